From an optimization exercise on the open Yosys and OpenROAD flow, aimed at small area, a short achievable clock period and few clock cycles; shortcuts taken in it are not production practice.
In this exercise RTL edits were held to simulation tests only and were not proved equivalent to the original.
The runs stand in the order in which they began. Some may have run side by side, so a run need not build on the results above it, and the first need not be the original design.
Not every run is shown, and edits may drop behaviour that the tests do not exercise.

==> flow/design.v <==
module hfe_encoder (
    input  wire       clk,
    input  wire       rst,           
    input  wire       src_we,
    input  wire [5:0] src_addr,
    input  wire [7:0] src_wdata,
    input  wire       start,
    input  wire [6:0] src_h,         
    input  wire [6:0] src_w,         
    input  wire       src_rgb,       
    input  wire [7:0] req_h,         
    input  wire [7:0] req_w,         
    input  wire [1:0] req_fmt,       
    input  wire       abort,
    output wire       tx_valid,
    output wire [7:0] tx_data,
    input  wire       tx_ready,
    output wire       busy
);
    localparam [2:0] S_IDLE = 3'd0,
                     S_PIX  = 3'd1,    
                     S_ACC  = 3'd2,    
                     S_DIV  = 3'd3,    
                     S_CONV = 3'd4,    
                     S_SEND = 3'd5;    
    reg [2:0] state;
    reg [7:0] mem [0:63];
    always @(posedge clk) begin
        if (!rst && state == S_IDLE && src_we)
            mem[src_addr] <= src_wdata;
    end
    reg [6:0] sh, sw;
    reg       rgb;
    reg [7:0] h, w;
    reg [1:0] fmt;
    reg [6:0] area;                  
    reg [7:0]  i, j;
    reg [15:0] row_lo, row_hi;       
    reg [15:0] col_lo, col_hi;       
    reg [6:0]  y, x;
    reg [15:0] y_lo, y_hi;           
    reg [15:0] x_lo, x_hi;           
    reg [5:0]  addr;                 
    reg [15:0] acc0, acc1, acc2;
    function [15:0] overlap;
        input [15:0] a_lo, a_hi, b_lo, b_hi;
        reg   [15:0] lo, hi;
        begin
            lo = (a_lo > b_lo) ? a_lo : b_lo;
            hi = (a_hi < b_hi) ? a_hi : b_hi;
            overlap = (hi > lo) ? (hi - lo) : 16'd0;
        end
    endfunction
    wire [15:0] oy = overlap(row_lo, row_hi, y_lo, y_hi);
    wire [15:0] ox = overlap(col_lo, col_hi, x_lo, x_hi);
    wire [13:0] wgt = oy[6:0] * ox[6:0];
    wire [7:0] s0 = mem[addr];
    wire [7:0] s1 = mem[addr + 6'd1];
    wire [7:0] s2 = mem[addr + 6'd2];
    wire last_x = (x == sw - 7'd1);
    wire last_y = (y == sh - 7'd1);
    reg [16:0] num0, num1, num2;
    reg [7:0]  rem0, rem1, rem2;
    reg [4:0]  div_cnt;
    wire [7:0] den = {area, 1'b0};
    wire [8:0] rs0 = {rem0, num0[16]};
    wire [8:0] rs1 = {rem1, num1[16]};
    wire [8:0] rs2 = {rem2, num2[16]};
    wire       ge0 = (rs0 >= {1'b0, den});
    wire       ge1 = (rs1 >= {1'b0, den});
    wire       ge2 = (rs2 >= {1'b0, den});
    wire [7:0] q0 = num0[7:0];
    wire [7:0] q1 = num1[7:0];
    wire [7:0] q2 = num2[7:0];
    wire [7:0] r = q0;
    wire [7:0] g = rgb ? q1 : q0;
    wire [7:0] b = rgb ? q2 : q0;
    wire [21:0] luma_sum = 22'd4899 * r + 22'd9617 * g + 22'd1868 * b + 22'd8192;
    wire [7:0]  luma = luma_sum[21:14];
    wire [7:0]  gray = rgb ? luma : q0;
    wire [15:0] p565 = {r[7:3], g[7:2], b[7:3]};
    reg [7:0] pb0, pb1, pb2;         
    reg [1:0] nbytes;                
    reg [1:0] bidx;
    reg last_pix;
    assign busy     = (state != S_IDLE);
    assign tx_valid = (state == S_SEND);
    assign tx_data  = (bidx == 2'd0) ? pb0 : (bidx == 2'd1) ? pb1 : pb2;
    wire tx_fire = tx_valid && tx_ready;
    always @(posedge clk) begin
        if (rst) begin
            state <= S_IDLE;
        end else begin
            case (state)
            S_IDLE: begin
                if (start) begin
                    sh     <= src_h;
                    sw     <= src_w;
                    rgb    <= src_rgb;
                    h      <= req_h;
                    w      <= req_w;
                    fmt    <= req_fmt;
                    area   <= src_h * src_w;
                    i      <= 8'd0;
                    j      <= 8'd0;
                    row_lo <= 16'd0;
                    row_hi <= {9'd0, src_h};
                    col_lo <= 16'd0;
                    col_hi <= {9'd0, src_w};
                    state  <= S_PIX;
                end
            end
            S_PIX: begin
                acc0  <= 16'd0;
                acc1  <= 16'd0;
                acc2  <= 16'd0;
                y     <= 7'd0;
                x     <= 7'd0;
                y_lo  <= 16'd0;
                y_hi  <= {8'd0, h};
                x_lo  <= 16'd0;
                x_hi  <= {8'd0, w};
                addr  <= 6'd0;
                state <= S_ACC;
            end
            S_ACC: begin
                acc0 <= acc0 + wgt * s0;
                acc1 <= acc1 + wgt * s1;
                acc2 <= acc2 + wgt * s2;
                addr <= addr + (rgb ? 6'd3 : 6'd1);
                if (last_x) begin
                    x    <= 7'd0;
                    x_lo <= 16'd0;
                    x_hi <= {8'd0, w};
                    y    <= y + 7'd1;
                    y_lo <= y_hi;
                    y_hi <= y_hi + {8'd0, h};
                    if (last_y)
                        state <= S_DIV;
                end else begin
                    x    <= x + 7'd1;
                    x_lo <= x_hi;
                    x_hi <= x_hi + {8'd0, w};
                end
                div_cnt <= 5'd0;
            end
            S_DIV: begin
                if (div_cnt == 5'd0) begin
                    num0 <= {acc0, 1'b0} + {10'd0, area};
                    num1 <= {acc1, 1'b0} + {10'd0, area};
                    num2 <= {acc2, 1'b0} + {10'd0, area};
                    rem0 <= 8'd0;
                    rem1 <= 8'd0;
                    rem2 <= 8'd0;
                    div_cnt <= 5'd1;
                end else begin
                    rem0 <= ge0 ? (rs0 - {1'b0, den}) : rs0[7:0];
                    rem1 <= ge1 ? (rs1 - {1'b0, den}) : rs1[7:0];
                    rem2 <= ge2 ? (rs2 - {1'b0, den}) : rs2[7:0];
                    num0 <= {num0[15:0], ge0};
                    num1 <= {num1[15:0], ge1};
                    num2 <= {num2[15:0], ge2};
                    div_cnt <= div_cnt + 5'd1;
                    if (div_cnt == 5'd17)
                        state <= S_CONV;
                end
            end
            S_CONV: begin
                case (fmt)
                2'd2: begin
                    pb0    <= p565[15:8];
                    pb1    <= p565[7:0];
                    pb2    <= 8'd0;
                    nbytes <= 2'd1;
                end
                2'd3: begin
                    pb0    <= r;
                    pb1    <= g;
                    pb2    <= b;
                    nbytes <= 2'd2;
                end
                default: begin
                    pb0    <= gray;
                    pb1    <= 8'd0;
                    pb2    <= 8'd0;
                    nbytes <= 2'd0;
                end
                endcase
                bidx     <= 2'd0;
                last_pix <= (i == h - 8'd1) && (j == w - 8'd1);
                state    <= S_SEND;
            end
            S_SEND: begin
                if (tx_fire) begin
                    if (bidx == nbytes) begin
                        if (last_pix) begin
                            state <= S_IDLE;
                        end else begin
                            if (j == w - 8'd1) begin
                                j      <= 8'd0;
                                col_lo <= 16'd0;
                                col_hi <= {9'd0, sw};
                                i      <= i + 8'd1;
                                row_lo <= row_hi;
                                row_hi <= row_hi + {9'd0, sh};
                            end else begin
                                j      <= j + 8'd1;
                                col_lo <= col_hi;
                                col_hi <= col_hi + {9'd0, sw};
                            end
                            state <= S_PIX;
                        end
                    end else begin
                        bidx <= bidx + 2'd1;
                    end
                end
            end
            default: state <= S_IDLE;
            endcase
            if (abort && state != S_IDLE)
                state <= S_IDLE;
        end
    end
endmodule
==> flow/run.sh <==
#!/bin/bash
# synth_recipe.tcl (not shown) runs the flow's synth.tcl, then flattens the netlist and writes it again
# the make line also repeats each setting of config.mk as NAME=value (left out here)
make -C /OpenROAD-flow-scripts/flow DESIGN_CONFIG=/design/flow/config.mk WORK_HOME=/design/flow/orfs CLKGATE_MAP_FILE= SYNTH_SCRIPT=/design/flow/synth_recipe.tcl finish
==> flow/config.mk <==
export PLATFORM = sky130hd
export DESIGN_NAME = hfe_encoder
export DESIGN_NICKNAME = hfe_encoder
export VERILOG_FILES = /design/flow/design.v
export SDC_FILE = /design/flow/constraint.sdc
export NUM_CORES = 4
export LEC_CHECK = 0
export CAP_MARGIN = 20
export CORE_MARGIN = 2
export CORE_UTILIZATION = 40
export SLEW_MARGIN = 20
==> flow/constraint.sdc <==
create_clock -name core_clock -period 15.0 [get_ports {clk}]
set_input_delay 3.0000 -clock core_clock [delete_from_list [all_inputs] [get_ports {clk}]]
set_output_delay 3.0000 -clock core_clock [all_outputs]
set_load 0.01 [all_outputs]
==> results.tsv, run 1 <==
metric	value	unit
outcome	timing/DRC/antenna clean	
Reg2Reg Setup Slack	1.16	ns
Detail Placement HPWL	123900	um
Die X-Extent	411.7	um
largest net degree at the start of global routing	130	
multiplexer share of the synthesized area	0.1759	
max-cap violation count	0	
hold_buf cts	0	
Post-Syn Instances	5328	
Placement Rows	149	
First DRT Iteration DRCs	4157	
Avg Cell Area, Syn	12.48	sq um
number of distinct library cells after synthesis	81	
Final GP Congestion	0.8774	
Ports	63	
Fin Clk Skew	0.03454	ns
fillers	14940	
first-pass GRT wire length	272200	um
Synth top area share	0.3943	
Synth Cell Area	0.06648	sq mm
TritonCTS clock tree	built	
largest family of logic cells by synthesized area	adder cells	
clk root buf	clkbuf_16	
die area	0.1695	sq mm
startpoint types	flip-flop	
ys flop type	edfxtp_1	
Final Util	0.4420	
crit path DAT	14.31	ns
hold_sp	num1[15]	
worst setup path category	reg -> reg	
Final setup viols	0	
DRT antenna net count	0	
post-synthesis simple-gate area fraction	0.09146	
# resized after CTS	0	
H-tree depth	3	
CTS sink cnt	882	
hold path endpoint	num1[16]	
core footprint	0.1650	sq mm
vias	43120	
die height	411.7	um
Synth warnings	1	
Final Slew Violations	0	
WHS	0.5272	ns
worst hold path type	reg -> reg	
Tmin final	13.84	ns
DRC errors left	0	
clock slew at reported path FFs	0.06	ns
gr ovfl total	0	
Post-CTS Setup Bufs	0	
hold path cells	2	
Critical-path top delay cell	a2bb2oi_1	
Final Hold Fails	0	
largest cells by area after synthesis	edfxtp_1 39%, mux4_2 15%, fa_1 11%	
crit end category	flip-flop	
vias in the first global route	43830	
fin crit share	0.9228	
PortBufs	62	
final cell count without fillers	7642	
clock buffer depth	3	
register area share after synthesis	0.3970	
Post-synth EDFFs	873	
placed insts	7463	
worst reg2reg endpoint	acc2[15]	
Async SR Flop Fraction	0	
routed vias/inst	5.642	
ratio of cells with drive above 1 in the final layout	0.1508	
most frequent cells in the layout	873 x edfxtp_1, 678 x inv_1, 444 x mux4_2	
Adder-Cell Fraction of Synth Area	0.1889	
final wirelength	176500	um
DRT Pass-1 Iters	5	
Reg2Reg Depth	54	
nets@finish	6220	
Slew @ Worst Pin	1.188	ns
complex-gate fraction of the synthesized area	0.05140	
antenna violations before repair	4	
TritonCTS Buffers	95	
Total GRT Usage	0.2109	
Critical Path Max Stage Delay	0.57	ns
wire per inst	23.10	um
#FFs+latches synth	882	
Synthesized Nets	6175	
Setup TNS	0	ns
RSZ-0062 raised after global routing	false	
XOR/XNOR Fraction of Synth Area	0.04010	
area grow syn2layout	9.690	%
insertion delay to the later sink of the worst-skew pair	0.75	ns
reg2reg start	x_hi[1]	
relative slew slack	0.2049	
Initial Util	0.4030	
most common cell after layout, fill and taps aside	edfxtp_1	
CP required	15.47	ns
Yosys top cell by area	edfxtp_1	
CP most frequent cell	fa_1	
crit path max fanout	13	
FMAX	0.07225	GHz
==> critical path, delay by kind of cell (launching register included) <==
family                   cells  cell delay, ns
multiplexers                 1            0.35
AO/OA/AOI/OAI               24            4.85
XOR/XNOR                     2            0.50
adder cells (fa/ha/maj)     12            5.17
flip-flops                   1            0.39
AND/OR/NAND/NOR              7            1.29
buffers and inverters        8            0.99
==> area by class of cell <==
cell class / count / area [sq um] / area share
inverter: 681 / 2559 / 0.03509
clock inverter: 65 / 631.9 / 0.008664
antenna: 2 / 5.005 / 0.00006863
sequential: 882 / 26410 / 0.3621
tap: 2189 / 2739 / 0.03756
timing repair buffer: 173 / 1490 / 0.02043
multi-input combinational: 3540 / 36620 / 0.5022
clock buffer: 110 / 2476 / 0.03395
==> kinds of logic (layout without fill, tap and decap cells) <==
logic type | after synthesis | after routing
mux | 567 | 567
flops | 882 | 882
fa+ha+maj | 794 | 794
compound gates | 556 | 556
simple gates | 1330 | 1330
other cells | 0 | 2
buf+inv | 906 | 1029
xor+xnor | 293 | 293
==> registers in the layout, summed over array words and instances (netlist names), 17 cells and up, named ones only <==
register and cells:
num2 17, num1 17, num0 17, mem 512
==> through the flow <==
| step | instance area [sq um] | setup WS, ns |
|---|---|---|
| after floorplan | 66480 | 2.116 |
| after global placement | 69660 | 1.425 |
| after detailed placement | 69760 | 1.175 |
| after CTS | 72860 | 1.158 |
| after global routing | 72930 | 0.1405 |
| final | 72930 | 1.158 |
==> synth_stat cells (26+ instances only) <==
master	n
a21oi_1	183
nor3_1	56
a21o_1	64
nand2b_1	51
edfxtp_1	873
clkbuf_1	111
buf_2	58
nor2_1	454
and2_1	52
ha_1	444
xnor2_1	187
nand4_1	51
fa_1	350
mux4_2	444
nand2_1	408
mux2_2	40
xor2_1	96
buf_1	26
o21bai_1	26
inv_1	679
nor2b_1	50
o21ai_0	155
nand3_1	65
and3_1	67
mux2i_1	57
==> worst max path at each step <==
stage | start | depth (start not counted) | endpoint | slack, ns
detailed placement | x_hi[1] | 54 | acc2[15] | 1.17
floorplan | x_hi[1] | 56 | acc2[15] | 2.12
finish | x_hi[1] | 54 | acc2[15] | 1.16
global placement | y_hi[1] | 55 | acc2[15] | 1.43
global route | x_hi[1] | 55 | acc2[15] | 0.14
CTS | x_hi[1] | 54 | acc2[15] | 1.16
==> metal layers <==
metal	up-vias	track usage	wire length (um)
li1	19280	-	-
met1	21970	0.2835	73130
met2	1574	0.3490	85280
met4	2	0.06631	5881
met3	292	0.03483	12190
met5	-	0	18
Testbench counts, summed over its fixed seeds: cycles 631,847.
Power of run 1 is not shown: the default activity estimate is doubtful for this run.
==> run 2: changes to the inputs <==
==> flow/design.v (replaced) <==
module hfe_encoder (
    input  wire       clk,
    input  wire       rst,           
    input  wire       src_we,
    input  wire [5:0] src_addr,
    input  wire [7:0] src_wdata,
    input  wire       start,
    input  wire [6:0] src_h,         
    input  wire [6:0] src_w,         
    input  wire       src_rgb,       
    input  wire [7:0] req_h,         
    input  wire [7:0] req_w,         
    input  wire [1:0] req_fmt,       
    input  wire       abort,
    output wire       tx_valid,
    output wire [7:0] tx_data,
    input  wire       tx_ready,
    output wire       busy
);
    reg busy_r;
    assign busy = busy_r;
    reg [7:0] mem [0:63];
    always @(posedge clk) begin
        if (!rst && !busy_r && src_we)
            mem[src_addr] <= src_wdata;
    end
    reg [6:0] sh, sw;
    reg       rgb;
    reg [7:0] hh, ww;
    reg [1:0] fmt;
    always @(posedge clk) begin
        if (!busy_r) begin
            sh  <= src_h;
            sw  <= src_w;
            rgb <= src_rgb;
            hh  <= req_h;
            ww  <= req_w;
            fmt <= req_fmt;
        end
    end
    wire [5:0] sc     = rgb ? 6'd3 : 6'd1;
    wire [5:0] stride = rgb ? (sw[5:0] + {sw[4:0], 1'b0}) : sw[5:0];    
    wire [1:0] clast_v = rgb ? 2'd2 : 2'd0;
    reg init;                        
    reg run;                         
    wire kill = rst || (busy_r && abort);
    wire adv;                        
    reg  job_end;                    
    reg [5:0] x_off;                 
    reg [7:0] xa;
    reg [6:0] xn;
    reg [5:0] y_base;                
    reg [7:0] ya;
    reg [6:0] yn;
    reg [1:0] ch;
    reg       first;
    reg [5:0] cx_off;                
    reg [7:0] cxa;
    reg [5:0] ry_base;               
    reg [7:0] rya;
    reg [7:0] ir;                    
    wire       x_last = ({1'b0, xn} <= xa);
    wire       y_last = ({1'b0, yn} <= ya);
    wire       x_eq   = ({1'b0, xn} == xa);
    wire       y_eq   = ({1'b0, yn} == ya);
    wire [6:0] lx     = x_last ? xn : xa[6:0];
    wire [6:0] ly     = y_last ? yn : ya[6:0];
    wire       c_last = (ch == clast_v);
    wire [5:0] x_nxt  = x_off + sc;
    wire [5:0] y_nxt  = y_base + stride;
    wire       i_last = (ir == 8'd0);
    wire       e_last = x_last && y_last;            
    wire       px_last = e_last && c_last;            
    wire [5:0] ncx_off = (x_eq ? x_nxt : x_off) - {4'd0, ch};
    wire [7:0] ncxa    = x_eq ? ww : (xa - {1'b0, xn});
    wire       j_last  = x_eq && (ncx_off == stride);
    wire [5:0] nry     = y_eq ? y_nxt : y_base;
    wire [7:0] nrya    = y_eq ? hh : (ya - {1'b0, yn});
    wire      jb_last = px_last && j_last && i_last;  
    reg       e_v, e_first, e_last_r, e_clast, e_jl, e_init;
    reg [1:0] e_ch;
    reg [5:0] e_addr;
    reg [6:0] e_lx, e_ly;
    always @(posedge clk) begin
        if (kill || job_end) begin
            run  <= 1'b0;
            init <= 1'b0;
            e_v  <= 1'b0;
            e_init <= 1'b0;
        end else if (!busy_r) begin
            init <= start;
            e_v  <= 1'b0;
            e_init <= 1'b0;
        end else if (init) begin
            init    <= 1'b0;
            run     <= 1'b1;
            e_v     <= 1'b0;
            e_init  <= 1'b1;
            e_lx    <= sw;
            e_ly    <= sh;
            x_off   <= 6'd0;
            xa      <= ww;
            xn      <= sw;
            y_base  <= 6'd0;
            ya      <= hh;
            yn      <= sh;
            ch      <= 2'd0;
            first   <= 1'b1;
            cx_off  <= 6'd0;
            cxa     <= ww;
            ry_base <= 6'd0;
            rya     <= hh;
            ir      <= hh - 8'd1;
        end else if (adv) begin
            e_init   <= 1'b0;
            e_v      <= run;
            e_first  <= first;
            e_last_r <= e_last;
            e_clast  <= c_last;
            e_jl     <= jb_last;
            e_ch     <= ch;
            e_addr   <= y_base + x_off;
            e_lx     <= lx;
            e_ly     <= ly;
            if (run) begin
                if (!x_last) begin
                    x_off <= x_nxt;
                    xn    <= xn - xa[6:0];
                    xa    <= ww;
                    first <= 1'b0;
                end else if (!y_last) begin
                    y_base <= y_nxt;
                    yn     <= yn - ya[6:0];
                    ya     <= hh;
                    x_off  <= cx_off + {4'd0, ch};
                    xn     <= sw;
                    xa     <= cxa;
                    first  <= 1'b0;
                end else if (!c_last) begin
                    ch     <= ch + 2'd1;
                    y_base <= ry_base;
                    yn     <= sh;
                    ya     <= rya;
                    x_off  <= cx_off + {4'd0, ch} + 6'd1;
                    xn     <= sw;
                    xa     <= cxa;
                    first  <= 1'b1;
                end else begin
                    ch    <= 2'd0;
                    first <= 1'b1;
                    xn    <= sw;
                    yn    <= sh;
                    if (!j_last) begin
                        cx_off <= ncx_off;
                        cxa    <= ncxa;
                        x_off  <= ncx_off;
                        xa     <= ncxa;
                        y_base <= ry_base;
                        ya     <= rya;
                    end else begin
                        cx_off <= 6'd0;
                        cxa    <= ww;
                        x_off  <= 6'd0;
                        xa     <= ww;
                        ir     <= ir - 8'd1;
                        ry_base <= nry;
                        rya     <= nrya;
                        y_base  <= nry;
                        ya      <= nrya;
                        if (i_last)
                            run <= 1'b0;
                    end
                end
            end
        end
    end
    reg       s_v, s_first, s_last, s_clast, s_jl;
    reg [1:0] s_ch;
    reg [7:0] s_smp;
    reg [6:0] s_w;
    reg [6:0] area;                  
    always @(posedge clk) begin
        if (kill || job_end || !busy_r) begin
            s_v <= 1'b0;
        end else if (adv) begin
            s_v     <= e_v;
            s_first <= e_first;
            s_last  <= e_last_r;
            s_clast <= e_clast;
            s_jl    <= e_jl;
            s_ch    <= e_ch;
            s_smp   <= mem[e_addr];
            s_w     <= e_lx * e_ly;
        end
        if (busy_r && e_init)
            area <= e_lx * e_ly;
    end
    reg        p_v, p_first, p_last, p_clast, p_jl;
    reg [1:0]  p_ch;
    reg [13:0] p_prod;
    always @(posedge clk) begin
        if (kill || job_end || !busy_r) begin
            p_v <= 1'b0;
        end else if (adv) begin
            p_v     <= s_v;
            p_first <= s_first;
            p_last  <= s_last;
            p_clast <= s_clast;
            p_jl    <= s_jl;
            p_ch    <= s_ch;
            p_prod  <= s_w * s_smp;
        end
    end
    reg        a_v, a_clast, a_jl;
    reg [1:0]  a_ch;
    reg [13:0] acc;
    always @(posedge clk) begin
        if (kill || job_end || !busy_r) begin
            a_v <= 1'b0;
        end else if (adv) begin
            a_v <= p_v && p_last;
            if (p_v) begin
                acc     <= (p_first ? {8'd0, area[6:1]} : acc) + p_prod;
                a_clast <= p_clast;
                a_jl    <= p_jl;
                a_ch    <= p_ch;
            end
        end
    end
    function [6:0] dstep_rem;
        input [5:0] rem;
        input       nb;
        input [6:0] d;
        reg   [6:0] t;
        begin
            t = {rem, nb};
            dstep_rem = (t >= d) ? (t - d) : t;
        end
    endfunction
    reg        d1_v, d1_clast, d1_jl;
    reg [1:0]  d1_ch;
    reg [5:0]  d1_rem;
    reg [4:0]  d1_n;
    reg [2:0]  d1_q;
    reg        d2_v, d2_clast, d2_jl;
    reg [1:0]  d2_ch;
    reg [5:0]  d2_rem;
    reg [1:0]  d2_n;
    reg [5:0]  d2_q;
    reg        d3_v, d3_clast, d3_jl;
    reg [1:0]  d3_ch;
    reg [7:0]  d3_q;
    reg [6:0] r1, r2;
    reg [5:0] rr;
    reg [2:0] q1;
    reg [5:0] q2;
    reg [7:0] q3;
    integer k;
    always @(*) begin
        rr = acc[13:8];
        for (k = 0; k < 3; k = k + 1) begin
            r1 = {rr, acc[7-k]};
            q1[2-k] = (r1 >= area);
            rr = q1[2-k] ? (r1 - area) : r1;
        end
    end
    wire [5:0] d1_rem_n = rr;
    reg [5:0] rr2;
    always @(*) begin
        rr2 = d1_rem;
        q2 = {d1_q, 3'b000};
        for (k = 0; k < 3; k = k + 1) begin
            r2 = {rr2, d1_n[4-k]};
            q2[2-k] = (r2 >= area);
            rr2 = q2[2-k] ? (r2 - area) : r2;
        end
    end
    reg [5:0] rr3;
    reg [6:0] r3;
    always @(*) begin
        rr3 = d2_rem;
        q3 = {d2_q, 2'b00};
        for (k = 0; k < 2; k = k + 1) begin
            r3 = {rr3, d2_n[1-k]};
            q3[1-k] = (r3 >= area);
            rr3 = q3[1-k] ? (r3 - area) : r3;
        end
    end
    always @(posedge clk) begin
        if (kill || job_end || !busy_r) begin
            d1_v <= 1'b0;
            d2_v <= 1'b0;
            d3_v <= 1'b0;
        end else if (adv) begin
            d1_v     <= a_v;
            d1_clast <= a_clast;
            d1_jl    <= a_jl;
            d1_ch    <= a_ch;
            d1_rem   <= d1_rem_n;
            d1_n     <= acc[4:0];
            d1_q     <= q1;
            d2_v     <= d1_v;
            d2_clast <= d1_clast;
            d2_jl    <= d1_jl;
            d2_ch    <= d1_ch;
            d2_rem   <= rr2;
            d2_n     <= d1_n[1:0];
            d2_q     <= q2;
            d3_v     <= d2_v;
            d3_clast <= d2_clast;
            d3_jl    <= d2_jl;
            d3_ch    <= d2_ch;
            d3_q     <= q3;
        end
    end
    reg        c1_full, c1_jl;
    reg [7:0]  pr, pg, pb;
    reg [21:0] lacc;
    wire [13:0] kc = (d3_ch == 2'd0) ? 14'd4899 :
                     (d3_ch == 2'd1) ? 14'd9617 : 14'd1868;
    wire [21:0] lacc_n = ((d3_ch == 2'd0) ? 22'd8192 : lacc) + kc * d3_q;
    reg        o_v, o_jl;
    reg [7:0]  ob0, ob1, ob2;
    reg [1:0]  o_cnt;                
    wire fire   = o_v && tx_ready;
    wire o_done = fire && (o_cnt == 2'd1);
    wire xfer   = c1_full && (!o_v || o_done);
    assign adv  = !c1_full || xfer;
    always @(*) job_end = o_done && o_jl;
    always @(posedge clk) begin
        if (kill || job_end || !busy_r) begin
            c1_full <= 1'b0;
        end else if (adv) begin
            c1_full <= d3_v && d3_clast;
            if (d3_v) begin
                c1_jl <= d3_jl;
                lacc  <= lacc_n;
                if (d3_ch == 2'd0)
                    pr <= d3_q;
                if (d3_ch == 2'd1 || (d3_ch == 2'd0 && d3_clast))
                    pg <= d3_q;
                if (d3_clast)
                    pb <= d3_q;
            end
        end
    end
    wire [7:0] luma = lacc[21:14];
    reg  [7:0] nb0, nb1, nb2;
    reg  [1:0] ncnt;
    always @(*) begin
        case (fmt)
        2'd2: begin
            nb0 = {pr[7:3], pg[7:5]};
            nb1 = {pg[4:2], pb[7:3]};
            nb2 = 8'd0;
            ncnt = 2'd2;
        end
        2'd3: begin
            nb0 = pr;
            nb1 = pg;
            nb2 = pb;
            ncnt = 2'd3;
        end
        default: begin
            nb0 = rgb ? luma : pr;
            nb1 = 8'd0;
            nb2 = 8'd0;
            ncnt = 2'd1;
        end
        endcase
    end
    always @(posedge clk) begin
        if (kill || job_end || !busy_r) begin
            o_v <= 1'b0;
        end else if (xfer) begin
            o_v   <= 1'b1;
            o_jl  <= c1_jl;
            ob0   <= nb0;
            ob1   <= nb1;
            ob2   <= nb2;
            o_cnt <= ncnt;
        end else if (fire) begin
            o_v   <= !o_done;
            ob0   <= ob1;
            ob1   <= ob2;
            o_cnt <= o_cnt - 2'd1;
        end
    end
    assign tx_valid = o_v;
    assign tx_data  = ob0;
    always @(posedge clk) begin
        if (rst)
            busy_r <= 1'b0;
        else if (!busy_r)
            busy_r <= start;
        else if (abort || job_end)
            busy_r <= 1'b0;
    end
endmodule
==> run 2 against run 1 <==
Compared with the run above: still clean on timing, DRC and antenna; worst hold slack got worse by 0.12 ns; sequential share of layout area is 16 points higher; wire length shrank 48%; synthesized cell count shrank 43%; cell count down 40%; critical path depth fell by 25; core utilization is 0.74 points higher; die area is 34% lower; global-route usage decreased by 4.4 points; setup slack better by 6.4 ns; register-to-register slack improved by 6.4 ns; first-iteration DRC count shrank 54%; highest routed layer unchanged.
==> results.tsv, run 2 <==
metric	value	unit
Final GP Congestion	0.8237	
worst hold path type	reg -> reg	
reg2reg start	area[1]	
RSZ-0062 raised after global routing	false	
Initial Util	0.4026	
H-tree depth	3	
most common cell after layout, fill and taps aside	edfxtp_1	
antenna violations before repair	1	
clk root buf	clkbuf_16	
clock buffer depth	3	
hold path endpoint	p_ch[0]	
Reg2Reg Setup Slack	7.53	ns
# resized after CTS	0	
Detail Placement HPWL	62180	um
nets@finish	3520	
worst reg2reg endpoint	d1_rem[4]	
fin crit share	0.4977	
hold_sp	s_ch[0]	
Avg Cell Area, Syn	14.35	sq um
Commonest cells post-synth	840 x edfxtp_1, 286 x inv_1, 238 x nand2_1	
Critical Path Max Stage Delay	0.54	ns
Largest Register	mem	
largest cells by area after synthesis	edfxtp_1 58%, mux4_2 8.6%, fa_1 6.1%	
First DRT Iteration DRCs	1910	
Async SR Flop Fraction	0	
TritonCTS Buffers	91	
dpl cell area	0.04594	sq mm
hold_buf cts	0	
die height	334.8	um
ratio of cells with drive above 1 in the final layout	0.1246	
ys flop type	edfxtp_1	
hold path cells	0	
number of distinct library cells after synthesis	80	
crit path max fanout	16	
crit path DAT	7.94	ns
Total GRT Usage	0.1672	
insertion delay to the later sink of the worst-skew pair	0.68	ns
largest net degree at the start of global routing	129	
Post-Syn Instances	3049	
CP required	15.47	ns
Synth Cell Area	0.04377	sq mm
vias	23940	
routed vias/inst	5.195	
max-cap violation count	0	
largest registers	mem x512, lacc x22	
DRC errors left	0	
Setup TNS	0	ns
clock slew at reported path FFs	0.06	ns
FMAX	0.1339	GHz
top-count cell post-synth	edfxtp_1	
Synth warnings	1	
Tmin final	7.466	ns
#FFs+latches synth	853	
Die X-Extent	334.8	um
register area share after synthesis	0.5823	
core footprint	0.1087	sq mm
most frequent cells in the layout	840 x edfxtp_1, 285 x inv_1, 237 x nand2_1	
Synthesized Nets	3447	
die area	0.1121	sq mm
Final Slew Violations	0	
CP most frequent cell	o21ai_0	
relative slew slack	0.2776	
Slew @ Worst Pin	1.084	ns
worst setup path category	reg -> reg	
final wirelength	92320	um
gr ovfl total	0	
Post-CTS Setup Bufs	0	
DRT antenna net count	0	
area grow syn2layout	11.62	%
Final setup viols	0	
Critical-path top delay cell	inv_1	
Fin Clk Skew	0.05536	ns
post-route design area	0.04885	sq mm
Placement Rows	121	
ant diodes	0	
Final Hold Fails	0	
TritonCTS clock tree	built	
DRT Pass-1 Iters	9	
Reg2Reg Depth	29	
first-pass GRT wire length	144500	um
startpoint types	flip-flop	
outcome	timing/DRC/antenna clean	
Synth top area share	0.5763	
crit end category	flip-flop	
wire per inst	20.04	um
CTS sink cnt	853	
max FFs per register	512	
Yosys top cell by area	edfxtp_1	
PortBufs	62	
Post-synth EDFFs	840	
Ports	63	
vias in the first global route	24680	
run 2: worst max path at each step:
| stage | from | end | cells past startpoint |
|---|---|---|---|
| floorplan | rst | pg[0] | 6 |
| global placement | area[1] | d1_rem[3] | 29 |
| detailed placement | area[1] | d1_rem[4] | 29 |
| CTS | area[1] | d1_rem[4] | 29 |
| global route | area[1] | d1_rem[3] | 29 |
| finish | area[1] | d1_rem[4] | 29 |
run 2: through the flow:
stage / utilization / hold WS (ns) / setup slack, ns / cells
after global routing: 0.4494 / 0.4137 / 6.588 / 4607
final: 0.4494 / 0.4099 / 7.534 / 4607
after floorplan: - / 0.4003 / 5.904 / 3049
after detailed placement: 0.4226 / 0.4054 / 7.557 / 4443
after CTS: 0.4493 / 0.4126 / 7.531 / 4607
after global placement: 0.4226 / 0.4021 / 7.686 / 4443
run 2: cell families after synthesis:
| group | share of synthesized area |
|---|---|
| AOI/OAI and AO/OA | 0.05515 |
| xor gates and xnor gates | 0.02864 |
| adders and majority gates | 0.1218 |
| buffers and inverters | 0.03428 |
| DFF | 0.5823 |
| muxes | 0.1048 |
| other | 0.0001716 |
| and+or+nand+nor | 0.07287 |
run 2: routing by layer:
metal / share of wire / GRT usage
met2: 0.49 / 0.2805
met3: 0.038 / 0.02302
met1: 0.45 / 0.2306
met5: 0.00014 / 0
met4: 0.019 / 0.04026
run 2: cell type report:
| class | count | area, sq um |
|---|---|---|
| multi-input combinational | 1802 | 16820 |
| tap | 1414 | 1769 |
| inverter | 287 | 1077 |
| timing repair buffer | 87 | 795.8 |
| clock inverter | 61 | 561.8 |
| clock buffer | 103 | 2344 |
| fill | 9576 | 59850 |
| sequential | 853 | 25490 |
run 2: worst max-delay path, delay by kind of cell, from the launching register on:
| family | cells | cell delay, ns |
|---|---|---|
| and+or+nand+nor | 6 | 1.15 |
| buffers and inverters | 2 | 0.59 |
| DFF | 1 | 0.48 |
| muxes | 1 | 0.37 |
| AOI/OAI and AO/OA | 17 | 3.79 |
| adders and majority gates | 3 | 0.93 |
Testbench counts for the RTL of run 2, summed over its fixed seeds: cycles 63,838.
Power of run 2 is not shown: the default activity estimate is doubtful for this run.
==> run 3: changes to the inputs <==
==> flow/design.v (replaced) <==
module hfe_encoder (
    input  wire       clk,
    input  wire       rst,           
    input  wire       src_we,
    input  wire [5:0] src_addr,
    input  wire [7:0] src_wdata,
    input  wire       start,
    input  wire [6:0] src_h,         
    input  wire [6:0] src_w,         
    input  wire       src_rgb,       
    input  wire [7:0] req_h,         
    input  wire [7:0] req_w,         
    input  wire [1:0] req_fmt,       
    input  wire       abort,
    output wire       tx_valid,
    output wire [7:0] tx_data,
    input  wire       tx_ready,
    output wire       busy
);
    reg busy_r;
    assign busy = busy_r;
    reg [7:0] mem [0:63];
    reg       wr_en;
    reg [5:0] wr_addr;
    reg [7:0] wr_data;
    always @(posedge clk) begin
        wr_en   <= !rst && !busy_r && src_we;
        wr_addr <= src_addr;
        wr_data <= src_wdata;
        if (wr_en)
            mem[wr_addr] <= wr_data;
    end
    reg [6:0] sh, sw;
    reg       rgb;
    reg [7:0] hh, ww;
    reg [1:0] fmt;
    always @(posedge clk) begin
        if (!busy_r) begin
            sh  <= src_h;
            sw  <= src_w;
            rgb <= src_rgb;
            hh  <= req_h;
            ww  <= req_w;
            fmt <= req_fmt;
        end
    end
    wire [5:0] sc      = rgb ? 6'd3 : 6'd1;
    wire [5:0] stride  = rgb ? (sw[5:0] + {sw[4:0], 1'b0}) : sw[5:0];    
    wire [1:0] clast_v = rgb ? 2'd2 : 2'd0;
    reg  init;                       
    reg  run;                        
    wire kill = rst || (busy_r && abort);
    wire adv;                        
    wire job_end;                    
    wire clr = kill || job_end || !busy_r;
    reg [5:0] x_off;                 
    reg [7:0] xa;
    reg [6:0] xn;
    reg [5:0] y_base;                
    reg [7:0] ya;
    reg [6:0] yn;
    reg [1:0] ch;
    reg       first;
    reg [5:0] cx_off;                
    reg [7:0] cxa;
    reg [5:0] ry_base;               
    reg [7:0] rya;
    reg [7:0] ir;                    
    reg [5:0] xe_off;                
    wire       x_last = ({1'b0, xn} <= xa);
    wire       y_last = ({1'b0, yn} <= ya);
    wire       x_eq   = ({1'b0, xn} == xa);
    wire       y_eq   = ({1'b0, yn} == ya);
    wire [6:0] lx     = x_last ? xn : xa[6:0];
    wire [6:0] ly     = y_last ? yn : ya[6:0];
    wire       c_last = (ch == clast_v);
    wire [5:0] x_nxt  = x_off + sc;
    wire [5:0] y_nxt  = y_base + stride;
    wire       i_last = (ir == 8'd0);
    wire       j_last = x_eq && (x_off == xe_off);
    wire       e_last = x_last && y_last;            
    wire [5:0] ncx_off = (x_eq ? x_nxt : x_off) - {4'd0, ch};
    wire [7:0] ncxa    = x_eq ? ww : (xa - {1'b0, xn});
    wire [5:0] nry     = y_eq ? y_nxt : y_base;
    wire [7:0] nrya    = y_eq ? hh : (ya - {1'b0, yn});
    reg       e_v, e_first, e_last_r, e_init;
    reg [7:0] e_smp;
    reg [6:0] e_w;
    reg [6:0] area;                  
    reg [7:0] area3;                 
    wire [6:0] m_a = init ? sw : lx;
    wire [6:0] m_b = init ? sh : ly;
    wire [6:0] m_w = m_a * m_b;
    always @(posedge clk) begin
        if (kill || job_end) begin
            run    <= 1'b0;
            init   <= 1'b0;
            e_v    <= 1'b0;
            e_init <= 1'b0;
        end else if (!busy_r) begin
            init   <= start;
            e_v    <= 1'b0;
            e_init <= 1'b0;
        end else if (init) begin
            init    <= 1'b0;
            run     <= 1'b1;
            e_v     <= 1'b0;
            e_init  <= 1'b1;
            e_w     <= m_w;
            x_off   <= 6'd0;
            xa      <= ww;
            xn      <= sw;
            y_base  <= 6'd0;
            ya      <= hh;
            yn      <= sh;
            ch      <= 2'd0;
            first   <= 1'b1;
            cx_off  <= 6'd0;
            cxa     <= ww;
            ry_base <= 6'd0;
            rya     <= hh;
            ir      <= hh - 8'd1;
            xe_off  <= stride - sc;
        end else if (adv) begin
            e_init   <= 1'b0;
            e_v      <= run;
            e_first  <= first;
            e_last_r <= e_last;
            e_smp    <= mem[y_base + x_off];
            e_w      <= m_w;
            if (run) begin
                if (!x_last) begin
                    x_off <= x_nxt;
                    xn    <= xn - xa[6:0];
                    xa    <= ww;
                    first <= 1'b0;
                end else if (!y_last) begin
                    y_base <= y_nxt;
                    yn     <= yn - ya[6:0];
                    ya     <= hh;
                    x_off  <= cx_off + {4'd0, ch};
                    xn     <= sw;
                    xa     <= cxa;
                    first  <= 1'b0;
                end else if (!c_last) begin
                    ch     <= ch + 2'd1;
                    y_base <= ry_base;
                    yn     <= sh;
                    ya     <= rya;
                    x_off  <= cx_off + {4'd0, ch} + 6'd1;
                    xe_off <= xe_off + 6'd1;
                    xn     <= sw;
                    xa     <= cxa;
                    first  <= 1'b1;
                end else begin
                    ch     <= 2'd0;
                    xe_off <= stride - sc;
                    first  <= 1'b1;
                    xn     <= sw;
                    yn     <= sh;
                    if (!j_last) begin
                        cx_off <= ncx_off;
                        cxa    <= ncxa;
                        x_off  <= ncx_off;
                        xa     <= ncxa;
                        y_base <= ry_base;
                        ya     <= rya;
                    end else begin
                        cx_off  <= 6'd0;
                        cxa     <= ww;
                        x_off   <= 6'd0;
                        xa      <= ww;
                        ir      <= ir - 8'd1;
                        ry_base <= nry;
                        rya     <= nrya;
                        y_base  <= nry;
                        ya      <= nrya;
                        if (i_last)
                            run <= 1'b0;
                    end
                end
            end
        end
        if (busy_r && e_init)
            area <= e_w;
        area3 <= {1'b0, area} + {area, 1'b0};
    end
    reg        p_v, p_first, p_last;
    reg [13:0] p_prod;
    always @(posedge clk) begin
        if (clr) begin
            p_v <= 1'b0;
        end else if (adv) begin
            p_v     <= e_v;
            p_first <= e_first;
            p_last  <= e_last_r;
            p_prod  <= e_w * e_smp;
        end
    end
    reg        a_v;
    reg [13:0] acc;
    always @(posedge clk) begin
        if (clr) begin
            a_v <= 1'b0;
        end else if (adv) begin
            a_v <= p_v && p_last;
            if (p_v)
                acc <= (p_first ? {8'd0, area[6:1]} : acc) + p_prod;
        end
    end
    function [7:0] dstep;            
        input [5:0] rem;
        input [1:0] nb;
        input [6:0] a;
        input [7:0] a3;
        reg   [7:0] t;
        reg   [8:0] d1, d2, d3;
        begin
            t  = {rem, nb};
            d1 = {1'b0, t} - {2'b00, a};
            d2 = {1'b0, t} - {1'b0, a, 1'b0};
            d3 = {1'b0, t} - {1'b0, a3};
            if (!d3[8])
                dstep = {2'd3, d3[5:0]};
            else if (!d2[8])
                dstep = {2'd2, d2[5:0]};
            else if (!d1[8])
                dstep = {2'd1, d1[5:0]};
            else
                dstep = {2'd0, t[5:0]};
        end
    endfunction
    wire [7:0] ds1 = dstep(acc[13:8], acc[7:6], area, area3);
    reg        d1_v;
    reg [5:0]  d1_rem;
    reg [5:0]  d1_n;
    reg [1:0]  d1_q;
    wire [7:0] ds2 = dstep(d1_rem, d1_n[5:4], area, area3);
    reg        d2_v;
    reg [5:0]  d2_rem;
    reg [3:0]  d2_n;
    reg [3:0]  d2_q;
    wire [7:0] ds3 = dstep(d2_rem, d2_n[3:2], area, area3);
    reg        d3_v;
    reg [5:0]  d3_rem;
    reg [1:0]  d3_n;
    reg [5:0]  d3_q;
    wire [7:0] ds4 = dstep(d3_rem, d3_n[1:0], area, area3);
    reg        d4_v;
    reg [7:0]  d4_q;
    always @(posedge clk) begin
        if (clr) begin
            d1_v <= 1'b0;
            d2_v <= 1'b0;
            d3_v <= 1'b0;
            d4_v <= 1'b0;
        end else if (adv) begin
            d1_v   <= a_v;
            d1_rem <= ds1[5:0];
            d1_n   <= acc[5:0];
            d1_q   <= ds1[7:6];
            d2_v   <= d1_v;
            d2_rem <= ds2[5:0];
            d2_n   <= d1_n[3:0];
            d2_q   <= {d1_q, ds2[7:6]};
            d3_v   <= d2_v;
            d3_rem <= ds3[5:0];
            d3_n   <= d2_n[1:0];
            d3_q   <= {d2_q, ds3[7:6]};
            d4_v   <= d3_v;
            d4_q   <= {d3_q, ds4[7:6]};
        end
    end
    reg        c1_full;
    reg [1:0]  c1_ch;                
    reg [7:0]  pr, pg, pb, pl;
    wire       c1_last = (c1_ch == clast_v);
    function [14:0] lplane;
        input [2:0] rgb_bits;
        begin
            case (rgb_bits)
            3'b000:  lplane = 15'd0;
            3'b001:  lplane = 15'd1868;
            3'b010:  lplane = 15'd9617;
            3'b011:  lplane = 15'd11485;
            3'b100:  lplane = 15'd4899;
            3'b101:  lplane = 15'd6767;
            3'b110:  lplane = 15'd14516;
            default: lplane = 15'd16384;
            endcase
        end
    endfunction
    wire [21:0] lsum = 22'd8192
                     + {7'd0, lplane({pr[0], pg[0], d4_q[0]})}
                     + {6'd0, lplane({pr[1], pg[1], d4_q[1]}), 1'b0}
                     + {5'd0, lplane({pr[2], pg[2], d4_q[2]}), 2'b0}
                     + {4'd0, lplane({pr[3], pg[3], d4_q[3]}), 3'b0}
                     + {3'd0, lplane({pr[4], pg[4], d4_q[4]}), 4'b0}
                     + {2'd0, lplane({pr[5], pg[5], d4_q[5]}), 5'b0}
                     + {1'd0, lplane({pr[6], pg[6], d4_q[6]}), 6'b0}
                     + {lplane({pr[7], pg[7], d4_q[7]}), 7'b0};
    reg        o_v, q1_v;
    reg [7:0]  ob0, ob1, ob2;
    reg [7:0]  qb0, qb1, qb2;
    reg [1:0]  o_cnt;                
    wire fire   = o_v && tx_ready;
    wire o_done = fire && (o_cnt == 2'd1);
    assign adv  = !c1_full || !q1_v;
    wire push   = c1_full && adv;
    wire in_flight = init || run || e_v || p_v || a_v || d1_v || d2_v ||
                     d3_v || d4_v || c1_full || q1_v;
    assign job_end = o_done && !in_flight;
    always @(posedge clk) begin
        if (clr) begin
            c1_full <= 1'b0;
            c1_ch   <= 2'd0;
        end else if (adv) begin
            c1_full <= d4_v && c1_last;
            if (d4_v) begin
                c1_ch <= c1_last ? 2'd0 : c1_ch + 2'd1;
                if (c1_ch == 2'd0)
                    pr <= d4_q;
                if (c1_ch == 2'd1 || (c1_ch == 2'd0 && c1_last))
                    pg <= d4_q;
                if (c1_last) begin
                    pb <= d4_q;
                    pl <= lsum[21:14];
                end
            end
        end
    end
    reg  [7:0] nb0, nb1, nb2;
    reg  [1:0] ncnt;
    always @(*) begin
        case (fmt)
        2'd2: begin
            nb0  = {pr[7:3], pg[7:5]};
            nb1  = {pg[4:2], pb[7:3]};
            nb2  = 8'd0;
            ncnt = 2'd2;
        end
        2'd3: begin
            nb0  = pr;
            nb1  = pg;
            nb2  = pb;
            ncnt = 2'd3;
        end
        default: begin
            nb0  = rgb ? pl : pr;
            nb1  = 8'd0;
            nb2  = 8'd0;
            ncnt = 2'd1;
        end
        endcase
    end
    always @(posedge clk) begin
        if (clr) begin
            o_v  <= 1'b0;
            q1_v <= 1'b0;
        end else begin
            if (o_done || !o_v) begin
                if (q1_v) begin
                    o_v   <= 1'b1;
                    ob0   <= qb0;
                    ob1   <= qb1;
                    ob2   <= qb2;
                    o_cnt <= ncnt;
                    q1_v  <= push;
                    qb0   <= nb0;
                    qb1   <= nb1;
                    qb2   <= nb2;
                end else begin
                    o_v   <= push;
                    ob0   <= nb0;
                    ob1   <= nb1;
                    ob2   <= nb2;
                    o_cnt <= ncnt;
                end
            end else begin
                if (fire) begin
                    ob0   <= ob1;
                    ob1   <= ob2;
                    o_cnt <= o_cnt - 2'd1;
                end
                if (push) begin
                    q1_v <= 1'b1;
                    qb0  <= nb0;
                    qb1  <= nb1;
                    qb2  <= nb2;
                end
            end
        end
    end
    assign tx_valid = o_v;
    assign tx_data  = ob0;
    always @(posedge clk) begin
        if (rst)
            busy_r <= 1'b0;
        else if (!busy_r)
            busy_r <= start;
        else if (abort || job_end)
            busy_r <= 1'b0;
    end
endmodule
==> run 3 against run 2 <==
Compared with the run above: still clean on timing, DRC and antenna; design area up 3.5%; die area rose by 3.6%; synthesized cell count grew 8.3%; wire length grew 6.0%; critical path depth fell by 8; clock skew decreased by 0.010 ns; via count rose by 7.3%; sequential share of layout area shrank 2.0 points; synthesized area grew 3.6%; highest routed layer is now met4.
==> results.tsv, run 3 <==
metric	value	unit
outcome	timing/DRC/antenna clean	
first-pass GRT wire length	153100	um
Final Slew Violations	0	
vias	25680	
hold path endpoint	d3_q[4]	
most common cell after layout, fill and taps aside	edfxtp_1	
ant diodes	0	
TritonCTS Buffers	89	
Slew @ Worst Pin	1.065	ns
register area	0.02536	sq mm
gr ovfl total	0	
Total GRT Usage	0.1702	
TritonCTS clock tree	built	
Setup TNS	0	ns
Ports	63	
clk root buf	clkbuf_16	
nets@finish	3781	
CTS sink cnt	857	
CP required	15.41	ns
fin crit share	0.4162	
Synth warnings	1	
hold_sp	d2_q[2]	
insertion delay to the later sink of the worst-skew pair	0.68	ns
die height	340.7	um
register area share after synthesis	0.5588	
largest cells by area after synthesis	edfxtp_1 54%, mux4_2 7.9%, ha_1 6.8%	
fillers	9999	
reg2reg start	xa[1]	
DRC errors left	0	
FMAX	0.1602	GHz
Reg2Reg Setup Slack	8.76	ns
Final setup viols	0	
hold path cells	0	
Detail Placement HPWL	68160	um
Post-CTS Setup Bufs	0	
Die X-Extent	340.7	um
wire per inst	19.89	um
DRT Pass-1 Iters	5	
Initial Util	0.4032	
Synthesized Nets	3736	
worst reg2reg endpoint	e_w[6]	
Commonest cells post-synth	818 x edfxtp_1, 258 x inv_1, 247 x ha_1	
most frequent cells in the layout	818 x edfxtp_1, 258 x inv_1, 246 x ha_1	
Synth top area share	0.5416	
Placement Rows	123	
startpoint types	flip-flop	
die area	0.1161	sq mm
crit end category	flip-flop	
PortBufs	62	
max-cap violation count	0	
RSZ-0062 raised after global routing	false	
Yosys top cell by area	edfxtp_1	
area grow syn2layout	11.50	%
max FFs per register	512	
Post-synth EDFFs	818	
largest registers	mem x512, acc x14, p_prod x14	
Post-Syn Instances	3302	
#FFs+latches synth	857	
Largest Register	mem	
top-count cell post-synth	edfxtp_1	
ys flop type	edfxtp_1	
final wirelength	97840	um
worst setup path category	reg -> reg	
Multi-input gate area	0.01853	sq mm
Synth Cell Area	0.04536	sq mm
ratio of cells with drive above 1 in the final layout	0.1167	
number of distinct library cells after synthesis	71	
antenna violations before repair	2	
# resized after CTS	0	
clock slew at reported path FFs	0.06	ns
Reg2Reg Depth	21	
Final Hold Fails	0	
DRT antenna net count	0	
routed vias/inst	5.220	
Avg Cell Area, Syn	13.74	sq um
relative slew slack	0.2873	
clock buffer depth	3	
Final GP Congestion	0.8458	
crit path DAT	6.66	ns
H-tree depth	3	
First DRT Iteration DRCs	1728	
vias in the first global route	26210	
worst hold path type	reg -> reg	
hold_buf cts	0	
Async SR Flop Fraction	0	
Fin Clk Skew	0.04521	ns
crit path max fanout	19	
Tmin final	6.242	ns
largest net degree at the start of global routing	101	
core footprint	0.1125	sq mm
## run 3: changes by cell type after synthesis, sizes merged, moves of 27 or more
| cell | change |
|---|---|
| ha | +36 |
| inv | -28 |
| and2 | -32 |
| nor2 | +43 |
| a21oi | +27 |
| mux2i | +41 |
## run 3: routing by layer
| metal | routed length, um | global-route usage |
|---|---|---|
| met4 | 2017 | 0.04644 |
| met1 | 43600 | 0.2335 |
| met5 | 0 | 0 |
| met3 | 4989 | 0.02674 |
| met2 | 47230 | 0.2821 |
## run 3: cell families after synthesis
logic type,Yosys count,synth area share
XOR/XNOR,155,0.03070
AND/OR/NAND/NOR,741,0.07658
flip-flops,857,0.5588
buffers and inverters,401,0.03454
adder cells (fa/ha/maj),381,0.1273
AO/OA/AOI/OAI,499,0.06753
multiplexers,268,0.1046
## run 3: how the worst max path moves through the flow
stage / start / end / slack [ns] / cells past startpoint
final: xa[1] / e_w[6] / 8.76 / 21
after detailed placement: tx_ready / pg[7] / 8.69 / 10
after floorplan: tx_ready / pb[0] / 6.51 / 7
after global placement: tx_ready / pg[4] / 8.77 / 10
after CTS: xa[1] / e_w[6] / 8.75 / 21
after global routing: xa[2] / e_w[6] / 8.44 / 21
## run 3: area by class of cell
cell class / count / area share
well taps: 1500 / 0.03711
clock inverters: 52 / 0.01175
flip-flops and latches: 857 / 0.5014
multi-input cells: 2044 / 0.3663
clock buffers: 112 / 0.04614
inverters: 259 / 0.01922
repair buffers: 96 / 0.01806
## run 3: critical path: stages (launching register included)
cell and delay [ns]:
edfxtp_1 0.44, inv_1 0.16, ha_1 0.28, and4_1 0.19, and2_4 0.25, nor3_4 0.77, mux2i_1 0.32, mux2i_1 0.13
or2_2 0.34, fa_1 0.55, inv_1 0.04, ha_1 0.26, inv_1 0.07, fa_1 0.42, fa_1 0.49, inv_1 0.04
ha_1 0.29, a21oi_1 0.17, xnor2_1 0.15, xnor2_1 0.16, xnor3_1 0.26, xnor3_1 0.19
## run 3: stage by stage
step | utilization | std cells | area [sq um] | setup slack (ns) | hold slack, ns
after detailed placement | 0.4234 | 4756 | 47640 | 8.692 | 0.4045
after global placement | 0.4231 | 4754 | 47600 | 8.772 | 0.4008
after global routing | 0.4495 | 4920 | 50570 | 8.439 | 0.4244
final | 0.4495 | 4920 | 50570 | 8.758 | 0.4158
after floorplan | - | 3302 | 45360 | 6.515 | 0.4003
after CTS | 0.4495 | 4920 | 50560 | 8.749 | 0.4190
Testbench counts for the RTL of run 3, summed over its fixed seeds: cycles 63,721.
Power of run 3 is not shown: the default activity estimate is doubtful for this run.
==> run 4: changes to the inputs <==
--- a/flow/design.v
+++ b/flow/design.v
@@ -85,11 +85,8 @@
     wire [7:0] nrya    = y_eq ? hh : (ya - {1'b0, yn});
     reg       e_v, e_first, e_last_r, e_init;
-    reg [7:0] e_smp;
-    reg [6:0] e_w;
+    reg [5:0] e_addr;
+    reg [6:0] e_lx, e_ly;
     reg [6:0] area;                  
     reg [7:0] area3;                 
-    wire [6:0] m_a = init ? sw : lx;
-    wire [6:0] m_b = init ? sh : ly;
-    wire [6:0] m_w = m_a * m_b;
     always @(posedge clk) begin
         if (kill || job_end) begin
@@ -103,9 +100,19 @@
             e_init <= 1'b0;
         end else if (init) begin
-            init    <= 1'b0;
-            run     <= 1'b1;
-            e_v     <= 1'b0;
-            e_init  <= 1'b1;
-            e_w     <= m_w;
+            init   <= 1'b0;
+            run    <= 1'b1;
+            e_v    <= 1'b0;
+            e_init <= 1'b1;
+        end else if (adv) begin
+            e_init <= 1'b0;
+            e_v    <= run;
+            if (run && x_last && y_last && c_last && j_last && i_last)
+                run <= 1'b0;
+        end
+    end
+    always @(posedge clk) begin
+        if (init) begin
+            e_lx    <= sw;           
+            e_ly    <= sh;
             x_off   <= 6'd0;
             xa      <= ww;
@@ -123,10 +130,9 @@
             xe_off  <= stride - sc;
         end else if (adv) begin
-            e_init   <= 1'b0;
-            e_v      <= run;
             e_first  <= first;
             e_last_r <= e_last;
-            e_smp    <= mem[y_base + x_off];
-            e_w      <= m_w;
+            e_addr   <= y_base + x_off;
+            e_lx     <= lx;
+            e_ly     <= ly;
             if (run) begin
                 if (!x_last) begin
@@ -176,24 +182,41 @@
                         y_base  <= nry;
                         ya      <= nrya;
-                        if (i_last)
-                            run <= 1'b0;
                     end
                 end
             end
         end
+    end
+    always @(posedge clk) begin
         if (busy_r && e_init)
-            area <= e_w;
+            area <= m_w;
         area3 <= {1'b0, area} + {area, 1'b0};
     end
+    reg        s_v, s_first, s_last;
+    reg [7:0]  s_smp;
+    reg [6:0]  s_w;
+    wire [6:0] m_w = e_lx * e_ly;
+    always @(posedge clk) begin
+        if (clr)
+            s_v <= 1'b0;
+        else if (adv)
+            s_v <= e_v;
+        if (adv) begin
+            s_first <= e_first;
+            s_last  <= e_last_r;
+            s_smp   <= mem[e_addr];
+            s_w     <= m_w;
+        end
+    end
     reg        p_v, p_first, p_last;
     reg [13:0] p_prod;
     always @(posedge clk) begin
-        if (clr) begin
+        if (clr)
             p_v <= 1'b0;
-        end else if (adv) begin
-            p_v     <= e_v;
-            p_first <= e_first;
-            p_last  <= e_last_r;
-            p_prod  <= e_w * e_smp;
+        else if (adv)
+            p_v <= s_v;
+        if (adv) begin
+            p_first <= s_first;
+            p_last  <= s_last;
+            p_prod  <= s_w * s_smp;
         end
     end
@@ -201,11 +224,10 @@
     reg [13:0] acc;
     always @(posedge clk) begin
-        if (clr) begin
+        if (clr)
             a_v <= 1'b0;
-        end else if (adv) begin
+        else if (adv)
             a_v <= p_v && p_last;
-            if (p_v)
-                acc <= (p_first ? {8'd0, area[6:1]} : acc) + p_prod;
-        end
+        if (adv && p_v)
+            acc <= (p_first ? {8'd0, area[6:1]} : acc) + p_prod;
     end
     function [7:0] dstep;            
@@ -257,16 +279,18 @@
         end else if (adv) begin
             d1_v   <= a_v;
+            d2_v   <= d1_v;
+            d3_v   <= d2_v;
+            d4_v   <= d3_v;
+        end
+        if (adv) begin
             d1_rem <= ds1[5:0];
             d1_n   <= acc[5:0];
             d1_q   <= ds1[7:6];
-            d2_v   <= d1_v;
             d2_rem <= ds2[5:0];
             d2_n   <= d1_n[3:0];
             d2_q   <= {d1_q, ds2[7:6]};
-            d3_v   <= d2_v;
             d3_rem <= ds3[5:0];
             d3_n   <= d2_n[1:0];
             d3_q   <= {d2_q, ds3[7:6]};
-            d4_v   <= d3_v;
             d4_q   <= {d3_q, ds4[7:6]};
         end
@@ -274,5 +298,6 @@
     reg        c1_full;
     reg [1:0]  c1_ch;                
-    reg [7:0]  pr, pg, pb, pl;
+    reg [7:0]  pr, pg, pb;
+    reg [19:0] pl;                   
     wire       c1_last = (c1_ch == clast_v);
     function [14:0] lplane;
@@ -291,13 +316,14 @@
         end
     endfunction
-    wire [21:0] lsum = 22'd8192
-                     + {7'd0, lplane({pr[0], pg[0], d4_q[0]})}
-                     + {6'd0, lplane({pr[1], pg[1], d4_q[1]}), 1'b0}
-                     + {5'd0, lplane({pr[2], pg[2], d4_q[2]}), 2'b0}
-                     + {4'd0, lplane({pr[3], pg[3], d4_q[3]}), 3'b0}
-                     + {3'd0, lplane({pr[4], pg[4], d4_q[4]}), 4'b0}
-                     + {2'd0, lplane({pr[5], pg[5], d4_q[5]}), 5'b0}
-                     + {1'd0, lplane({pr[6], pg[6], d4_q[6]}), 6'b0}
-                     + {lplane({pr[7], pg[7], d4_q[7]}), 7'b0};
+    wire [21:0] lsum_hi = {5'd0, lplane({pr[2], pg[2], d4_q[2]}) + 15'd2048, 2'b0}
+                        + {4'd0, lplane({pr[3], pg[3], d4_q[3]}), 3'b0}
+                        + {3'd0, lplane({pr[4], pg[4], d4_q[4]}), 4'b0}
+                        + {2'd0, lplane({pr[5], pg[5], d4_q[5]}), 5'b0}
+                        + {1'd0, lplane({pr[6], pg[6], d4_q[6]}), 6'b0}
+                        + {lplane({pr[7], pg[7], d4_q[7]}), 7'b0};
+    wire [21:0] lsum = {pl, 2'b00}
+                     + {7'd0, lplane({pr[0], pg[0], pb[0]})}
+                     + {6'd0, lplane({pr[1], pg[1], pb[1]}), 1'b0};
+    wire [7:0]  luma = lsum[21:14];
     reg        o_v, q1_v;
     reg [7:0]  ob0, ob1, ob2;
@@ -308,5 +334,5 @@
     assign adv  = !c1_full || !q1_v;
     wire push   = c1_full && adv;
-    wire in_flight = init || run || e_v || p_v || a_v || d1_v || d2_v ||
+    wire in_flight = init || run || e_v || s_v || p_v || a_v || d1_v || d2_v ||
                      d3_v || d4_v || c1_full || q1_v;
     assign job_end = o_done && !in_flight;
@@ -317,6 +343,9 @@
         end else if (adv) begin
             c1_full <= d4_v && c1_last;
-            if (d4_v) begin
+            if (d4_v)
                 c1_ch <= c1_last ? 2'd0 : c1_ch + 2'd1;
+        end
+        if (adv) begin
+            if (d4_v) begin
                 if (c1_ch == 2'd0)
                     pr <= d4_q;
@@ -325,5 +354,5 @@
                 if (c1_last) begin
                     pb <= d4_q;
-                    pl <= lsum[21:14];
+                    pl <= lsum_hi[21:2];
                 end
             end
@@ -347,5 +376,5 @@
         end
         default: begin
-            nb0  = rgb ? pl : pr;
+            nb0  = rgb ? luma : pr;
             nb1  = 8'd0;
             nb2  = 8'd0;
@@ -354,40 +383,29 @@
         endcase
     end
+    wire o_free = o_done || !o_v;
     always @(posedge clk) begin
         if (clr) begin
             o_v  <= 1'b0;
             q1_v <= 1'b0;
-        end else begin
-            if (o_done || !o_v) begin
-                if (q1_v) begin
-                    o_v   <= 1'b1;
-                    ob0   <= qb0;
-                    ob1   <= qb1;
-                    ob2   <= qb2;
-                    o_cnt <= ncnt;
-                    q1_v  <= push;
-                    qb0   <= nb0;
-                    qb1   <= nb1;
-                    qb2   <= nb2;
-                end else begin
-                    o_v   <= push;
-                    ob0   <= nb0;
-                    ob1   <= nb1;
-                    ob2   <= nb2;
-                    o_cnt <= ncnt;
-                end
-            end else begin
-                if (fire) begin
-                    ob0   <= ob1;
-                    ob1   <= ob2;
-                    o_cnt <= o_cnt - 2'd1;
-                end
-                if (push) begin
-                    q1_v <= 1'b1;
-                    qb0  <= nb0;
-                    qb1  <= nb1;
-                    qb2  <= nb2;
-                end
-            end
+        end else if (o_free) begin
+            o_v  <= q1_v || push;
+            q1_v <= q1_v && push;
+        end else if (push) begin
+            q1_v <= 1'b1;
+        end
+        if (o_free) begin
+            ob0   <= q1_v ? qb0 : nb0;
+            ob1   <= q1_v ? qb1 : nb1;
+            ob2   <= q1_v ? qb2 : nb2;
+            o_cnt <= ncnt;
+        end else if (fire) begin
+            ob0   <= ob1;
+            ob1   <= ob2;
+            o_cnt <= o_cnt - 2'd1;
+        end
+        if (push) begin
+            qb0 <= nb0;
+            qb1 <= nb1;
+            qb2 <= nb2;
         end
     end
==> flow/flow/run.sh (new file) <==
#!/bin/bash
# Layout flow: the standard ORFS flow (standard.sh), with two changes in
# how the layout is optimised (the constraints are the standard flow's, unchanged):
#  - I/O ports are buffered with buf_4 cells instead of the default choice
#  - repair_timing aims for a larger setup slack than the default
set -e
cp standard.sh standard_sh.txt
export BUFFER_PORTS_ARGS="-buffer_cell sky130_fd_sc_hd__buf_4"
export SETUP_SLACK_MARGIN=10
bash standard.sh > standard.log 2>&1
==> flow/standard.sh (new file) <==
#!/bin/bash
# synth_recipe.tcl (not shown) runs the flow's synth.tcl, then flattens the netlist and writes it again
# the make line also repeats each setting of config.mk as NAME=value (left out here)
make -C /OpenROAD-flow-scripts/flow DESIGN_CONFIG=/design/flow/config.mk WORK_HOME=/design/flow/orfs CLKGATE_MAP_FILE= SYNTH_SCRIPT=/design/flow/synth_recipe.tcl "${@:-finish}"
removed: flow/run.sh
==> run 4 against run 3 <==
Compared with the run above: synthesized area increased by 2.3%; register-to-register slack improved by 1.5 ns; fmax increased by 31%; critical path type unchanged; global-route usage increased by 0.59 points; clock skew increased by 0.021 ns; synthesized cell count increased by 3.3%; first-iteration DRC count increased by 24%; clock-buffer cell count increased by 14; cell count increased by 2.8%.
==> results.tsv, run 4 <==
metric	value	unit
DRT antenna net count	0	
top-count cell post-synth	edfxtp_1	
Synth warnings	1	
crit end category	flip-flop	
hold path endpoint	s_first	
clock slew at reported path FFs	0.06	ns
gr ovfl total	0	
insertion delay to the later sink of the worst-skew pair	0.69	ns
core footprint	0.1147	sq mm
worst hold path type	reg -> reg	
register area share after synthesis	0.5627	
Post-synth EDFFs	825	
Total GRT Usage	0.1761	
clk root buf	clkbuf_16	
Reg2Reg Setup Slack	10.24	ns
DRC errors left	0	
most frequent cells in the layout	825 x edfxtp_1, 255 x inv_1, 255 x ha_1	
Largest Register	mem	
Die X-Extent	344.6	um
CTS sink cnt	892	
wire per inst	20.45	um
Final setup viols	0	
Setup TNS	0	ns
fillers	10100	
Final Hold Fails	0	
vias in the first global route	27210	
TritonCTS clock tree	built	
Synth Cell Area	0.04641	sq mm
Tmin final	4.761	ns
Ports	63	
FMAX	0.2100	GHz
outcome	timing/DRC/antenna clean	
CP required	15.39	ns
Placement Rows	124	
max-cap violation count	0	
Slew @ Worst Pin	1.060	ns
#FFs+latches synth	892	
fin crit share	0.3174	
largest cells by area after synthesis	edfxtp_1 53%, mux4_2 8.2%, ha_1 6.9%	
Async SR Flop Fraction	0	
number of distinct library cells after synthesis	81	
max FFs per register	512	
Yosys top cell by area	edfxtp_1	
Avg Cell Area, Syn	13.61	sq um
largest registers	mem x512, pl x20	
Initial Util	0.4048	
ratio of cells with drive above 1 in the final layout	0.1352	
first-pass GRT wire length	161300	um
crit path max fanout	4	
reg2reg start	d4_q[2]	
startpoint types	flip-flop	
routed vias/inst	5.300	
First DRT Iteration DRCs	2137	
Reg2Reg Depth	18	
crit path DAT	5.15	ns
Final Slew Violations	0	
DRT Pass-1 Iters	5	
Synthesized Nets	3836	
most common cell after layout, fill and taps aside	edfxtp_1	
area grow syn2layout	11.77	%
vias	26810	
hold path cells	0	
Synth top area share	0.5338	
Fin Clk Skew	0.06574	ns
hold_buf cts	0	
PortBufs	62	
relative slew slack	0.2934	
die height	344.6	um
worst reg2reg endpoint	pl[19]	
ys flop type	edfxtp_1	
Detail Placement HPWL	70080	um
H-tree depth	3	
Final GP Congestion	0.8793	
largest net degree at the start of global routing	69	
RSZ-0062 raised after global routing	false	
die area	0.1188	sq mm
antenna violations before repair	5	
hold_sp	e_first	
final wirelength	103500	um
worst setup path category	reg -> reg	
nets@finish	3889	
Commonest cells post-synth	825 x edfxtp_1, 256 x inv_1, 255 x ha_1	
clock buffer depth	3	
TritonCTS Buffers	96	
Post-Syn Instances	3411	
-- run 4: layout make-up --
type	count	area (sq um)	area share
flip-flops and latches	892	26130	0.5038
multi-input cells	2114	18780	0.3620
clock buffers	126	2638	0.05085
well taps	1512	1892	0.03647
inverters	256	963.4	0.01857
repair buffers	104	780.7	0.01505
clock inverters	52	680.7	0.01312
diodes	3	7.507	0.0001447
-- run 4: worst max-delay path by stage --
stage | slack [ns] | to | from
3_5_place_dp | 9.99 | pl[19] | d4_q[2]
5_1_grt | 10.03 | pl[19] | d4_q[2]
3_3_place_gp | 10.06 | pl[19] | d4_q[2]
4_1_cts | 10.08 | pl[19] | d4_q[2]
2_1_floorplan | 10.32 | pl[19] | d4_q[2]
6_report | 10.24 | pl[19] | d4_q[2]
-- run 4: through the flow --
stage               setup slack [ns]  cells    util  cell area, sq um  hold slack (ns)
detailed placement             9.994   4872  0.4227             48470           0.4045
global placement               10.06   4872  0.4227             48470           0.4024
global route                   10.03   5058  0.4524             51870           0.4254
CTS                            10.08   5052  0.4518             51800           0.4093
finish                         10.24   5059  0.4524             51870           0.4099
floorplan                      10.32   3411       -             46410           0.4003
-- run 4: what timing repair did --
action | in CTS | in global routing
setup buffers | 2 | 4
setup endpoints to repair | 1 | 4
resized for setup | 0 | 8
-- run 4: critical path, stage by stage, from the launching register on --
cell,delay (ns)
edfxtp_1,0.45
xor2_1,0.20
nand2_1,0.09
o21ai_2,0.08
ha_1,0.22
xnor2_1,0.18
fa_1,0.56
inv_1,0.05
fa_1,0.55
fa_1,0.41
ha_1,0.34
a21o_1,0.21
a21oi_2,0.17
nand3_1,0.11
or3_1,0.31
a21oi_1,0.20
o41ai_1,0.11
a21oi_1,0.17
xnor2_1,0.07
-- run 4: cell families after synthesis --
group | count (synthesis) | share of synthesized area
xor gates and xnor gates | 168 | 0.03171
muxes | 241 | 0.09773
DFF | 892 | 0.5627
buffers and inverters | 405 | 0.03375
and+or+nand+nor | 757 | 0.07740
AOI/OAI and AO/OA | 576 | 0.07746
adders and majority gates | 372 | 0.1192
-- run 4: routing by layer --
metal / GRT usage / wire length [um] / vias to the layer above
met4: 0.05109 / 2354 / 6
met5: 0 / 46 / -
met1: 0.2415 / 46390 / 13420
met2: 0.2932 / 50540 / 536
li1: - / - / 12710
met3: 0.02380 / 4137 / 143
Testbench counts for the RTL of run 4, summed over its fixed seeds: cycles 63,913.
Power of run 4 is not shown: the default activity estimate is doubtful for this run.
==> run 5: changes to the inputs <==
--- a/flow/design.v
+++ b/flow/design.v
@@ -300,4 +300,7 @@
     reg [7:0]  pr, pg, pb;
     reg [19:0] pl;                   
+    reg [4:0]  sr, sg;               
+    reg [1:0]  lph;                  
+    wire       gray3 = rgb && fmt != 2'd2 && fmt != 2'd3;
     wire       c1_last = (c1_ch == clast_v);
     function [14:0] lplane;
@@ -316,14 +319,14 @@
         end
     endfunction
-    wire [21:0] lsum_hi = {5'd0, lplane({pr[2], pg[2], d4_q[2]}) + 15'd2048, 2'b0}
-                        + {4'd0, lplane({pr[3], pg[3], d4_q[3]}), 3'b0}
-                        + {3'd0, lplane({pr[4], pg[4], d4_q[4]}), 4'b0}
-                        + {2'd0, lplane({pr[5], pg[5], d4_q[5]}), 5'b0}
-                        + {1'd0, lplane({pr[6], pg[6], d4_q[6]}), 6'b0}
-                        + {lplane({pr[7], pg[7], d4_q[7]}), 7'b0};
-    wire [21:0] lsum = {pl, 2'b00}
-                     + {7'd0, lplane({pr[0], pg[0], pb[0]})}
-                     + {6'd0, lplane({pr[1], pg[1], pb[1]}), 1'b0};
-    wire [7:0]  luma = lsum[21:14];
+    wire [21:0] lsum1 = {2'd0, lplane({pr[5], pg[5], d4_q[5]}) + 15'd256, 5'b0}
+                      + {1'd0, lplane({pr[6], pg[6], d4_q[6]}), 6'b0}
+                      + {lplane({pr[7], pg[7], d4_q[7]}), 7'b0};
+    wire [21:0] lsum2 = {pl, 2'b00}
+                      + {5'd0, lplane({sr[2], sg[2], pb[2]}), 2'b0}
+                      + {4'd0, lplane({sr[3], sg[3], pb[3]}), 3'b0}
+                      + {3'd0, lplane({sr[4], sg[4], pb[4]}), 4'b0};
+    wire [21:0] lsum3 = {pl, 2'b00}
+                      + {7'd0, lplane({sr[0], sg[0], pb[0]})}
+                      + {6'd0, lplane({sr[1], sg[1], pb[1]}), 1'b0};
     reg        o_v, q1_v;
     reg [7:0]  ob0, ob1, ob2;
@@ -335,5 +338,5 @@
     wire push   = c1_full && adv;
     wire in_flight = init || run || e_v || s_v || p_v || a_v || d1_v || d2_v ||
-                     d3_v || d4_v || c1_full || q1_v;
+                     d3_v || d4_v || (lph != 2'd0) || c1_full || q1_v;
     assign job_end = o_done && !in_flight;
     always @(posedge clk) begin
@@ -341,9 +344,20 @@
             c1_full <= 1'b0;
             c1_ch   <= 2'd0;
+            lph     <= 2'd0;
+        end else if (lph != 2'd0) begin
+            c1_full <= (lph == 2'd1);
+            lph     <= lph - 2'd1;
+            if (d4_v)
+                c1_ch <= c1_last ? 2'd0 : c1_ch + 2'd1;
         end else if (adv) begin
-            c1_full <= d4_v && c1_last;
+            c1_full <= d4_v && c1_last && !gray3;
+            lph     <= (d4_v && c1_last && gray3) ? 2'd2 : 2'd0;
             if (d4_v)
                 c1_ch <= c1_last ? 2'd0 : c1_ch + 2'd1;
         end
+        if (lph == 2'd2)
+            pl <= lsum2[21:2];
+        if (lph == 2'd1)
+            pb <= lsum3[21:14];
         if (adv) begin
             if (d4_v) begin
@@ -354,5 +368,7 @@
                 if (c1_last) begin
                     pb <= d4_q;
-                    pl <= lsum_hi[21:2];
+                    pl <= lsum1[21:2];
+                    sr <= pr[4:0];
+                    sg <= pg[4:0];
                 end
             end
@@ -376,5 +392,5 @@
         end
         default: begin
-            nb0  = rgb ? luma : pr;
+            nb0  = rgb ? pb : pr;
             nb1  = 8'd0;
             nb2  = 8'd0;
--- a/flow/flow/run.sh
+++ b/flow/flow/run.sh
@@ -7,4 +7,4 @@
 cp standard.sh standard_sh.txt
 export BUFFER_PORTS_ARGS="-buffer_cell sky130_fd_sc_hd__buf_4"
-export SETUP_SLACK_MARGIN=10
+export SETUP_SLACK_MARGIN=10.5
 bash standard.sh > standard.log 2>&1
==> run 5 against run 4 <==
Compared with the run above: sequential share of layout area shrank 0.60 points; global-route usage down 0.22 points; clock skew shrank 0.011 ns; wire length increased by 1.8%; fmax up 9.4%; synthesized area up 1.8%; cell count rose by 3.9%; largest cell class unchanged.
==> results.tsv, run 5 <==
metric	value	unit
crit path DAT	1.35	ns
ys flop type	edfxtp_1	
startpoint types	flip-flop	
Initial Util	0.4016	
Final GP Congestion	0.8463	
Ports	63	
worst reg2reg endpoint	p_prod[11]	
Post-Syn Instances	3577	
Worst path top cell family by delay	flip-flops	
PortBufs	62	
worst setup path category	reg -> out	
Final setup viols	0	
outcome	timing/DRC/antenna clean	
number of distinct library cells after synthesis	82	
nets@finish	4056	
Synthesized Nets	4001	
clk root buf	clkbuf_16	
Yosys top cell by area	edfxtp_1	
Synth top area share	0.5131	
fin crit share	0.2901	
most frequent cells in the layout	807 x edfxtp_1, 286 x nand2_1, 259 x ha_1	
hold path cells	0	
hold path endpoint	p_last	
crit end category	output port	
First DRT Iteration DRCs	2179	
vias in the first global route	27810	
die area	0.1208	sq mm
buffer and inverter count on the worst path	1	
Placement Rows	126	
RSZ-0062 raised after global routing	true	
Total GRT Usage	0.1739	
most common cell after layout, fill and taps aside	edfxtp_1	
Fin Clk Skew	0.05477	ns
register area	0.02619	sq mm
vias	27900	
Async SR Flop Fraction	0	
largest net degree at the start of global routing	79	
Tmin final	4.352	ns
Reg2Reg Setup Slack	10.70	ns
TritonCTS Buffers	99	
antenna violations before repair	0	
routed vias/inst	5.310	
Multi-input gate area	0.01957	sq mm
fillers	10500	
DRT antenna net count	0	
final wirelength	105300	um
core footprint	0.1176	sq mm
Detail Placement HPWL	71440	um
TritonCTS clock tree	built	
final cell count without fillers	5254	
wire per inst	20.05	um
max-cap violation count	0	
CP required	12.00	ns
max FFs per register	512	
Slew @ Worst Pin	1.139	ns
H-tree depth	3	
Synth Cell Area	0.04723	sq mm
clock slew at reported path FFs	0.06	ns
DRT Pass-1 Iters	6	
gr ovfl total	0	
Avg Cell Area, Syn	13.20	sq um
placed insts	5063	
relative slew slack	0.2405	
first-pass GRT wire length	163800	um
FMAX	0.2298	GHz
register area share after synthesis	0.5542	
Final Slew Violations	0	
Setup TNS	0	ns
reg2reg start	s_w[1]	
Critical Path Max Stage Delay	0.47	ns
Reg2Reg Depth	14	
ratio of cells with drive above 1 in the final layout	0.1313	
die height	347.6	um
Final Hold Fails	0	
area grow syn2layout	11.40	%
CTS sink cnt	904	
clock buffer depth	3	
worst hold path type	reg -> reg	
Largest Register	mem	
top-count cell post-synth	edfxtp_1	
insertion delay to the later sink of the worst-skew pair	0.71	ns
Post-synth EDFFs	807	
Critical-path top delay cell	edfxtp_1	
largest cells by area after synthesis	edfxtp_1 51%, mux4_2 8.0%, ha_1 6.9%	
ant diodes	0	
hold_sp	s_last	
#FFs+latches synth	904	
DRC errors left	0	
crit-path cells	buf_4	
largest registers	mem x512, pl x20	
Synth warnings	1	
Die X-Extent	347.6	um
crit path max fanout	1	
Commonest cells post-synth	807 x edfxtp_1, 286 x nand2_1, 259 x ha_1	
run 5: cell families after synthesis:
kind of cell / after synthesis / synth area share
AOI/OAI and AO/OA: 605 / 0.07749
DFF: 904 / 0.5542
and+or+nand+nor: 875 / 0.08726
muxes: 266 / 0.1019
xor gates and xnor gates: 166 / 0.03110
adders and majority gates: 371 / 0.1161
buffers and inverters: 390 / 0.03203
run 5: timing repair:
action | 4_1_cts | 5_1_grt
setup buffers | 0 | 3
endpoints found under the setup margin | 0 | 4
resized for setup | 0 | 4
hold buffers | 0 | 0
run 5: layout make-up:
cell class                 count  share of cell area
clock buffer                 130             0.05046
clock inverter                57             0.01141
inverter                     247             0.01767
multi-input combinational   2283              0.3720
sequential                   904              0.4978
tap                         1536             0.03653
timing repair buffer          97             0.01415
run 5: worst max path at each step:
stage | startpoint | end | slack (ns) | cells after the start
6_report | ob0[6] | tx_data[6] | 10.65 | 1
5_1_grt | s_w[1] | p_prod[11] | 10.47 | 14
4_1_cts | busy_r | busy | 10.60 | 1
3_5_place_dp | tx_ready | ob0[4] | 10.01 | 6
3_3_place_gp | tx_ready | ob0[7] | 10.12 | 6
2_1_floorplan | tx_ready | ob0[3] | 10.71 | 6
run 5: per-layer routing:
metal	up-vias	part of all wire	wire [um]	track usage
met4	0	0.022	2337	0.04806
met5	-	0	0	0
met1	13930	0.46	47940	0.2420
li1	13250	-	-	-
met2	585	0.48	50060	0.2834
met3	136	0.047	4992	0.02709
run 5: stage by stage:
| step | setup WS (ns) | area, sq um | hold slack [ns] | util |
|---|---|---|---|---|
| final | 10.65 | 52610 | 0.3740 | 0.4474 |
| after global routing | 10.47 | 52610 | 0.3916 | 0.4474 |
| after CTS | 10.60 | 52550 | 0.3732 | 0.4468 |
| after detailed placement | 10.01 | 49300 | 0.4045 | 0.4192 |
| after global placement | 10.12 | 49300 | 0.4006 | 0.4192 |
| after floorplan | 10.71 | 47230 | 0.4003 | - |
Testbench counts for the RTL of run 5, summed over its fixed seeds: cycles 63,971.
Power of run 5 is not shown: the default activity estimate is doubtful for this run.
==> run 6: changes to the inputs <==
--- a/flow/design.v
+++ b/flow/design.v
@@ -21,13 +21,7 @@
     assign busy = busy_r;
     reg [7:0] mem [0:63];
-    reg       wr_en;
-    reg [5:0] wr_addr;
-    reg [7:0] wr_data;
     always @(posedge clk) begin
-        wr_en   <= !rst && !busy_r && src_we;
-        wr_addr <= src_addr;
-        wr_data <= src_wdata;
-        if (wr_en)
-            mem[wr_addr] <= wr_data;
+        if (!rst && !busy_r && src_we)
+            mem[src_addr] <= src_wdata;
     end
     reg [6:0] sh, sw;
@@ -48,5 +42,4 @@
     wire [5:0] stride  = rgb ? (sw[5:0] + {sw[4:0], 1'b0}) : sw[5:0];    
     wire [1:0] clast_v = rgb ? 2'd2 : 2'd0;
-    reg  init;                       
     reg  run;                        
     wire kill = rst || (busy_r && abort);
@@ -92,16 +85,10 @@
         if (kill || job_end) begin
             run    <= 1'b0;
-            init   <= 1'b0;
             e_v    <= 1'b0;
             e_init <= 1'b0;
         end else if (!busy_r) begin
-            init   <= start;
+            run    <= start;
             e_v    <= 1'b0;
-            e_init <= 1'b0;
-        end else if (init) begin
-            init   <= 1'b0;
-            run    <= 1'b1;
-            e_v    <= 1'b0;
-            e_init <= 1'b1;
+            e_init <= start;
         end else if (adv) begin
             e_init <= 1'b0;
@@ -112,21 +99,21 @@
     end
     always @(posedge clk) begin
-        if (init) begin
-            e_lx    <= sw;           
-            e_ly    <= sh;
+        if (!busy_r) begin
+            e_lx    <= src_w;        
+            e_ly    <= src_h;
             x_off   <= 6'd0;
-            xa      <= ww;
-            xn      <= sw;
+            xa      <= req_w;
+            xn      <= src_w;
             y_base  <= 6'd0;
-            ya      <= hh;
-            yn      <= sh;
+            ya      <= req_h;
+            yn      <= src_h;
             ch      <= 2'd0;
             first   <= 1'b1;
             cx_off  <= 6'd0;
-            cxa     <= ww;
+            cxa     <= req_w;
             ry_base <= 6'd0;
-            rya     <= hh;
-            ir      <= hh - 8'd1;
-            xe_off  <= stride - sc;
+            rya     <= req_h;
+            ir      <= req_h - 8'd1;
+            xe_off  <= src_rgb ? (src_w[5:0] + {src_w[4:0], 1'b0} - 6'd3) : (src_w[5:0] - 6'd1);
         end else if (adv) begin
             e_first  <= first;
@@ -319,14 +306,15 @@
         end
     endfunction
-    wire [21:0] lsum1 = {2'd0, lplane({pr[5], pg[5], d4_q[5]}) + 15'd256, 5'b0}
-                      + {1'd0, lplane({pr[6], pg[6], d4_q[6]}), 6'b0}
-                      + {lplane({pr[7], pg[7], d4_q[7]}), 7'b0};
-    wire [21:0] lsum2 = {pl, 2'b00}
-                      + {5'd0, lplane({sr[2], sg[2], pb[2]}), 2'b0}
-                      + {4'd0, lplane({sr[3], sg[3], pb[3]}), 3'b0}
-                      + {3'd0, lplane({sr[4], sg[4], pb[4]}), 4'b0};
-    wire [21:0] lsum3 = {pl, 2'b00}
-                      + {7'd0, lplane({sr[0], sg[0], pb[0]})}
-                      + {6'd0, lplane({sr[1], sg[1], pb[1]}), 1'b0};
+    wire [2:0] lpa = (lph == 2'd0) ? {pr[7], pg[7], d4_q[7]} :
+                     (lph == 2'd2) ? {sr[4], sg[4], pb[4]} : 3'b000;
+    wire [2:0] lpb = (lph == 2'd0) ? {pr[6], pg[6], d4_q[6]} :
+                     (lph == 2'd2) ? {sr[3], sg[3], pb[3]} : {sr[1], sg[1], pb[1]};
+    wire [2:0] lpc = (lph == 2'd0) ? {pr[5], pg[5], d4_q[5]} :
+                     (lph == 2'd2) ? {sr[2], sg[2], pb[2]} : {sr[0], sg[0], pb[0]};
+    wire [21:0] lbase = (lph == 2'd0) ? 22'd256 :
+                        (lph == 2'd2) ? {2'b00, pl[16:0], 3'b000} : {pl, 2'b00};
+    wire [21:0] lsum = lbase + {5'd0, lplane(lpa), 2'b0}
+                             + {6'd0, lplane(lpb), 1'b0}
+                             + {7'd0, lplane(lpc)};
     reg        o_v, q1_v;
     reg [7:0]  ob0, ob1, ob2;
@@ -337,5 +325,5 @@
     assign adv  = !c1_full || !q1_v;
     wire push   = c1_full && adv;
-    wire in_flight = init || run || e_v || s_v || p_v || a_v || d1_v || d2_v ||
+    wire in_flight = run || e_v || s_v || p_v || a_v || d1_v || d2_v ||
                      d3_v || d4_v || (lph != 2'd0) || c1_full || q1_v;
     assign job_end = o_done && !in_flight;
@@ -357,7 +345,7 @@
         end
         if (lph == 2'd2)
-            pl <= lsum2[21:2];
+            pl <= lsum[19:0];
         if (lph == 2'd1)
-            pb <= lsum3[21:14];
+            pb <= lsum[21:14];
         if (adv) begin
             if (d4_v) begin
@@ -368,5 +356,5 @@
                 if (c1_last) begin
                     pb <= d4_q;
-                    pl <= lsum1[21:2];
+                    pl <= lsum[19:0];
                     sr <= pr[4:0];
                     sg <= pg[4:0];
--- a/flow/flow/run.sh
+++ b/flow/flow/run.sh
@@ -4,7 +4,8 @@
 #  - I/O ports are buffered with buf_4 cells instead of the default choice
 #  - repair_timing aims for a larger setup slack than the default
+# Each tool's output goes to standard.log (and ORFS's own logs under orfs/).
 set -e
 cp standard.sh standard_sh.txt
 export BUFFER_PORTS_ARGS="-buffer_cell sky130_fd_sc_hd__buf_4"
-export SETUP_SLACK_MARGIN=10.5
+export SETUP_SLACK_MARGIN=10.7
 bash standard.sh > standard.log 2>&1
--- a/flow/config.mk
+++ b/flow/config.mk
@@ -8,4 +8,6 @@
 export CAP_MARGIN = 20
 export CORE_MARGIN = 2
-export CORE_UTILIZATION = 40
+export CORE_UTILIZATION = 65
+export CTS_CLUSTER_DIAMETER = 100
+export CTS_CLUSTER_SIZE = 20
 export SLEW_MARGIN = 20
==> run 6 against run 5 <==
Compared with the run above: via count grew 1.7%; core utilization grew 27 points; sequential share of layout area grew 1.5 points; synthesized cell count shrank 3.7%; register-to-register slack lost 0.12 ns; die area shrank 40%.
==> results.tsv, run 6 <==
metric	value	unit
outcome	timing/DRC/antenna clean	
max FFs per register	512	
most frequent cells in the layout	807 x edfxtp_1, 284 x nand2_1, 227 x inv_1	
Post-synth EDFFs	807	
Slew @ Worst Pin	1.089	ns
Final GP Congestion	0.8948	
Total GRT Usage	0.2891	
worst setup path category	reg -> reg	
Synth warnings	1	
crit end category	flip-flop	
wire per inst	23.50	um
Fin Clk Skew	0.02912	ns
most common cell after layout, fill and taps aside	edfxtp_1	
register area share after synthesis	0.5632	
Initial Util	0.6556	
largest cells by area after synthesis	edfxtp_1 53%, mux4_2 8.2%, ha_1 6.3%	
crit path DAT	4.99	ns
Yosys top cell by area	edfxtp_1	
Critical Path Max Stage Delay	0.52	ns
routed wl met3	6576	um
clk root buf	clkbuf_16	
Async SR Flop Fraction	0	
insertion delay to the later sink of the worst-skew pair	0.65	ns
clock buffer depth	3	
DRT Pass-1 Iters	5	
CTS sink cnt	888	
CP most frequent cell	inv_1	
worst reg2reg endpoint	pb[7]	
worst hold path type	reg -> reg	
Post-Syn Instances	3444	
Reg2Reg Depth	20	
Final setup viols	0	
area grow syn2layout	9.841	%
nets@finish	3876	
hold_buf cts	0	
Die X-Extent	269.8	um
antenna violations before repair	3	
fin crit share	0.2946	
vias in the first global route	28260	
Setup TNS	0	ns
Detail Placement HPWL	70220	um
number of distinct library cells after synthesis	76	
hold path cells	0	
relative slew slack	0.2713	
H-tree depth	2	
hold_sp	d3_q[3]	
routed vias/inst	6.341	
#FFs+latches synth	888	
core footprint	0.07003	sq mm
max-cap violation count	0	
ant diodes	0	
Avg Cell Area, Syn	13.33	sq um
crit path max fanout	5	
Synth Cell Area	0.04591	sq mm
crit-path cells	buf_8 -> mux2i_1 -> nor2_2 -> a21oi_4 -> buf_4 -> nor2_2 -> or2_4 -> inv_1 -> fa_1 -> inv_1 -> fa_1 -> inv_1 -> ha_4 -> nor2b_4 -> o2111ai_4 -> a31oi_4 -> a21oi_4 -> nand2b_1 -> or4_1 -> a41oi_1	
DR top layer	met5	
Synth top area share	0.5279	
largest registers	mem x512, pl x20	
hold path endpoint	d4_q[5]	
ratio of cells with drive above 1 in the final layout	0.1722	
first-pass GRT wire length	164000	um
Critical-path top delay cell	or4_1	
Final Slew Violations	0	
Largest Register	mem	
Commonest cells post-synth	807 x edfxtp_1, 293 x nand2_1, 239 x nor2_1	
CP required	15.57	ns
TritonCTS Buffers	51	
Final Hold Fails	0	
die area	0.07277	sq mm
die height	269.8	um
Reg2Reg Setup Slack	10.58	ns
DRT antenna net count	0	
top-count cell post-synth	edfxtp_1	
ys flop type	edfxtp_1	
final wirelength	105200	um
wl on met1	44560	um
Ports	63	
vias	28380	
Tmin final	4.419	ns
Synthesized Nets	3812	
Placement Rows	97	
RSZ-0062 raised after global routing	true	
PortBufs	62	
DRC errors left	0	
met2 wire len	52040	um
startpoint types	flip-flop	
TritonCTS clock tree	built	
gr ovfl total	0	
FMAX	0.2263	GHz
First DRT Iteration DRCs	2876	
largest net degree at the start of global routing	129	
reg2reg start	lph[1]	
clock slew at reported path FFs	0.08	ns
## run 6: changes by cell type after synthesis, sizes merged, moves of 27 or more
cell	change
o21ai	-63
a21oi	-50
ha	-29
a31oi	+27
fa	-27
## run 6: layer usage
metal  global-route usage  vias to the layer above
met4              0.06126                        4
li1                     -                    12910
met1               0.4155                    14270
met2               0.4822                     1052
met5                    0                        -
met3              0.03438                      148
## run 6: through the flow
stage / instances / instance area [sq um] / setup slack, ns / util / hold slack, ns
floorplan: 3444 / 46630 / 10.32 / - / 0.4003
global placement: 4328 / 47820 / 9.903 / 0.6828 / 0.4031
detailed placement: 4328 / 47820 / 9.813 / 0.6829 / 0.4045
CTS: 4445 / 49800 / 10.64 / 0.7111 / 0.4143
global route: 4476 / 50430 / 10.38 / 0.7201 / 0.4090
finish: 4476 / 50430 / 10.58 / 0.7201 / 0.4068
## run 6: final cells by class
type / instances / area [sq um]
clock buffer: 74 / 1363
clock inverter: 7 / 121.4
fill: 4632 / 19600
inverter: 234 / 898.4
multi-input combinational: 2182 / 19730
sequential: 888 / 25860
tap: 940 / 1176
timing repair buffer: 151 / 1279
## run 6: how the worst max path moves through the flow
stage / from / end / slack (ns)
CTS: lph[1] / pb[7] / 10.64
floorplan: src_w[1] / xe_off[5] / 10.32
detailed placement: rst / mem[6][0] / 9.81
global route: lph[1] / pb[7] / 10.38
finish: lph[1] / pb[7] / 10.58
global placement: lph[0] / pb[5] / 9.90
## run 6: worst max-delay path: cells and delay by family (launching register included)
kind | cells | cell delay, ns
adders and majority gates | 3 | 1.04
muxes | 1 | 0.22
DFF | 1 | 0.36
and+or+nand+nor | 6 | 1.13
AOI/OAI and AO/OA | 5 | 1.02
buffers and inverters | 5 | 0.58
## run 6: timing repair
| item | 4_1_cts | 5_1_grt |
|---|---|---|
| gates resized for setup | 43 | 76 |
| endpoints found under the setup margin | 153 | 41 |
| setup buffers | 35 | 29 |
| gates cloned | 1 | 0 |
| pin swaps | 16 | 29 |
## run 6: cell families (layout without fill, tap and decap cells)
| group | count (synthesis) | in the layout | synth area share |
|---|---|---|---|
| flops | 888 | 888 | 0.5632 |
| simple gates | 864 | 864 | 0.08866 |
| compound gates | 582 | 582 | 0.08198 |
| xor+xnor | 149 | 149 | 0.02843 |
| mux | 272 | 272 | 0.1063 |
| buf+inv | 374 | 466 | 0.03175 |
| fa+ha+maj | 315 | 315 | 0.09975 |
Testbench counts for the RTL of run 6, summed over its fixed seeds: cycles 63,779.
Power of run 6 is not shown: the default activity estimate is doubtful for this run.
==> run 7: changes to the inputs <==
--- a/flow/design.v
+++ b/flow/design.v
@@ -21,7 +21,13 @@
     assign busy = busy_r;
     reg [7:0] mem [0:63];
-    always @(posedge clk) begin
-        if (!rst && !busy_r && src_we)
-            mem[src_addr] <= src_wdata;
+    reg       wr_en;
+    reg [5:0] wr_addr;
+    reg [7:0] wr_data;
+    always @(posedge clk) begin
+        wr_en   <= !rst && !busy_r && src_we;
+        wr_addr <= src_addr;
+        wr_data <= src_wdata;
+        if (wr_en)
+            mem[wr_addr] <= wr_data;
     end
     reg [6:0] sh, sw;
@@ -61,8 +67,10 @@
     reg [7:0] ir;                    
     reg [5:0] xe_off;                
-    wire       x_last = ({1'b0, xn} <= xa);
-    wire       y_last = ({1'b0, yn} <= ya);
-    wire       x_eq   = ({1'b0, xn} == xa);
-    wire       y_eq   = ({1'b0, yn} == ya);
+    wire [8:0] dx     = {1'b0, xa} - {2'b00, xn};    
+    wire [8:0] dy     = {1'b0, ya} - {2'b00, yn};
+    wire       x_last = !dx[8];
+    wire       y_last = !dy[8];
+    wire       x_eq   = (dx == 9'd0);
+    wire       y_eq   = (dy == 9'd0);
     wire [6:0] lx     = x_last ? xn : xa[6:0];
     wire [6:0] ly     = y_last ? yn : ya[6:0];
@@ -74,12 +82,11 @@
     wire       e_last = x_last && y_last;            
     wire [5:0] ncx_off = (x_eq ? x_nxt : x_off) - {4'd0, ch};
-    wire [7:0] ncxa    = x_eq ? ww : (xa - {1'b0, xn});
+    wire [7:0] ncxa    = x_eq ? ww : dx[7:0];
     wire [5:0] nry     = y_eq ? y_nxt : y_base;
-    wire [7:0] nrya    = y_eq ? hh : (ya - {1'b0, yn});
+    wire [7:0] nrya    = y_eq ? hh : dy[7:0];
     reg       e_v, e_first, e_last_r, e_init;
     reg [5:0] e_addr;
     reg [6:0] e_lx, e_ly;
     reg [6:0] area;                  
-    reg [7:0] area3;                 
     always @(posedge clk) begin
         if (kill || job_end) begin
@@ -125,10 +132,10 @@
                 if (!x_last) begin
                     x_off <= x_nxt;
-                    xn    <= xn - xa[6:0];
+                    xn    <= 7'd0 - dx[6:0];
                     xa    <= ww;
                     first <= 1'b0;
                 end else if (!y_last) begin
                     y_base <= y_nxt;
-                    yn     <= yn - ya[6:0];
+                    yn     <= 7'd0 - dy[6:0];
                     ya     <= hh;
                     x_off  <= cx_off + {4'd0, ch};
@@ -177,5 +184,4 @@
         if (busy_r && e_init)
             area <= m_w;
-        area3 <= {1'b0, area} + {area, 1'b0};
     end
     reg        s_v, s_first, s_last;
@@ -222,38 +228,36 @@
         input [1:0] nb;
         input [6:0] a;
-        input [7:0] a3;
-        reg   [7:0] t;
-        reg   [8:0] d1, d2, d3;
+        reg   [6:0] t;
+        reg   [7:0] d;
+        reg   [5:0] r;
+        reg         q1, q0;
         begin
-            t  = {rem, nb};
-            d1 = {1'b0, t} - {2'b00, a};
-            d2 = {1'b0, t} - {1'b0, a, 1'b0};
-            d3 = {1'b0, t} - {1'b0, a3};
-            if (!d3[8])
-                dstep = {2'd3, d3[5:0]};
-            else if (!d2[8])
-                dstep = {2'd2, d2[5:0]};
-            else if (!d1[8])
-                dstep = {2'd1, d1[5:0]};
-            else
-                dstep = {2'd0, t[5:0]};
+            t  = {rem, nb[1]};
+            d  = {1'b0, t} - {1'b0, a};
+            q1 = !d[7];
+            r  = q1 ? d[5:0] : t[5:0];
+            t  = {r, nb[0]};
+            d  = {1'b0, t} - {1'b0, a};
+            q0 = !d[7];
+            r  = q0 ? d[5:0] : t[5:0];
+            dstep = {q1, q0, r};
         end
     endfunction
-    wire [7:0] ds1 = dstep(acc[13:8], acc[7:6], area, area3);
+    wire [7:0] ds1 = dstep(acc[13:8], acc[7:6], area);
     reg        d1_v;
     reg [5:0]  d1_rem;
     reg [5:0]  d1_n;
     reg [1:0]  d1_q;
-    wire [7:0] ds2 = dstep(d1_rem, d1_n[5:4], area, area3);
+    wire [7:0] ds2 = dstep(d1_rem, d1_n[5:4], area);
     reg        d2_v;
     reg [5:0]  d2_rem;
     reg [3:0]  d2_n;
     reg [3:0]  d2_q;
-    wire [7:0] ds3 = dstep(d2_rem, d2_n[3:2], area, area3);
+    wire [7:0] ds3 = dstep(d2_rem, d2_n[3:2], area);
     reg        d3_v;
     reg [5:0]  d3_rem;
     reg [1:0]  d3_n;
     reg [5:0]  d3_q;
-    wire [7:0] ds4 = dstep(d3_rem, d3_n[1:0], area, area3);
+    wire [7:0] ds4 = dstep(d3_rem, d3_n[1:0], area);
     reg        d4_v;
     reg [7:0]  d4_q;
==> run 7 against run 6 <==
Compared with the run above: sequential share of layout area grew 2.1 points; wire length is 5.0% lower; still clean on timing, DRC and antenna; sequential cell count rose by 7; setup slack worse by 0.14 ns; global-route usage fell by 0.61 points; synthesized cell count shrank 6.9%; critical path depth unchanged; via count down 5.8%; first-iteration DRC count decreased by 6.4%; cell count decreased by 5.4%.
==> results.tsv, run 7 <==
metric	value	unit
Final GP Congestion	0.9031	
Final setup viols	0	
Slew @ Worst Pin	1.144	ns
top-count cell post-synth	edfxtp_1	
first-pass GRT wire length	153300	um
register area	0.02603	sq mm
max-cap violation count	0	
WHS	0.4227	ns
Post-synth EDFFs	807	
Synth top area share	0.5477	
Critical-path top delay cell	fa_1	
DR top layer	met5	
vias	26740	
wl on met1	42960	um
Post-Syn Instances	3206	
Fin Clk Skew	0.04363	ns
Final Hold Fails	0	
die height	264.9	um
worst hold path type	reg -> reg	
largest cells by area after synthesis	edfxtp_1 55%, mux4_2 8.6%, ha_1 5.2%	
ys flop type	edfxtp_1	
hold_buf cts	0	
FMAX	0.2193	GHz
antenna violations before repair	3	
largest net degree at the start of global routing	73	
TritonCTS Buffers	51	
PortBufs	62	
Setup TNS	0	ns
relative slew slack	0.2344	
fillers	4343	
register area share after synthesis	0.5875	
clock buffer depth	3	
crit end category	flip-flop	
Placement Rows	95	
fin crit share	0.3040	
wire per inst	23.61	um
DRT Pass-1 Iters	6	
RSZ-0062 raised after global routing	true	
clk root buf	clkbuf_16	
First DRT Iteration DRCs	2692	
Ports	63	
Tmin final	4.560	ns
Initial Util	0.6577	
core footprint	0.06728	sq mm
worst setup path category	reg -> reg	
DRT antenna net count	0	
Largest Register	mem	
largest registers	mem x512, pl x20	
#FFs+latches synth	895	
Yosys top cell by area	edfxtp_1	
nets@finish	3643	
Detail Placement HPWL	66130	um
TritonCTS clock tree	built	
crit path DAT	5.14	ns
most frequent cells in the layout	807 x edfxtp_1, 276 x nand2_1, 215 x nor2_1	
number of distinct library cells after synthesis	81	
CP required	15.58	ns
vias in the first global route	26610	
H-tree depth	2	
Die X-Extent	264.9	um
routed wl met3	7457	um
die area	0.07017	sq mm
max FFs per register	512	
crit path max fanout	7	
Multi-input gate area	0.01776	sq mm
Total GRT Usage	0.2830	
Avg Cell Area, Syn	13.80	sq um
DRC errors left	0	
startpoint types	flip-flop	
outcome	timing/DRC/antenna clean	
ratio of cells with drive above 1 in the final layout	0.1909	
final wirelength	99980	um
Commonest cells post-synth	807 x edfxtp_1, 279 x nand2_1, 224 x nor2_1	
insertion delay to the later sink of the worst-skew pair	0.66	ns
met2 wire len	48070	um
area grow syn2layout	10.23	%
most common cell after layout, fill and taps aside	edfxtp_1	
crit-path cells	mux2i_4 -> nor2_4 -> a21oi_4 -> buf_6 -> buf_6 -> nor2_1 -> or2_4 -> fa_1 -> fa_1 -> inv_1 -> ha_2 -> nand2_1 -> nand3b_1 -> o21ai_1 -> a211oi_2 -> o211ai_1 -> nand3_1 -> o2111ai_2 -> or4_1 -> nand4_1	
final cell count without fillers	4234	
Synthesized Nets	3523	
CTS sink cnt	895	
Async SR Flop Fraction	0	
Synth warnings	1	
Final Slew Violations	0	
Synth Cell Area	0.04424	sq mm
gr ovfl total	0	
clock slew at reported path FFs	0.09	ns
Critical Path Max Stage Delay	0.55	ns
placed insts	4036	
routed vias/inst	6.315	
[run 7: cells by family after synthesis]
family | count (synthesis) | synth area share
AOI/OAI and AO/OA | 531 | 0.07723
xor gates and xnor gates | 158 | 0.03145
adders and majority gates | 264 | 0.08823
buffers and inverters | 329 | 0.02808
DFF | 895 | 0.5875
muxes | 267 | 0.1093
and+or+nand+nor | 762 | 0.07819
[run 7: path summary, 6_finish.rpt]
path | cells past startpoint | start | slack, ns | end
max | 20 | lph[1] | 10.44 | pb[7]
min | 0 | s_first | 0.42 | p_first
max reg2reg | 20 | lph[1] | 10.44 | pb[7]
min reg2reg | 0 | s_first | 0.42 | p_first
[run 7: layout make-up]
class / count / share of cell area
antenna: 3 / 0.0001539
clock buffer: 80 / 0.02840
clock inverter: 5 / 0.002206
inverter: 200 / 0.01601
multi-input combinational: 1983 / 0.3641
sequential: 895 / 0.5338
tap: 873 / 0.02240
timing repair buffer: 195 / 0.03294
[run 7: worst max-delay path: cells and delay by family, from the launching register on]
family,cells,cell delay (ns)
AO/OA/AOI/OAI,5,0.94
adder cells (fa/ha/maj),3,1.41
buffers and inverters,3,0.26
flip-flops,1,0.42
multiplexers,1,0.27
AND/OR/NAND/NOR,8,1.20
[run 7: metrics by stage]
stage / instance area (sq um) / util / worst slack (ns)
finish: 48770 / 0.7249 / 10.44
global route: 48760 / 0.7248 / 10.22
CTS: 47750 / 0.7097 / 10.50
detailed placement: 45630 / 0.6782 / 9.447
global placement: 45610 / 0.6780 / 9.529
floorplan: 44410 / - / 10.35
[run 7: per-layer routing]
layer,vias up,track usage
li1,12110,-
met4,2,0.05299
met3,111,0.04301
met5,-,0
met2,932,0.4561
met1,13580,0.4192
[run 7: timing repair]
action,CTS,global route
pin swaps,24,69
setup endpoints to repair,67,65
setup buffers,44,64
resized for setup,79,111
cloned,0,1
Testbench counts for the RTL of run 7, summed over its fixed seeds: cycles 63,779.
Power of run 7 is not shown: the default activity estimate is doubtful for this run.
==> run 8: changes to the inputs <==
--- a/flow/design.v
+++ b/flow/design.v
@@ -290,7 +290,8 @@
     reg [1:0]  c1_ch;                
     reg [7:0]  pr, pg, pb;
-    reg [19:0] pl;                   
-    reg [4:0]  sr, sg;               
-    reg [1:0]  lph;                  
+    reg [15:0] pl;                   
+    reg [5:0]  sp;                   
+    reg        ls2, ls3, ls4;        
+    reg [7:0]  py;                   
     wire       gray3 = rgb && fmt != 2'd2 && fmt != 2'd3;
     wire       c1_last = (c1_ch == clast_v);
@@ -310,15 +311,11 @@
         end
     endfunction
-    wire [2:0] lpa = (lph == 2'd0) ? {pr[7], pg[7], d4_q[7]} :
-                     (lph == 2'd2) ? {sr[4], sg[4], pb[4]} : 3'b000;
-    wire [2:0] lpb = (lph == 2'd0) ? {pr[6], pg[6], d4_q[6]} :
-                     (lph == 2'd2) ? {sr[3], sg[3], pb[3]} : {sr[1], sg[1], pb[1]};
-    wire [2:0] lpc = (lph == 2'd0) ? {pr[5], pg[5], d4_q[5]} :
-                     (lph == 2'd2) ? {sr[2], sg[2], pb[2]} : {sr[0], sg[0], pb[0]};
-    wire [21:0] lbase = (lph == 2'd0) ? 22'd256 :
-                        (lph == 2'd2) ? {2'b00, pl[16:0], 3'b000} : {pl, 2'b00};
-    wire [21:0] lsum = lbase + {5'd0, lplane(lpa), 2'b0}
-                             + {6'd0, lplane(lpb), 1'b0}
-                             + {7'd0, lplane(lpc)};
+    wire [2:0]  la0 = ls3 ? {sp[0], pg[4], pb[4]} : {pr[0], pg[0], d4_q[0]};
+    wire [2:0]  la1 = ls3 ? {sp[1], pg[5], pb[5]} : {pr[1], pg[1], d4_q[1]};
+    wire [15:0] lsa = (ls3 ? {2'b00, pl[15:2]} : 16'd8192)
+                    + {1'b0, lplane(la0)} + {lplane(la1), 1'b0};
+    wire [2:0]  lb0 = ls4 ? {sp[2], sp[4], pb[6]} : {pr[2], pg[2], pb[2]};
+    wire [2:0]  lb1 = ls4 ? {sp[3], sp[5], pb[7]} : {pr[3], pg[3], pb[3]};
+    wire [15:0] lsb = {2'b00, pl[15:2]} + {1'b0, lplane(lb0)} + {lplane(lb1), 1'b0};
     reg        o_v, q1_v;
     reg [7:0]  ob0, ob1, ob2;
@@ -330,5 +327,5 @@
     wire push   = c1_full && adv;
     wire in_flight = run || e_v || s_v || p_v || a_v || d1_v || d2_v ||
-                     d3_v || d4_v || (lph != 2'd0) || c1_full || q1_v;
+                     d3_v || d4_v || ls2 || ls3 || ls4 || c1_full || q1_v;
     assign job_end = o_done && !in_flight;
     always @(posedge clk) begin
@@ -336,21 +333,20 @@
             c1_full <= 1'b0;
             c1_ch   <= 2'd0;
-            lph     <= 2'd0;
-        end else if (lph != 2'd0) begin
-            c1_full <= (lph == 2'd1);
-            lph     <= lph - 2'd1;
-            if (d4_v)
-                c1_ch <= c1_last ? 2'd0 : c1_ch + 2'd1;
+            ls2     <= 1'b0;
+            ls3     <= 1'b0;
+            ls4     <= 1'b0;
         end else if (adv) begin
-            c1_full <= d4_v && c1_last && !gray3;
-            lph     <= (d4_v && c1_last && gray3) ? 2'd2 : 2'd0;
+            c1_full <= (d4_v && c1_last && !gray3) || ls4;
+            ls2     <= d4_v && c1_last && gray3;
+            ls3     <= ls2;
+            ls4     <= ls3;
             if (d4_v)
                 c1_ch <= c1_last ? 2'd0 : c1_ch + 2'd1;
         end
-        if (lph == 2'd2)
-            pl <= lsum[19:0];
-        if (lph == 2'd1)
-            pb <= lsum[21:14];
         if (adv) begin
+            if (ls2 || ls3)
+                pl <= ls2 ? lsb : lsa;
+            if (ls4)
+                py <= lsb[15:8];
             if (d4_v) begin
                 if (c1_ch == 2'd0)
@@ -360,7 +356,6 @@
                 if (c1_last) begin
                     pb <= d4_q;
-                    pl <= lsum[19:0];
-                    sr <= pr[4:0];
-                    sg <= pg[4:0];
+                    pl <= lsa;
+                    sp <= {pg[7:6], pr[7:4]};
                 end
             end
@@ -384,5 +379,5 @@
         end
         default: begin
-            nb0  = rgb ? pb : pr;
+            nb0  = rgb ? py : pr;
             nb1  = 8'd0;
             nb2  = 8'd0;
==> run 8 against run 7 <==
Compared with the run above: first-iteration DRC count barely moved; register-to-register slack improved by 0.26 ns; highest routed layer unchanged; fmax rose by 6.2%; critical path depth fell by 5; core utilization fell by 1.1 points; global-route usage rose by 0.50 points.
==> results.tsv, run 8 <==
metric	value	unit
outcome	timing/DRC/antenna clean	
Multi-input gate area	0.01777	sq mm
FMAX	0.2328	GHz
insertion delay to the later sink of the worst-skew pair	0.64	ns
register area share after synthesis	0.5874	
dpl cell area	0.04609	sq mm
final wirelength	101200	um
Worst path top cell family by delay	adder cells	
Reg2Reg Depth	15	
core footprint	0.06835	sq mm
Total GRT Usage	0.2880	
crit path DAT	4.67	ns
largest cells by area after synthesis	edfxtp_1 56%, mux4_2 8.5%, ha_1 5.5%	
Critical-path top delay cell	fa_1	
relative slew slack	0.2920	
H-tree depth	2	
max FFs per register	512	
routed vias/inst	6.270	
Die X-Extent	266.1	um
top-count cell post-synth	edfxtp_1	
global route hottest layer	met2	
#FFs+latches synth	894	
Synth warnings	1	
CP required	15.38	ns
Placement Rows	96	
DRC errors left	0	
DRT antenna net count	0	
Async SR Flop Fraction	0	
most common cell after layout, fill and taps aside	edfxtp_1	
WHS	0.4254	ns
worst hold path type	reg -> reg	
Initial Util	0.6535	
Tmin final	4.295	ns
gr ovfl total	0	
RSZ-0062 raised after global routing	true	
clock buffer depth	3	
First DRT Iteration DRCs	2693	
met2 usage in global routing	0.4854	
Post-synth EDFFs	833	
Synth top area share	0.5600	
Post-Syn Instances	3260	
most frequent cells in the layout	833 x edfxtp_1, 273 x nand2_1, 267 x nor2_1	
Synthesized Nets	3584	
PortBufs	62	
Detail Placement HPWL	68840	um
fin crit share	0.2863	
met3 usage	0.03189	
ys flop type	edfxtp_1	
Avg Cell Area, Syn	13.70	sq um
Largest Register	mem	
largest net degree at the start of global routing	105	
fillers	4472	
die height	266.1	um
nets@finish	3668	
number of distinct library cells after synthesis	74	
startpoint types	flip-flop	
clk root buf	clkbuf_16	
DRT Pass-1 Iters	6	
wire per inst	23.70	um
crit end category	flip-flop	
Setup TNS	0	ns
post-route design area	0.04877	sq mm
vias in the first global route	26430	
TritonCTS Buffers	51	
area grow syn2layout	9.180	%
CP Launch Point	s_smp[4]	
worst setup path category	reg -> reg	
Final Slew Violations	0	
vias	26770	
hold_buf cts	0	
ratio of cells with drive above 1 in the final layout	0.1668	
crit path max fanout	3	
Final GP Congestion	0.8931	
Final Hold Fails	0	
hold path endpoint	d2_n[1]	
antenna violations before repair	2	
hold path cells	0	
Commonest cells post-synth	833 x edfxtp_1, 273 x nand2_1, 272 x nor2_1	
Synth Cell Area	0.04467	sq mm
Critical Path Max Stage Delay	0.55	ns
Slew @ Worst Pin	1.058	ns
reg2reg start	s_smp[4]	
Reg2Reg Setup Slack	10.71	ns
worst reg2reg endpoint	p_prod[13]	
Ports	63	
Fin Clk Skew	0.02570	ns
buffer and inverter count on the worst path	2	
crit-path cells	and2_4 -> fa_1 -> inv_1 -> fa_1 -> fa_1 -> inv_2 -> fa_1 -> ha_4 -> a21oi_2 -> nor2b_1 -> o21a_1 -> nor3_2 -> nor2_1 -> o41ai_2 -> xnor2_1	
CTS sink cnt	894	
CP most frequent cell	fa_1	
grt met1 use	0.4080	
die area	0.07083	sq mm
hold_sp	d1_n[1]	
register area	0.02627	sq mm
max-cap violation count	0	
Final setup viols	0	
TritonCTS clock tree	built	
clock slew at reported path FFs	0.09	ns
first-pass GRT wire length	155400	um
Yosys top cell by area	edfxtp_1	
-- run 8: final cells by class --
type,count,area share
Sequential cell,894,0.5386
Multi-Input combinational cell,2042,0.3644
Clock buffer,92,0.03048
Timing Repair Buffer,162,0.02625
Tap cell,882,0.02263
Inverter,192,0.01542
Clock inverter,4,0.001976
Timing Repair inverter,1,0.0001539
Antenna cell,1,0.00005131
-- run 8: what timing repair did --
action                                  4_1_cts  5_1_grt
pin swaps                                     4       46
setup buffers                                33       43
endpoints found under the setup margin       63       70
resized for setup                            39       74
cloned                                        1        1
-- run 8: metal layers --
metal / wire length (um) / vias up
met1: 42540 / 13490
met5: 13 / -
met2: 50630 / 898
met4: 2520 / 2
met3: 5479 / 155
li1: - / 12230
-- run 8: how the worst max path moves through the flow --
stage	end	slack [ns]	cells after the start
after global placement	xe_off[5]	10.05	12
after global routing	pl[15]	10.52	17
after detailed placement	pl[15]	9.92	16
after CTS	pl[15]	10.64	17
final	p_prod[13]	10.71	15
after floorplan	xe_off[5]	10.34	11
-- run 8: kinds of logic (layout without fill, tap and decap cells) --
| kind of cell | Yosys count | after routing | share of synthesized area |
|---|---|---|---|
| flip-flops | 894 | 894 | 0.5874 |
| AND/OR/NAND/NOR | 803 | 803 | 0.08037 |
| AO/OA/AOI/OAI | 521 | 522 | 0.07208 |
| buffers and inverters | 325 | 451 | 0.02770 |
| adder cells (fa/ha/maj) | 271 | 271 | 0.08852 |
| multiplexers | 268 | 268 | 0.1089 |
| XOR/XNOR | 178 | 178 | 0.03507 |
| other | 0 | 1 | 0 |
-- run 8: per-stage QoR --
| step | std cells | utilization | setup WS (ns) |
|---|---|---|---|
| floorplan | 3260 | - | 10.34 |
| global placement | 4095 | 0.6743 | 10.05 |
| detailed placement | 4095 | 0.6744 | 9.919 |
| CTS | 4225 | 0.7041 | 10.64 |
| global route | 4270 | 0.7135 | 10.52 |
| finish | 4270 | 0.7135 | 10.71 |
-- run 8: worst register-to-register path, stage by stage (launching register included) --
cell	delay [ns]
edfxtp_1	0.49
and2_4	0.21
fa_1	0.50
inv_1	0.05
fa_1	0.47
fa_1	0.52
inv_2	0.04
fa_1	0.55
ha_4	0.22
a21oi_2	0.16
nor2b_1	0.07
o21a_1	0.19
nor3_2	0.10
nor2_1	0.09
o41ai_2	0.30
xnor2_1	0.11
Testbench counts for the RTL of run 8, summed over its fixed seeds: cycles 63,808.
Power of run 8 is not shown: the default activity estimate is doubtful for this run.
==> run 9: changes to the inputs <==
--- a/flow/flow/run.sh
+++ b/flow/flow/run.sh
@@ -8,4 +8,4 @@
 cp standard.sh standard_sh.txt
 export BUFFER_PORTS_ARGS="-buffer_cell sky130_fd_sc_hd__buf_4"
-export SETUP_SLACK_MARGIN=10.7
+export SETUP_SLACK_MARGIN=10.85
 bash standard.sh > standard.log 2>&1
--- a/flow/config.mk
+++ b/flow/config.mk
@@ -10,4 +10,4 @@
 export CORE_UTILIZATION = 65
 export CTS_CLUSTER_DIAMETER = 100
-export CTS_CLUSTER_SIZE = 20
+export CTS_CLUSTER_SIZE = 25
 export SLEW_MARGIN = 20
==> run 9 against run 8 <==
Compared with the run above: core utilization is 0.88 points higher; setup slack worse by 0.11 ns; critical path depth stayed put; sequential share of layout area is 0.64 points lower; design area is 1.2% higher; via count is 1.3% higher; sequential cell count stayed put; global-route usage is 0.24 points lower; synthesized area stayed put; largest cell class unchanged.
==> results.tsv, run 9 <==
metric	value	unit
Fin Clk Skew	0.02103	ns
Reg2Reg Setup Slack	10.60	ns
insertion delay to the later sink of the worst-skew pair	0.63	ns
Commonest cells post-synth	833 x edfxtp_1, 273 x nand2_1, 272 x nor2_1	
Synth Cell Area	0.04467	sq mm
Tmin final	4.404	ns
ys flop type	edfxtp_1	
worst setup path category	reg -> reg	
Placement Rows	96	
TritonCTS clock tree	built	
gr ovfl total	0	
clock buffer depth	3	
Avg Cell Area, Syn	13.70	sq um
hold_sp	d3_q[5]	
number of distinct library cells after synthesis	74	
Total GRT Usage	0.2856	
Final Slew Violations	0	
outcome	timing/DRC/antenna clean	
CP most frequent cell	fa_1	
Critical Path Max Stage Delay	0.55	ns
multiplexer share of the synthesized area	0.1089	
Final GP Congestion	0.8904	
top-count cell post-synth	edfxtp_1	
final cell count without fillers	4293	
vias in the first global route	26250	
Crit. path cell count	15	
largest family of logic cells by synthesized area	multiplexers	
post-route design area	0.04937	sq mm
Yosys top cell by area	edfxtp_1	
post-synthesis simple-gate area fraction	0.08037	
startpoint types	flip-flop	
FMAX	0.2271	GHz
ratio of cells with drive above 1 in the final layout	0.1965	
Reg2Reg Depth	15	
crit path DAT	4.79	ns
wire per inst	23.83	um
most common cell after layout, fill and taps aside	edfxtp_1	
largest net degree at the start of global routing	111	
worst reg2reg endpoint	p_prod[13]	
CTS sink cnt	894	
Final Hold Fails	0	
Adder-Cell Fraction of Synth Area	0.08852	
DRT antenna net count	0	
crit end category	flip-flop	
largest cells by area after synthesis	edfxtp_1 56%, mux4_2 8.5%, ha_1 5.5%	
PortBufs	62	
Setup TNS	0	ns
RSZ-0062 raised after global routing	true	
routed vias/inst	6.315	
Synthesized Nets	3584	
Synth warnings	1	
fin crit share	0.2936	
Worst path top cell family by delay	adder cells	
CP required	15.38	ns
core footprint	0.06835	sq mm
Slew @ Worst Pin	1.061	ns
Die X-Extent	266.1	um
die height	266.1	um
Largest Register	mem	
First DRT Iteration DRCs	2686	
antenna violations before repair	2	
Critical-path top delay cell	fa_1	
area grow syn2layout	10.52	%
Async SR Flop Fraction	0	
Post-synth EDFFs	833	
Ports	63	
hold path cells	0	
placed insts	4098	
most frequent cells in the layout	833 x edfxtp_1, 268 x nand2_1, 261 x nor2_1	
XOR/XNOR Fraction of Synth Area	0.03507	
max-cap violation count	0	
clk root buf	clkbuf_16	
Initial Util	0.6535	
Detail Placement HPWL	67960	um
dpl cell area	0.04620	sq mm
vias	27110	
final wirelength	102300	um
max FFs per register	512	
buffer and inverter count on the worst path	2	
clock slew at reported path FFs	0.11	ns
die area	0.07083	sq mm
Synth top area share	0.5600	
reg2reg start	s_w[1]	
crit-path cells	and2_4 -> fa_1 -> inv_2 -> fa_1 -> fa_1 -> inv_2 -> fa_1 -> ha_4 -> a21oi_4 -> nor2b_2 -> o21a_1 -> nor3_2 -> nor2_2 -> o41ai_2 -> xnor2_1	
#FFs+latches synth	894	
Final setup viols	0	
hold path endpoint	d4_q[7]	
crit path max fanout	5	
complex-gate fraction of the synthesized area	0.07207	
register area share after synthesis	0.5874	
nets@finish	3698	
Post-Syn Instances	3260	
DRC errors left	0	
CP Launch Point	s_w[1]	
H-tree depth	2	
TritonCTS Buffers	43	
relative slew slack	0.2900	
DRT Pass-1 Iters	6	
first-pass GRT wire length	154100	um
fillers	4434	
worst hold path type	reg -> reg	
==> run 9: cell counts after synthesis <==
No cell type changed its count.
==> run 9: per-layer routing <==
metal | global-route usage | vias up | part of all wire
li1 | - | 12280 | -
met1 | 0.4055 | 13730 | 0.42
met2 | 0.4794 | 959 | 0.50
met3 | 0.02884 | 143 | 0.055
met4 | 0.07577 | 0 | 0.028
met5 | 0 | - | 0
==> run 9: worst max-delay path by stage <==
stage	end	slack [ns]
2_1_floorplan	xe_off[5]	10.34
3_3_place_gp	ob0[3]	10.04
3_5_place_dp	ob0[6]	9.93
6_report	p_prod[13]	10.60
5_1_grt	p_prod[13]	10.43
4_1_cts	p_prod[13]	10.63
==> run 9: timing repair <==
item | in CTS | in global routing
pin swaps | 31 | 91
gates resized for setup | 66 | 155
hold endpoints to repair | 0 | 0
endpoints found under the setup margin | 113 | 90
setup buffers | 56 | 53
hold buffers | 0 | 0
gates cloned | 1 | 3
==> run 9: worst register-to-register path, delay by kind of cell, from the launching register on <==
family	cells	cell delay [ns]
compound gates	3	0.66
xor+xnor	1	0.13
fa+ha+maj	5	2.29
buf+inv	2	0.08
flops	1	0.52
simple gates	4	0.47
==> run 9: kinds of logic after synthesis <==
logic type,count (synthesis)
AO/OA/AOI/OAI,521
XOR/XNOR,178
adder cells (fa/ha/maj),271
buffers and inverters,325
flip-flops,894
multiplexers,268
AND/OR/NAND/NOR,803
==> run 9: layout make-up <==
| type | instances | area (sq um) | area share |
|---|---|---|---|
| Inverter | 192 | 755.7 | 0.01531 |
| Antenna cell | 2 | 5.005 | 0.0001014 |
| Multi-Input combinational cell | 2043 | 18180 | 0.3683 |
| Tap cell | 882 | 1104 | 0.02235 |
| Timing Repair inverter | 1 | 7.507 | 0.0001521 |
| Timing Repair Buffer | 199 | 1723 | 0.03490 |
| Clock buffer | 71 | 1202 | 0.02436 |
| Sequential cell | 894 | 26270 | 0.5322 |
| Clock inverter | 9 | 113.9 | 0.002306 |
==> run 9: metrics by stage <==
| step | setup WS, ns | hold WS, ns | utilization |
|---|---|---|---|
| 3_5_place_dp | 9.935 | 0.4045 | 0.6760 |
| 3_3_place_gp | 10.04 | 0.4001 | 0.6753 |
| 6_report | 10.60 | 0.4291 | 0.7223 |
| 2_1_floorplan | 10.34 | 0.4003 | - |
| 4_1_cts | 10.63 | 0.4276 | 0.7059 |
| 5_1_grt | 10.43 | 0.4348 | 0.7223 |
Power of run 9 is not shown: the default activity estimate is doubtful for this run.
==> run 10: changes to the inputs <==
--- a/flow/design.v
+++ b/flow/design.v
@@ -59,6 +59,6 @@
     reg [7:0] ya;
     reg [6:0] yn;
-    reg [1:0] ch;
     reg       first;
+    reg [1:0] sl;                    
     reg [5:0] cx_off;                
     reg [7:0] cxa;
@@ -75,5 +75,4 @@
     wire [6:0] lx     = x_last ? xn : xa[6:0];
     wire [6:0] ly     = y_last ? yn : ya[6:0];
-    wire       c_last = (ch == clast_v);
     wire [5:0] x_nxt  = x_off + sc;
     wire [5:0] y_nxt  = y_base + stride;
@@ -81,5 +80,6 @@
     wire       j_last = x_eq && (x_off == xe_off);
     wire       e_last = x_last && y_last;            
-    wire [5:0] ncx_off = (x_eq ? x_nxt : x_off) - {4'd0, ch};
+    wire       issue  = run && !(rgb && e_last && sl != 2'd2);
+    wire [5:0] ncx_off = x_eq ? x_nxt : x_off;
     wire [7:0] ncxa    = x_eq ? ww : dx[7:0];
     wire [5:0] nry     = y_eq ? y_nxt : y_base;
@@ -100,6 +100,6 @@
         end else if (adv) begin
             e_init <= 1'b0;
-            e_v    <= run;
-            if (run && x_last && y_last && c_last && j_last && i_last)
+            e_v    <= issue;
+            if (issue && x_last && y_last && j_last && i_last)
                 run <= 1'b0;
         end
@@ -115,6 +115,6 @@
             ya      <= req_h;
             yn      <= src_h;
-            ch      <= 2'd0;
             first   <= 1'b1;
+            sl      <= 2'd2;
             cx_off  <= 6'd0;
             cxa     <= req_w;
@@ -129,5 +129,9 @@
             e_lx     <= lx;
             e_ly     <= ly;
-            if (run) begin
+            if (issue && e_last)
+                sl <= 2'd0;
+            else if (sl != 2'd2)
+                sl <= sl + 2'd1;
+            if (issue) begin
                 if (!x_last) begin
                     x_off <= x_nxt;
@@ -139,21 +143,9 @@
                     yn     <= 7'd0 - dy[6:0];
                     ya     <= hh;
-                    x_off  <= cx_off + {4'd0, ch};
+                    x_off  <= cx_off;
                     xn     <= sw;
                     xa     <= cxa;
                     first  <= 1'b0;
-                end else if (!c_last) begin
-                    ch     <= ch + 2'd1;
-                    y_base <= ry_base;
-                    yn     <= sh;
-                    ya     <= rya;
-                    x_off  <= cx_off + {4'd0, ch} + 6'd1;
-                    xe_off <= xe_off + 6'd1;
-                    xn     <= sw;
-                    xa     <= cxa;
-                    first  <= 1'b1;
                 end else begin
-                    ch     <= 2'd0;
-                    xe_off <= stride - sc;
                     first  <= 1'b1;
                     xn     <= sw;
@@ -186,7 +178,23 @@
     end
     reg        s_v, s_first, s_last;
-    reg [7:0]  s_smp;
+    reg [7:0]  s_smp0, s_smp1, s_smp2;
     reg [6:0]  s_w;
     wire [6:0] m_w = e_lx * e_ly;
+    wire [1:0] b_o  = e_addr[1:0];
+    wire [3:0] b_r  = e_addr[5:2];
+    wire [3:0] b_r1 = e_addr[5:2] + 4'd1;
+    wire [7:0] bk0  = mem[{(b_o != 2'd0) ? b_r1 : b_r, 2'd0}];
+    wire [7:0] bk1  = mem[{(b_o > 2'd1) ? b_r1 : b_r, 2'd1}];
+    wire [7:0] bk2  = mem[{(b_o > 2'd2) ? b_r1 : b_r, 2'd2}];
+    wire [7:0] bk3  = mem[{b_r, 2'd3}];
+    reg  [7:0] rd0, rd1, rd2;
+    always @(*) begin
+        case (b_o)
+        2'd0: begin rd0 = bk0;  rd1 = bk1;  rd2 = bk2;  end
+        2'd1: begin rd0 = bk1;  rd1 = bk2;  rd2 = bk3;  end
+        2'd2: begin rd0 = bk2;  rd1 = bk3;  rd2 = bk0; end
+        default: begin rd0 = bk3; rd1 = bk0; rd2 = bk1; end
+        endcase
+    end
     always @(posedge clk) begin
         if (clr)
@@ -197,10 +205,12 @@
             s_first <= e_first;
             s_last  <= e_last_r;
-            s_smp   <= mem[e_addr];
+            s_smp0  <= rd0;
+            s_smp1  <= rd1;
+            s_smp2  <= rd2;
             s_w     <= m_w;
         end
     end
     reg        p_v, p_first, p_last;
-    reg [13:0] p_prod;
+    reg [13:0] p_prod0, p_prod1, p_prod2;
     always @(posedge clk) begin
         if (clr)
@@ -211,9 +221,11 @@
             p_first <= s_first;
             p_last  <= s_last;
-            p_prod  <= s_w * s_smp;
+            p_prod0 <= s_w * s_smp0;
+            p_prod1 <= s_w * s_smp1;
+            p_prod2 <= s_w * s_smp2;
         end
     end
     reg        a_v;
-    reg [13:0] acc;
+    reg [13:0] acc0, acc1, acc2;
     always @(posedge clk) begin
         if (clr)
@@ -221,6 +233,26 @@
         else if (adv)
             a_v <= p_v && p_last;
-        if (adv && p_v)
-            acc <= (p_first ? {8'd0, area[6:1]} : acc) + p_prod;
+        if (adv && p_v) begin
+            acc0 <= (p_first ? {8'd0, area[6:1]} : acc0) + p_prod0;
+            acc1 <= (p_first ? {8'd0, area[6:1]} : acc1) + p_prod1;
+            acc2 <= (p_first ? {8'd0, area[6:1]} : acc2) + p_prod2;
+        end
+    end
+    reg [1:0]  ser;                  
+    reg [13:0] tb1, tb2;
+    wire [13:0] din = (ser != 2'd0) ? tb1 : acc0;
+    always @(posedge clk) begin
+        if (clr)
+            ser <= 2'd0;
+        else if (adv)
+            ser <= (a_v && rgb) ? 2'd2 : (ser != 2'd0) ? ser - 2'd1 : 2'd0;
+        if (adv) begin
+            if (a_v) begin
+                tb1 <= acc1;
+                tb2 <= acc2;
+            end else begin
+                tb1 <= tb2;
+            end
+        end
     end
     function [7:0] dstep;            
@@ -244,5 +276,5 @@
         end
     endfunction
-    wire [7:0] ds1 = dstep(acc[13:8], acc[7:6], area);
+    wire [7:0] ds1 = dstep(din[13:8], din[7:6], area);
     reg        d1_v;
     reg [5:0]  d1_rem;
@@ -269,5 +301,5 @@
             d4_v <= 1'b0;
         end else if (adv) begin
-            d1_v   <= a_v;
+            d1_v   <= a_v || (ser != 2'd0);
             d2_v   <= d1_v;
             d3_v   <= d2_v;
@@ -276,5 +308,5 @@
         if (adv) begin
             d1_rem <= ds1[5:0];
-            d1_n   <= acc[5:0];
+            d1_n   <= din[5:0];
             d1_q   <= ds1[7:6];
             d2_rem <= ds2[5:0];
@@ -326,5 +358,5 @@
     assign adv  = !c1_full || !q1_v;
     wire push   = c1_full && adv;
-    wire in_flight = run || e_v || s_v || p_v || a_v || d1_v || d2_v ||
+    wire in_flight = run || e_v || s_v || p_v || a_v || (ser != 2'd0) || d1_v || d2_v ||
                      d3_v || d4_v || ls2 || ls3 || ls4 || c1_full || q1_v;
     assign job_end = o_done && !in_flight;
--- a/flow/flow/run.sh
+++ b/flow/flow/run.sh
@@ -8,4 +8,4 @@
 cp standard.sh standard_sh.txt
 export BUFFER_PORTS_ARGS="-buffer_cell sky130_fd_sc_hd__buf_4"
-export SETUP_SLACK_MARGIN=10.85
+export SETUP_SLACK_MARGIN=10.7
 bash standard.sh > standard.log 2>&1
--- a/flow/config.mk
+++ b/flow/config.mk
@@ -10,4 +10,4 @@
 export CORE_UTILIZATION = 65
 export CTS_CLUSTER_DIAMETER = 100
-export CTS_CLUSTER_SIZE = 25
+export CTS_CLUSTER_SIZE = 20
 export SLEW_MARGIN = 20
==> run 10 against run 9 <==
Compared with the run above: still clean on timing, DRC and antenna; clock skew rose by 0.021 ns; die area is 19% higher; fmax is 0.70% higher; clock-buffer cell count grew 19; global-route usage up 0.57 points; sequential share of layout area down 2.6 points; synthesized area up 19%; critical endpoint is now p_prod0[12].
==> results.tsv, run 10 <==
metric	value	unit
clock slew at reported path FFs	0.09	ns
worst hold path type	reg -> reg	
die height	290.0	um
gr ovfl total	0	
insertion delay to the later sink of the worst-skew pair	0.67	ns
Post-synth EDFFs	933	
max-cap violation count	0	
DRT antenna net count	0	
Synth top area share	0.5271	
crit end category	flip-flop	
Worst path top cell family by delay	adder cells	
Setup TNS	0	ns
hold_sp	d3_q[4]	
global route hottest layer	met2	
Slew @ Worst Pin	1.071	ns
final wirelength	122900	um
fin crit share	0.2916	
Initial Util	0.6578	
multiplexer share of the synthesized area	0.1037	
vias	32710	
vias in the first global route	32610	
nets@finish	4530	
largest net degree at the start of global routing	96	
Avg Cell Area, Syn	13.40	sq um
Tmin final	4.374	ns
worst setup path category	reg -> reg	
clk root buf	clkbuf_16	
post-synthesis simple-gate area fraction	0.08672	
Detail Placement HPWL	84270	um
startpoint types	flip-flop	
CP required	15.52	ns
max FFs per register	512	
Die X-Extent	290.0	um
relative slew slack	0.2835	
CP most frequent cell	fa_1	
Fin Clk Skew	0.04182	ns
Synth Cell Area	0.05315	sq mm
grt met1 use	0.4214	
routed vias/inst	6.330	
Async SR Flop Fraction	0	
worst reg2reg endpoint	p_prod0[12]	
wire per inst	23.78	um
First DRT Iteration DRCs	2960	
#FFs+latches synth	1000	
Reg2Reg Depth	17	
CTS sink cnt	1000	
FMAX	0.2287	GHz
crit path DAT	4.89	ns
RSZ-0062 raised after global routing	true	
hold path endpoint	d4_q[6]	
buffer and inverter count on the worst path	5	
Reg2Reg Setup Slack	10.63	ns
TritonCTS Buffers	56	
met2 usage in global routing	0.4890	
H-tree depth	2	
antenna violations before repair	2	
die area	0.08408	sq mm
most frequent cells in the layout	933 x edfxtp_1, 311 x nand2_1, 262 x inv_1	
largest family of logic cells by synthesized area	adder cells	
core footprint	0.08081	sq mm
outcome	timing/DRC/antenna clean	
Placement Rows	104	
crit-path cells	buf_6 -> buf_12 -> and2_4 -> fa_1 -> inv_1 -> fa_1 -> fa_1 -> inv_1 -> fa_1 -> ha_4 -> inv_2 -> o21bai_1 -> a21oi_2 -> o21bai_1 -> a21oi_2 -> or4b_4 -> nand4_1	
Final Hold Fails	0	
met3 usage	0.03071	
Yosys top cell by area	edfxtp_1	
largest cells by area after synthesis	edfxtp_1 53%, mux4_2 6.8%, ha_1 6.6%	
Post-Syn Instances	3966	
Critical-path top delay cell	fa_1	
first-pass GRT wire length	190800	um
Largest Register	mem	
crit path max fanout	6	
ratio of cells with drive above 1 in the final layout	0.1578	
Synthesized Nets	4430	
complex-gate fraction of the synthesized area	0.07627	
PortBufs	62	
XOR/XNOR Fraction of Synth Area	0.03517	
Final setup viols	0	
clock buffer depth	3	
Final GP Congestion	0.8862	
Adder-Cell Fraction of Synth Area	0.1150	
Ports	63	
top-count cell post-synth	edfxtp_1	
most common cell after layout, fill and taps aside	edfxtp_1	
Final Slew Violations	0	
Critical Path Max Stage Delay	0.49	ns
area grow syn2layout	9.187	%
Total GRT Usage	0.2913	
DRC errors left	0	
ys flop type	edfxtp_1	
Synth warnings	1	
Commonest cells post-synth	933 x edfxtp_1, 312 x nand2_1, 282 x ha_1	
register area share after synthesis	0.5523	
reg2reg start	s_w[1]	
hold path cells	0	
TritonCTS clock tree	built	
number of distinct library cells after synthesis	84	
DRT Pass-1 Iters	6	
-- run 10: cells by family (layout without fill, tap and decap cells) --
| logic type | Yosys count | after routing |
|---|---|---|
| and+or+nand+nor | 957 | 957 |
| DFF | 1000 | 1000 |
| buffers and inverters | 420 | 560 |
| muxes | 340 | 340 |
| other | 0 | 1 |
| adders and majority gates | 411 | 411 |
| xor gates and xnor gates | 210 | 210 |
| AOI/OAI and AO/OA | 628 | 628 |
-- run 10: area by class of cell --
| cell class | instances | area (sq um) |
|---|---|---|
| sequential | 1000 | 29390 |
| multi-input combinational | 2546 | 23020 |
| fill | 5278 | 22770 |
| timing repair buffer | 184 | 1588 |
| clock buffer | 90 | 1529 |
| tap | 1060 | 1326 |
| inverter | 277 | 1079 |
| clock inverter | 8 | 95.09 |
| timing repair inverter | 1 | 5.005 |
| antenna | 1 | 2.502 |
-- run 10: per-layer routing --
metal,vias up,wire length [um]
li1,14820,-
met1,16520,51680
met2,1197,60880
met3,169,8047
met4,0,2251
met5,-,0
-- run 10: what timing repair did --
item,CTS,global route
hold buffers,0,0
resized for setup,54,99
setup buffers,50,28
pin swaps,22,51
setup endpoints to repair,52,49
gates cloned,3,1
-- run 10: per-stage QoR --
step                        util  instance area [sq um]  cells  setup WS [ns]  hold WS (ns)
after global routing      0.7182                  58030   5166          10.52        0.4300
after detailed placement  0.6794                  54900   4986          9.914        0.4055
after CTS                 0.7094                  57330   5137          10.64        0.4163
final                     0.7182                  58040   5167          10.63        0.4139
after global placement    0.6791                  54880   4985          10.02        0.4053
after floorplan                -                  53290   3966          10.48        0.4003
-- run 10: how the worst max path moves through the flow --
stage | from | end | slack, ns | cells past startpoint
global route | s_w[1] | p_prod0[12] | 10.52 | 17
detailed placement | area[1] | d2_rem[2] | 9.91 | 18
CTS | s_w[1] | p_prod1[13] | 10.64 | 16
global placement | ser[0] | d1_rem[4] | 10.02 | 19
floorplan | src_w[1] | xe_off[5] | 10.48 | 9
finish | s_w[1] | p_prod0[12] | 10.63 | 17
Testbench counts for the RTL of run 10, summed over its fixed seeds: cycles 50,129.
Power of run 10 is not shown: the default activity estimate is doubtful for this run.
==> run 11: changes to the inputs <==
--- a/flow/design.v
+++ b/flow/design.v
@@ -211,4 +211,11 @@
         end
     end
+    function [13:0] wmul;
+        input [6:0] w;
+        input [7:0] sv;
+        begin
+            wmul = (w[5:0] * sv) | (w[6] ? {sv, 6'd0} : 14'd0);
+        end
+    endfunction
     reg        p_v, p_first, p_last;
     reg [13:0] p_prod0, p_prod1, p_prod2;
@@ -221,7 +228,7 @@
             p_first <= s_first;
             p_last  <= s_last;
-            p_prod0 <= s_w * s_smp0;
-            p_prod1 <= s_w * s_smp1;
-            p_prod2 <= s_w * s_smp2;
+            p_prod0 <= wmul(s_w, s_smp0);
+            p_prod1 <= wmul(s_w, s_smp1);
+            p_prod2 <= wmul(s_w, s_smp2);
         end
     end
==> run 11 against run 10 <==
Compared with the run above: highest routed layer unchanged; die area decreased by 1.8%; worst hold slack better by 0.011 ns; register-to-register slack gained 0.09 ns; critical path depth up 4; fmax increased by 2.2%; via count is 1.6% lower; first-iteration DRC count decreased by 5.1%; design area down 1.6%; sequential share of layout area is 0.81 points higher; synthesized cell count shrank 2.5%.
==> results.tsv, run 11 <==
metric	value	unit
pre-CTS setup slack	9.985	ns
Initial Util	0.6586	
most common cell after layout, fill and taps aside	edfxtp_1	
hold_sp	d3_q[5]	
crit-path cells	nor2_4 -> buf_6 -> mux2i_4 -> ha_2 -> inv_2 -> a21o_1 -> a21o_1 -> a21o_1 -> a21o_1 -> a31oi_4 -> mux2_4 -> inv_2 -> ha_4 -> nor2b_4 -> o21ai_2 -> a21boi_2 -> o21ai_1 -> nand2b_1 -> a21o_1 -> a21o_4 -> mux2_4	
hold path cells	0	
ant diodes	0	
crit path max fanout	6	
clk root buf	clkbuf_16	
die height	287.4	um
Worst path top cell family by delay	compound AO/OA/AOI/OAI gates	
Final Util	0.7205	
gr ovfl total	0	
Placement Rows	103	
Setup TNS	0	ns
TritonCTS clock tree	built	
ys flop type	edfxtp_1	
Async SR Flop Fraction	0	
insertion delay to the later sink of the worst-skew pair	0.72	ns
Reg2Reg Depth	21	
Slew @ Worst Pin	1.051	ns
startpoint types	flip-flop	
max-cap violation count	0	
Largest Register	mem	
worst reg2reg endpoint	d1_rem[5]	
Avg Cell Area, Syn	13.51	sq um
wire per inst	24.11	um
global route hottest layer	met2	
buffer and inverter count on the worst path	3	
clock buffer depth	3	
post-route design area	0.05711	sq mm
routed vias/inst	6.327	
crit path DAT	4.69	ns
largest net degree at the start of global routing	82	
DRT Pass-1 Iters	6	
max FFs per register	512	
vias	32190	
met3 usage	0.03198	
DRT antenna net count	0	
Final setup viols	0	
Final Hold Fails	0	
largest cells by area after synthesis	edfxtp_1 54%, mux4_2 6.9%, ha_1 6.1%	
first-pass GRT wire length	186500	um
Die X-Extent	287.4	um
FMAX	0.2336	GHz
ratio of cells with drive above 1 in the final layout	0.1667	
final wirelength	122600	um
worst hold path type	reg -> reg	
Post-Syn Instances	3865	
worst setup path category	reg -> reg	
#FFs+latches synth	1000	
CP most frequent cell	a21o_1	
Synth Cell Area	0.05220	sq mm
outcome	timing/DRC/antenna clean	
Post-synth EDFFs	933	
Commonest cells post-synth	933 x edfxtp_1, 370 x nand2_1, 255 x ha_1	
most frequent cells in the layout	933 x edfxtp_1, 369 x nand2_1, 244 x ha_1	
core footprint	0.07926	sq mm
Synth warnings	1	
Critical Path Max Stage Delay	0.36	ns
Detail Placement HPWL	82210	um
Final GP Congestion	0.9127	
final worst slack	10.72	ns
number of distinct library cells after synthesis	85	
CTS sink cnt	1000	
dpl cell area	0.05393	sq mm
Yosys top cell by area	edfxtp_1	
area grow syn2layout	9.401	%
RSZ-0062 raised after global routing	true	
Fin Clk Skew	0.07076	ns
met2 usage in global routing	0.4829	
vias in the first global route	31700	
PortBufs	62	
Reg2Reg Setup Slack	10.72	ns
Total GRT Usage	0.2957	
CP required	15.41	ns
hold_buf cts	0	
fin crit share	0.2854	
Ports	63	
antenna violations before repair	0	
reg2reg start	ser[0]	
top-count cell post-synth	edfxtp_1	
clock slew at reported path FFs	0.09	ns
hold path endpoint	d4_q[7]	
Final Slew Violations	0	
Synthesized Nets	4293	
crit end category	flip-flop	
die area	0.08259	sq mm
nets@finish	4416	
Synth top area share	0.5367	
DRC errors left	0	
TritonCTS Buffers	57	
H-tree depth	2	
grt met1 use	0.4282	
Critical-path top delay cell	dfxtp_4	
fillers	5232	
Tmin final	4.281	ns
First DRT Iteration DRCs	2810	
register area share after synthesis	0.5624	
relative slew slack	0.2991	
==> run 11: cell types whose count changed after synthesis, moves of 11 or more <==
cell / previous run / this run
nand2_1: 312 / 370
o31ai_1: 27 / 5
xor2_1: 59 / 70
xnor2_1: 147 / 124
inv_1: 277 / 230
o21ai_0: 121 / 109
a211oi_1: 31 / 20
and2_1: 110 / 84
ha_1: 282 / 255
o21a_1: 33 / 19
nor2b_1: 89 / 73
==> run 11: how the worst max path moves through the flow <==
stage,startpoint,to,slack (ns),cells past startpoint
after CTS,ser[1],d1_rem[2],10.57,18
after global placement,ser[0],d1_rem[2],10.04,19
final,ser[0],d1_rem[5],10.72,21
after floorplan,src_w[1],xe_off[5],10.48,9
after detailed placement,ser[0],d1_rem[2],9.98,19
after global routing,ser[0],d1_rem[5],10.62,21
==> run 11: metal layers <==
layer,part of all wire,routed length [um]
met5,0,0
met4,0.029,3612
met3,0.067,8245
met2,0.49,59900
met1,0.41,50880
==> run 11: kinds of logic after synthesis <==
family	after synthesis	synth area share
compound gates	596	0.07442
xor+xnor	196	0.03317
fa+ha+maj	375	0.1071
buf+inv	377	0.02800
flops	1000	0.5624
mux	351	0.1079
simple gates	970	0.08696
==> run 11: stage by stage <==
stage / instances / hold slack (ns)
floorplan: 3865 / 0.4003
global placement: 4870 / 0.4067
detailed placement: 4870 / 0.4051
CTS: 5019 / 0.4246
global route: 5087 / 0.4322
finish: 5087 / 0.4253
==> run 11: what timing repair did <==
item	CTS	global route
gates cloned	0	1
endpoints found under the setup margin	52	80
pin swaps	4	29
setup buffers	41	67
resized for setup	36	80
==> run 11: final cells by class <==
cell class                      count  area, sq um  area share
Tap cell                         1050         1314     0.02300
Timing Repair inverter              1        7.507   0.0001315
Timing Repair Buffer              209         1702     0.02980
Clock buffer                      101         1613     0.02824
Multi-Input combinational cell   2488        22050      0.3861
Inverter                          231        907.1     0.01588
Sequential cell                  1000        29390      0.5146
Clock inverter                      7        128.9    0.002257
Testbench counts for the RTL of run 11, summed over its fixed seeds: cycles 50,129.
Power of run 11 is not shown: the default activity estimate is doubtful for this run.

-- what the ideal ports hide --
How much do the figures lean on ideal ports? The routed layouts below were timed once more, with nothing changed but the port constraints.
Step 1 (the two cells are an assumption about what drives the block):
set clk [get_ports {clk}]
set_driving_cell -lib_cell sky130_fd_sc_hd__clkbuf_16 $clk
set_driving_cell -lib_cell sky130_fd_sc_hd__buf_2 [delete_from_list [all_inputs] $clk]
Step 2 moves the port delays by t, midway between the first and last clock arrival at a register: inputs arrive t later, outputs are due t later. That takes back most of the time a late clock gives input paths.
Slacks: no drivers / after step 1 / after step 2; pairs: no drivers / after step 1.
run | t (ns) | setup WS [ns] | hold slack, ns | worst setup path after step 2 | pins driven straight from the clock port
run 1 | 0.821 | 1.158 / 1.158 / 1.158 | 0.527 / 0.527 / 0.527 | register to register | 1
run 2 | 0.720 | 7.534 / 7.534 / 7.534 | 0.410 / 0.410 / 0.410 | register to register | 1
run 3 | 0.720 | 8.758 / 8.758 / 8.753 | 0.416 / 0.416 / 0.416 | input to register | 1
run 4 | 0.723 | 10.239 / 10.239 / 10.197 | 0.410 / 0.410 / 0.410 | input to register | 1
run 5 | 0.746 | 10.648 / 10.583 / 10.085 | 0.374 / 0.374 / 0.374 | input to register | 1
run 6 | 0.712 | 10.582 / 10.582 / 10.083 | 0.407 / 0.407 / 0.407 | input to register | 1
run 7 | 0.708 | 10.440 / 10.440 / 10.026 | 0.423 / 0.423 / 0.423 | input to register | 1
run 8 | 0.691 | 10.705 / 10.705 / 10.116 | 0.425 / 0.425 / 0.425 | input to register | 1
run 9 | 0.689 | 10.596 / 10.596 / 10.134 | 0.429 / 0.429 / 0.429 | input to register | 1
run 10 | 0.720 | 10.626 / 10.626 / 10.000 | 0.414 / 0.414 / 0.414 | input to register | 1
run 11 | 0.757 | 10.719 / 10.716 / 10.194 | 0.425 / 0.425 / 0.425 | input to register | 1
After both steps setup and hold are still met in every run listed. The setup slack of run 10, which loses most, moves by 0.000 ns with the drivers and by -0.626 ns with both steps.
